From an optimization exercise on the open Yosys and OpenROAD flow, aimed at small area; shortcuts taken in it are not production practice.
RTL that was checked went through simulation tests only; none was proved equivalent to the original.
Order is by start time. A run may have started before the one above it ended, and the first run may already hold edits.
Some runs may be left out. An edit can pass the tests and still lose a function that they never use.
The RTL of runs 2 and 3 was laid out without a check of its function.
No activity file was given, so power comes from the tool's default toggle rates.

==> flow/design.v <==
module pacal_core (
    input  wire        clk,
    input  wire        rst,           
    input  wire        load_en,
    input  wire [1:0]  load_sel,      
    input  wire [3:0]  load_addr,
    input  wire [15:0] load_data,
    input  wire        run,
    input  wire        stop,
    input  wire [3:0]  irq_req,       
    input  wire [3:0]  irq_mask,
    input  wire        irq_enable,
    input  wire        key_avail,
    input  wire [3:0]  key_data,
    output wire        key_pop,
    output wire        char_valid,
    output wire [3:0]  char_data,
    output wire        running,
    output wire [2:0]  fault,
    input  wire [4:0]  dbg_addr,
    output reg  [3:0]  dbg_data
);
    localparam F_NONE     = 3'd0;
    localparam F_UNKNOWN  = 3'd1;
    localparam F_UNDER    = 3'd2;
    localparam F_OVER     = 3'd3;
    localparam F_RETRANGE = 3'd4;
    localparam F_IRET     = 3'd5;
    function [9:0] encode;
        input [15:0] w;
        reg [3:0] op;
        reg       m;
        reg [2:0] f;
        reg [1:0] ra, rb;
        reg [3:0] imm;
        reg       opnd_ok;
        begin
            op  = w[15:12];
            m   = w[11];
            f   = w[10:8];
            ra  = w[7:6];
            rb  = w[5:4];
            imm = w[3:0];
            opnd_ok = m ? (rb == 2'b00) : (imm == 4'h0);
            encode = 10'b0000_10_0000;
            case (op)
                4'h0: if (w == 16'h0000) encode = 10'b0000_00_0000;
                4'hB: if (f == 3'b000 && ra == 2'b00 && opnd_ok)
                          encode = m ? {4'b1011, 2'b11, imm} : {4'b1111, 2'b11, 2'b00, rb};
                4'hC: if (f <= 3'b010 && ra == 2'b00 && opnd_ok)
                          encode = m ? {4'b1011, f[1:0], imm} : {4'b1111, f[1:0], 2'b00, rb};
                4'hD: if (f == 3'b000 && ra == 2'b00 && opnd_ok)
                          encode = m ? {4'b0000, 2'b01, imm} : {4'b1111, 2'b00, 2'b01, rb};
                4'hE: if (w == 16'hE000 || w == 16'hE100)
                          encode = {4'b0000, 2'b00, 2'b10, 1'b0, f[0]};
                4'hF: if (w == 16'hF000)
                          encode = {4'b0000, 2'b00, 2'b11, 2'b00};
                      else if ((w & 16'hFFFC) == 16'hF100)
                          encode = {4'b0000, 2'b00, 2'b01, imm[1:0]};
                default:  
                    if (f == 3'b000 && opnd_ok)
                        encode = m ? {op, ra, imm} : {2'b11, op[3:2], ra, op[1:0], rb};
            endcase
        end
    endfunction
    reg [9:0]  imem [0:15];
    reg [4:0]  prog_len;
    reg [3:0]  rom0, rom1;
    reg [3:0]  ram  [0:9];
    reg [3:0]  regs [0:3];
    reg [3:0]  pc;
    reg        flag_c, flag_z;
    reg [3:0]  top;                   
    reg [3:0]  ring [0:15];           
    reg [3:0]  rcnt;                  
    reg [4:0]  depth;
    reg [3:0]  irq_status;
    reg        in_handler;
    reg [3:0]  saved_pc;
    reg [1:0]  saved_flags;           
    reg        run_q;
    reg [2:0]  fault_q;
    reg [3:0]  fault_pc;
    assign running = run_q;
    assign fault   = fault_q;
    wire [9:0] e     = imem[pc];
    wire [3:0] slot  = e[9:6];
    wire [1:0] ra    = e[5:4];
    wire [1:0] rb    = e[1:0];
    wire [3:0] imm   = e[3:0];
    wire       regf  = (e[9:8] == 2'b11);             
    wire       d_m1  = (slot != 4'h0) && (slot <= 4'hA);
    wire       d_m0  = regf && (e[7:6] != 2'b11);
    wire [3:0] op    = regf ? {e[7:6], e[3:2]} : slot;
    wire       is_d  = d_m1 || d_m0;
    wire       is_j  = (slot == 4'hB) || (slot == 4'hF && e[3:2] == 2'b00);
    wire       is_call = (slot == 4'h0 && e[5:4] == 2'b01) || (slot == 4'hF && e[3:2] == 2'b01);
    wire       misc  = (slot == 4'h0) && (e[5:4] == 2'b00);
    wire       is_nop  = misc && (e[3:2] == 2'b00);
    wire       is_irq  = misc && (e[3:2] == 2'b01);
    wire       is_rets = misc && (e[3:2] == 2'b10);
    wire       is_hlt  = misc && (e[3:2] == 2'b11);
    wire       is_ill  = !is_d && !is_j && !is_call && !misc;
    wire       is_end = ({1'b0, pc} >= prog_len);
    wire [1:0] rport  = run_q ? rb : dbg_addr[1:0];
    wire [3:0] rbv    = regs[rport];
    wire [3:0] a      = regs[ra];
    wire [3:0] b      = regf ? rbv : imm;
    wire [4:0] add_s = {1'b0, a} + {1'b0, b};
    wire [4:0] sub_s = {1'b0, a} - {1'b0, b};
    wire [7:0] mul_p = a * b;
    reg  [3:0] res;
    reg        res_c, res_z;
    always @(*) begin
        res   = 4'h0;
        res_c = 1'b0;
        case (op)
            4'h1: begin res = add_s[3:0]; res_c = add_s[4]; end
            4'h2, 4'h7: begin res = sub_s[3:0]; res_c = sub_s[4]; end
            4'h3: begin res = mul_p[3:0]; res_c = (mul_p[7:4] != 4'h0); end
            4'h4: res = a & b;
            4'h5: res = a | b;
            4'h6: res = a ^ b;
            default: ;
        endcase
        res_z = (op == 4'h3) ? (mul_p == 8'd0) : (res == 4'h0);
    end
    wire [3:0] maddr = run_q ? b : dbg_addr[3:0];
    reg  [3:0] mdata;
    always @(*) begin
        case (maddr)
            4'd0:  mdata = rom0;
            4'd1:  mdata = rom1;
            4'd2:  mdata = ram[0];
            4'd3:  mdata = ram[1];
            4'd4:  mdata = ram[2];
            4'd5:  mdata = ram[3];
            4'd6:  mdata = ram[4];
            4'd7:  mdata = ram[5];
            4'd8:  mdata = ram[6];
            4'd9:  mdata = ram[7];
            4'd10: mdata = ram[8];
            4'd11: mdata = ram[9];
            default: mdata = 4'h0;
        endcase
    end
    wire [3:0] bus_rdata = (b == 4'd13) ? {3'b000, key_avail} :
                           (b == 4'd14) ? (key_avail ? key_data : 4'h0) : mdata;
    reg cond;
    always @(*) begin
        case (e[5:4])
            2'b00: cond = flag_z;
            2'b01: cond = ~flag_z;
            2'b10: cond = flag_c;
            default: cond = 1'b1;
        endcase
    end
    wire [3:0] armed    = irq_status & irq_mask;
    wire       irq_take = irq_enable && !in_handler && (armed != 4'h0);
    wire [1:0] irq_line = armed[0] ? 2'd0 : armed[1] ? 2'd1 : armed[2] ? 2'd2 : 2'd3;
    wire       act      = run_q && !stop && !irq_take;    
    wire       sready   = (rcnt == depth[3:0]);          
    wire       empty    = (depth == 5'd0);
    wire       full     = depth[4];
    wire       ret_bad  = ({1'b0, top} >= prog_len);
    wire       is_ret   = is_rets && !e[0];
    wire       is_iret  = is_rets && e[0];
    reg  [2:0] fcode;
    always @(*) begin
        fcode = F_NONE;
        if (is_ill) fcode = F_UNKNOWN;
        else if (is_call && full) fcode = F_OVER;
        else if (is_ret && empty) fcode = F_UNDER;
        else if (is_ret && ret_bad) fcode = F_RETRANGE;
        else if (is_iret && !in_handler) fcode = F_IRET;
    end
    wire       x_fault  = !is_end && (fcode != F_NONE);
    wire       x_stop   = is_end || is_hlt;
    wire       x_wait   = !is_end && !x_fault && (is_call || is_ret) && !sready;
    wire       x_go     = act && !x_stop && !x_fault && !x_wait;   
    wire       is_load  = is_d && op == 4'h9;
    wire       is_store = is_d && op == 4'hA;
    wire       wr_reg   = is_d && (op <= 4'h6 || op == 4'h8 || op == 4'h9);
    wire       wr_flags = is_d && op <= 4'h7;
    assign key_pop    = x_go && is_load && (b == 4'd14) && key_avail;
    assign char_valid = x_go && is_store && (b == 4'd15);
    assign char_data  = a;
    wire [3:0] wval = (op == 4'h8) ? b : (op == 4'h9) ? bus_rdata : res;
    wire [3:0] pc1 = pc + 4'd1;
    integer i;
    always @(posedge clk) begin
        for (i = 0; i < 15; i = i + 1) ring[i] <= ring[i + 1];
        ring[15] <= sready ? top : ring[0];
        rcnt <= rcnt + 4'd1;
        if (rst) begin
            for (i = 0; i < 4; i = i + 1) regs[i] <= 4'h0;
            for (i = 0; i < 10; i = i + 1) ram[i] <= 4'h0;
            prog_len    <= 5'd0;
            pc          <= 4'h0;
            flag_c      <= 1'b0;
            flag_z      <= 1'b0;
            depth       <= 5'd0;
            rcnt        <= 4'd0;
            irq_status  <= 4'h0;
            in_handler  <= 1'b0;
            saved_pc    <= 4'h0;
            saved_flags <= 2'b00;
            run_q       <= 1'b0;
            fault_q     <= F_NONE;
            fault_pc    <= 4'h0;
        end else begin
            irq_status <= irq_status | irq_req;
            if (!run_q) begin
                if (load_en) begin
                    case (load_sel)
                        2'd0: imem[load_addr] <= encode(load_data);
                        2'd1: begin
                            if (load_addr == 4'd0) rom0 <= load_data[3:0];
                            if (load_addr == 4'd1) rom1 <= load_data[3:0];
                        end
                        2'd2: begin
                            prog_len <= load_data[4:0];
                            pc       <= 4'h0;
                        end
                        default: ;
                    endcase
                end else if (run) begin
                    run_q    <= 1'b1;
                    fault_q  <= F_NONE;
                    fault_pc <= 4'h0;
                end
            end else if (stop) begin
                run_q <= 1'b0;
            end else if (irq_take) begin
                saved_pc    <= pc;
                saved_flags <= {flag_c, flag_z};
                in_handler  <= 1'b1;
                irq_status  <= (irq_status & ~(4'b0001 << irq_line)) | irq_req;
                pc          <= {irq_line, 2'b00};
            end else if (x_stop) begin
                run_q <= 1'b0;
            end else if (x_fault) begin
                run_q    <= 1'b0;
                fault_q  <= fcode;
                fault_pc <= pc;
            end else if (!x_wait) begin
                pc <= pc1;
                if (wr_reg) regs[ra] <= wval;
                if (wr_flags) begin
                    flag_c <= res_c;
                    flag_z <= res_z;
                end
                if (is_store && b >= 4'd2 && b <= 4'd11) ram[b - 4'd2] <= a;
                if (is_irq) irq_status <= irq_status | irq_req | (4'b0001 << e[1:0]);
                if (is_j && cond) pc <= b;
                if (is_call) begin
                    pc    <= b;
                    top   <= pc1;
                    depth <= depth + 5'd1;
                end
                if (is_ret) begin
                    pc    <= top;
                    top   <= ring[15];
                    depth <= depth - 5'd1;
                end
                if (is_iret) begin
                    pc         <= saved_pc;
                    flag_c     <= saved_flags[1];
                    flag_z     <= saved_flags[0];
                    in_handler <= 1'b0;
                end
            end
        end
    end
    always @(*) begin
        if (!dbg_addr[4])
            dbg_data = mdata;
        else begin
            case (dbg_addr[3:0])
                4'd0, 4'd1, 4'd2, 4'd3: dbg_data = rbv;
                4'd4:  dbg_data = {2'b00, flag_c, flag_z};
                4'd5:  dbg_data = pc;
                4'd6:  dbg_data = fault_pc;
                4'd7:  dbg_data = depth[3:0];
                4'd8:  dbg_data = {3'b000, depth[4]};
                4'd9:  dbg_data = empty ? 4'h0 : top;
                4'd10: dbg_data = irq_status;
                4'd11: dbg_data = {3'b000, in_handler};
                4'd12: dbg_data = saved_pc;
                4'd13: dbg_data = {2'b00, saved_flags};
                default: dbg_data = 4'h0;
            endcase
        end
    end
endmodule
==> flow/run.sh <==
#!/bin/bash
# synth_recipe.tcl (not shown) runs the flow's synth.tcl, then flattens the netlist and writes it again
# the make line also repeats each setting of config.mk as NAME=value (left out here)
make -C /OpenROAD-flow-scripts/flow DESIGN_CONFIG=/design/flow/config.mk WORK_HOME=/design/flow/orfs CLKGATE_MAP_FILE= SYNTH_SCRIPT=/design/flow/synth_recipe.tcl finish
==> flow/config.mk <==
export PLATFORM = sky130hd
export DESIGN_NAME = pacal_core
export DESIGN_NICKNAME = pacal_core
export VERILOG_FILES = /design/flow/design.v
export SDC_FILE = /design/flow/constraint.sdc
export NUM_CORES = 4
export LEC_CHECK = 0
export CAP_MARGIN = 20
export CORE_MARGIN = 2
export CORE_UTILIZATION = 40
export SLEW_MARGIN = 20
==> flow/constraint.sdc <==
create_clock -name core_clock -period 10.0 [get_ports {clk}]
set_input_delay 2.0000 -clock core_clock [delete_from_list [all_inputs] [get_ports {clk}]]
set_output_delay 2.0000 -clock core_clock [all_outputs]
set_load 0.01 [all_outputs]
==> results of run 1 <==
worst max path at each step:
stage | start | end | cells past startpoint
2_1_floorplan | dbg_addr[0] | flag_z | 23
3_3_place_gp | dbg_addr[0] | dbg_data[3] | 13
3_5_place_dp | dbg_addr[0] | dbg_data[3] | 13
4_1_cts | dbg_addr[0] | dbg_data[3] | 13
5_1_grt | dbg_addr[0] | dbg_data[3] | 13
6_report | dbg_addr[0] | dbg_data[3] | 13
through the flow:
step                      power (uW)  hold WS (ns)  worst slack [ns]
final                           3153        0.3250             1.489
after global routing            3259        0.3262             1.249
after CTS                       3175        0.3241             1.568
after detailed placement        1790        0.3121             1.570
after global placement          1788        0.3101             1.619
after floorplan                 1694        0.3096             3.440
report_power, final:
group          internal [uW]  switching, uW
clock                    820            568
combinational           83.1            144
sequential              1520           19.7
synthesized netlist by cell type (33+ instances only):
master    count
a21oi_1      76
clkbuf_1     37
dfxtp_1     107
edfxtp_1    228
ha_1         38
inv_1        46
mux2i_1      37
mux4_2       49
nand2_1     114
nand3_1      53
nor2_1      158
nor3_1       33
o21ai_0      51
kinds of logic after synthesis:
kind of cell / count (synthesis) / synth area share (%)
buf+inv: 111 / 2.839
xor+xnor: 17 / 0.8986
flops: 335 / 54.25
mux: 119 / 11.14
fa+ha+maj: 45 / 3.715
simple gates: 497 / 14.57
compound gates: 307 / 12.59
state kept, by name, summed over array words and instances, names as in the netlist, 2 cells and up, named ones only:
name / flops
fault_q: 3
prog_len: 5
rcnt: 4
pc: 4
fault_pc: 4
saved_pc: 4
irq_status: 4
regs: 16
depth: 5
top: 4
ram: 40
ring: 64
imem: 160
rom1: 4
saved_flags: 2
rom0: 4
metal layers:
metal	vias up	global-route usage (%)	part of all wire, %
met1	6120	30.58	43
met3	96	3.192	6.4
met4	0	8.030	3.3
li1	5590	-	-
met2	445	36.36	47
met5	-	0	0
worst max-delay path: cells and delay by family:
kind / cells / cell delay, ns
and+or+nand+nor: 4 / 1.22
AOI/OAI and AO/OA: 5 / 1.19
muxes: 1 / 0.40
buffers and inverters: 3 / 1.67
cell type report:
cell class                 instances  area [sq um]
multi-input combinational        985          7119
fill                            3673         21780
sequential                       335          8991
clock buffer                      47          1036
inverter                          51         191.4
tap                              532         665.6
clock inverter                    19         207.7
timing repair buffer              93         840.8
==> impl_metrics.tcl, run 1 <==
set metrics [dict create \
    drtIter0Drc 1145 \
    design_area_sq_um 19050 \
    synth_seq_cells 335 \
    maxSlewViolCount 0 \
    slowest_delay_ns 0.72 \
    nets 1594 \
    root_buffer "clkbuf_16" \
    grt_pass1_wl_mm 73.36 \
    route.detailed.drc 0 \
    worstPathCellList "clkdlybuf4s50_1, nor2_1, clkinv_1, o21a_1, a21oi_2, o21ai_0, and3_1, nor2_1, mux2_2, o221ai_1, nor2_1, a31oi_1, clkdlybuf4s50_1" \
    port_buffers 59 \
    dr.pass1.iters 6 \
    synthTopCellsByArea "edfxtp_1, dfxtp_1, mux4_2" \
    via_per_inst 5.941 \
    numCtsBuffers 37 \
    worstPathArrival_ns 6.51 \
    most-common-layout-cells "edfxtp_1, nor2_1, nand2_1, dfxtp_1, a21oi_1" \
    syn_inst 1431 \
    crit_fanout 16 \
    ys_seq_area_share_pct 54.25 \
    tightest_slew_ns 1.032 \
    rsz0062_at_grt "false" \
    synthArstFlopShare_pct 0 \
    avgRoutedWirePerCell_um 23.43 \
    die_h_um 207.5 \
    placementRows 74 \
    ioPinCount 60 \
    setup_viol 0 \
    drtAntennaViolNets 0 \
    worst_skew_pair.late_latency_ns 0.56 \
    period_share_pct 85.11 \
    diodes 0 \
    skew_ns 0.01307 \
    max_freq_ghz 0.1175 \
    clock-sinks 335 \
    yosys_warnings 2 \
    start_util_pct 40.58 \
    syn_area_per_cell_sq_um 11.58 \
    antenna_found_initial 0 \
    cts-hold-fix-buffers 0 \
    hold_end "ring[7][1]" \
    total_leakage_power_uw 0.006278 \
    worst_r2r_path_depth 23 \
    endpoint_kind "output port" \
    area_growth_pct 14.98 \
    placedCellCount 1996 \
    grtUsageTotal_pct 22.35 \
    die_area_sq_um 43070 \
    hold_violations 0 \
    detailed_place_hpwl_mm 35.62 \
    synth-edff-count 228 \
    mostFrequentLayoutCell "edfxtp_1" \
    p_per_area_nw_per_um2 165.5 \
    synthDistinctLibCells 95 \
    ctsResizeCount 0 \
    hold_path.class "reg2reg" \
    final_util_pct 46.66 \
    gp_congestion 0.9218 \
    min_path_cells 0 \
    crit_path_start_kind "input pin" \
    yosysTopAreaCell "edfxtp_1" \
    dr_total_vias 12250 \
    path_common_cell "nor2_1" \
    fin_tns_setup_ns 0 \
    status "finished clean" \
    syn_nets 1522 \
    wl_mm 48.32 \
    die_w_um 207.5 \
    reg2reg_slack_ns 2.62 \
    post-cts-setup-buffers 0 \
    grt_pass1_vias 11780 \
    r2r-end "flag_z" \
    crit_path_top_delay_cell "clkdlybuf4s50_1" \
    crit_type "in2out" \
    clock_path_buffers 3 \
    syn_area_sq_um 16570 \
    cts_max_level 2 \
    grt_max_degree 58 \
    cts_tree "done" \
    max-slew-margin-rel_pct 30.88 \
    synth_top_area_share_pct 41.32 \
    fin_crit_ns 8.511 \
    synth_flop_cell "edfxtp_1" \
    required_ns 8.00 \
    cap_viol_max_count 0 \
    overflow 0 \
    dpl_cell_area_sq_um 17800 \
    vdd_drop_max_mv 0.1309 \
    core_area_sq_um 40830 \
    drive_above_1_share_pct 13.46 \
    cts.clk_slew.worst_paths_ns 0.06 \
    final_cells 2062 \
    hold_start "ring[8][1]" \
]
==> run 2: changes to the inputs <==
--- a/flow/design.v
+++ b/flow/design.v
@@ -63,7 +63,8 @@
             endcase
         end
     endfunction
-    reg [9:0]  imem [0:15];
+    reg [9:0]  iring [0:15];          
+    reg [3:0]  cnt;                   
     reg [4:0]  prog_len;
     reg [3:0]  rom0, rom1;
     reg [3:0]  ram  [0:9];
@@ -71,9 +72,10 @@
     reg [3:0]  pc;
     reg        flag_c, flag_z;
     reg [3:0]  top;                   
-    reg [3:0]  ring [0:15];           
-    reg [3:0]  rcnt;                  
+    reg [3:0]  sring [0:15];          
     reg [4:0]  depth;
+    reg        synced;                
+    reg        ret_pend;              
     reg [3:0]  irq_status;
     reg        in_handler;
     reg [3:0]  saved_pc;
@@ -81,9 +83,12 @@
     reg        run_q;
     reg [2:0]  fault_q;
     reg [3:0]  fault_pc;
+    reg        started;               
+    reg        ending;                
+    reg [3:0]  wait_n;                
     assign running = run_q;
     assign fault   = fault_q;
-    wire [9:0] e     = imem[pc];
+    wire [9:0] e     = iring[0];
     wire [3:0] slot  = e[9:6];
     wire [1:0] ra    = e[5:4];
     wire [1:0] rb    = e[1:0];
@@ -96,11 +101,12 @@
     wire       is_j  = (slot == 4'hB) || (slot == 4'hF && e[3:2] == 2'b00);
     wire       is_call = (slot == 4'h0 && e[5:4] == 2'b01) || (slot == 4'hF && e[3:2] == 2'b01);
     wire       misc  = (slot == 4'h0) && (e[5:4] == 2'b00);
-    wire       is_nop  = misc && (e[3:2] == 2'b00);
     wire       is_irq  = misc && (e[3:2] == 2'b01);
     wire       is_rets = misc && (e[3:2] == 2'b10);
     wire       is_hlt  = misc && (e[3:2] == 2'b11);
     wire       is_ill  = !is_d && !is_j && !is_call && !misc;
+    wire       is_ret  = is_rets && !e[0];
+    wire       is_iret = is_rets && e[0];
     wire       is_end = ({1'b0, pc} >= prog_len);
     wire [1:0] rport  = run_q ? rb : dbg_addr[1:0];
     wire [3:0] rbv    = regs[rport];
@@ -158,13 +164,11 @@
     wire [3:0] armed    = irq_status & irq_mask;
     wire       irq_take = irq_enable && !in_handler && (armed != 4'h0);
     wire [1:0] irq_line = armed[0] ? 2'd0 : armed[1] ? 2'd1 : armed[2] ? 2'd2 : 2'd3;
-    wire       act      = run_q && !stop && !irq_take;    
-    wire       sready   = (rcnt == depth[3:0]);          
+    wire       here     = (cnt == pc);                  
+    wire       sready   = (cnt == depth[3:0]);          
     wire       empty    = (depth == 5'd0);
     wire       full     = depth[4];
     wire       ret_bad  = ({1'b0, top} >= prog_len);
-    wire       is_ret   = is_rets && !e[0];
-    wire       is_iret  = is_rets && e[0];
     reg  [2:0] fcode;
     always @(*) begin
         fcode = F_NONE;
@@ -176,8 +180,9 @@
     end
     wire       x_fault  = !is_end && (fcode != F_NONE);
     wire       x_stop   = is_end || is_hlt;
-    wire       x_wait   = !is_end && !x_fault && (is_call || is_ret) && !sready;
-    wire       x_go     = act && !x_stop && !x_fault && !x_wait;   
+    wire       act      = run_q && !stop && !ending && !irq_take && !ret_pend && here;
+    wire       x_go     = act && !x_stop && !x_fault && !is_ret &&
+                          !(is_call && !synced && !sready);
     wire       is_load  = is_d && op == 4'h9;
     wire       is_store = is_d && op == 4'hA;
     wire       wr_reg   = is_d && (op <= 4'h6 || op == 4'h8 || op == 4'h9);
@@ -187,11 +192,17 @@
     assign char_data  = a;
     wire [3:0] wval = (op == 4'h8) ? b : (op == 4'h9) ? bus_rdata : res;
     wire [3:0] pc1 = pc + 4'd1;
+    wire [9:0] lword = encode(load_data);
+    wire       iwe   = !run_q && load_en && (load_sel == 2'd0) && !rst;
+    wire [3:0] wslot = load_addr + ~cnt;
     integer i;
     always @(posedge clk) begin
-        for (i = 0; i < 15; i = i + 1) ring[i] <= ring[i + 1];
-        ring[15] <= sready ? top : ring[0];
-        rcnt <= rcnt + 4'd1;
+        cnt <= cnt + 4'd1;
+        for (i = 0; i < 16; i = i + 1)
+            iring[i] <= (iwe && wslot == i) ? lword : iring[(i + 1) % 16];
+        for (i = 0; i < 15; i = i + 1) sring[i] <= sring[i + 1];
+        sring[15] <= sready ? top : sring[0];
+        if (sready) synced <= 1'b1;
         if (rst) begin
             for (i = 0; i < 4; i = i + 1) regs[i] <= 4'h0;
             for (i = 0; i < 10; i = i + 1) ram[i] <= 4'h0;
@@ -200,7 +211,8 @@
             flag_c      <= 1'b0;
             flag_z      <= 1'b0;
             depth       <= 5'd0;
-            rcnt        <= 4'd0;
+            synced      <= 1'b1;
+            ret_pend    <= 1'b0;
             irq_status  <= 4'h0;
             in_handler  <= 1'b0;
             saved_pc    <= 4'h0;
@@ -208,12 +220,12 @@
             run_q       <= 1'b0;
             fault_q     <= F_NONE;
             fault_pc    <= 4'h0;
+            ending      <= 1'b0;
         end else begin
             irq_status <= irq_status | irq_req;
             if (!run_q) begin
                 if (load_en) begin
                     case (load_sel)
-                        2'd0: imem[load_addr] <= encode(load_data);
                         2'd1: begin
                             if (load_addr == 4'd0) rom0 <= load_data[3:0];
                             if (load_addr == 4'd1) rom1 <= load_data[3:0];
@@ -228,46 +240,67 @@
                     run_q    <= 1'b1;
                     fault_q  <= F_NONE;
                     fault_pc <= 4'h0;
+                    started  <= 1'b0;
+                    wait_n   <= 4'd0;
                 end
             end else if (stop) begin
-                run_q <= 1'b0;
+                run_q    <= 1'b0;
+                ending   <= 1'b0;
+                ret_pend <= 1'b0;
+            end else if (ending) begin
+                wait_n <= wait_n + 4'd1;
+                if (wait_n == 4'd15) begin
+                    run_q  <= 1'b0;
+                    ending <= 1'b0;
+                end
             end else if (irq_take) begin
                 saved_pc    <= pc;
                 saved_flags <= {flag_c, flag_z};
                 in_handler  <= 1'b1;
                 irq_status  <= (irq_status & ~(4'b0001 << irq_line)) | irq_req;
                 pc          <= {irq_line, 2'b00};
-            end else if (x_stop) begin
-                run_q <= 1'b0;
-            end else if (x_fault) begin
-                run_q    <= 1'b0;
-                fault_q  <= fcode;
-                fault_pc <= pc;
-            end else if (!x_wait) begin
-                pc <= pc1;
-                if (wr_reg) regs[ra] <= wval;
-                if (wr_flags) begin
-                    flag_c <= res_c;
-                    flag_z <= res_z;
-                end
-                if (is_store && b >= 4'd2 && b <= 4'd11) ram[b - 4'd2] <= a;
-                if (is_irq) irq_status <= irq_status | irq_req | (4'b0001 << e[1:0]);
-                if (is_j && cond) pc <= b;
-                if (is_call) begin
-                    pc    <= b;
-                    top   <= pc1;
-                    depth <= depth + 5'd1;
-                end
-                if (is_ret) begin
-                    pc    <= top;
-                    top   <= ring[15];
-                    depth <= depth - 5'd1;
+                ret_pend    <= 1'b0;
+            end else if (ret_pend) begin
+                if (sready) begin
+                    pc       <= top;
+                    top      <= sring[15];
+                    depth    <= depth - 5'd1;
+                    ret_pend <= 1'b0;
                 end
-                if (is_iret) begin
-                    pc         <= saved_pc;
-                    flag_c     <= saved_flags[1];
-                    flag_z     <= saved_flags[0];
-                    in_handler <= 1'b0;
+            end else if (!here) begin
+                if (!started) wait_n <= wait_n + 4'd1;
+            end else begin
+                started <= 1'b1;
+                if (x_stop) begin
+                    ending <= 1'b1;
+                end else if (x_fault) begin
+                    ending   <= 1'b1;
+                    fault_q  <= fcode;
+                    fault_pc <= pc;
+                end else if (is_ret) begin
+                    ret_pend <= 1'b1;
+                end else if (x_go) begin
+                    pc <= pc1;
+                    if (wr_reg) regs[ra] <= wval;
+                    if (wr_flags) begin
+                        flag_c <= res_c;
+                        flag_z <= res_z;
+                    end
+                    if (is_store && b >= 4'd2 && b <= 4'd11) ram[b - 4'd2] <= a;
+                    if (is_irq) irq_status <= irq_status | irq_req | (4'b0001 << e[1:0]);
+                    if (is_j && cond) pc <= b;
+                    if (is_call) begin
+                        pc     <= b;
+                        top    <= pc1;
+                        depth  <= depth + 5'd1;
+                        synced <= 1'b0;
+                    end
+                    if (is_iret) begin
+                        pc         <= saved_pc;
+                        flag_c     <= saved_flags[1];
+                        flag_z     <= saved_flags[0];
+                        in_handler <= 1'b0;
+                    end
                 end
             end
         end
--- a/flow/config.mk
+++ b/flow/config.mk
@@ -5,7 +5,9 @@
 export SDC_FILE = /design/flow/constraint.sdc
 export NUM_CORES = 4
 export LEC_CHECK = 0
+export ABC_AREA = 1
 export CAP_MARGIN = 20
 export CORE_MARGIN = 2
-export CORE_UTILIZATION = 40
+export CORE_UTILIZATION = 60
+export CTS_BUF_LIST = sky130_fd_sc_hd__clkbuf_4
 export SLEW_MARGIN = 20
==> run 2 against run 1 <==
Still clean on timing, DRC and antenna; clock skew is 0.047 ns higher; synthesized cell count grew 33%; sequential power is 5% lower.
==> impl_metrics.tcl, run 2 <==
set metrics [dict create \
    status "finished clean" \
    r2r-end "flag_z" \
    gp_congestion 0.9967 \
    setup_viol 0 \
    fin_crit_ns 7.477 \
    drtAntennaViolNets 0 \
    synthSimpleGateAreaFrac_pct 26.03 \
    cp-endpoint "dbg_data[2]" \
    fin_ws_ns 2.523 \
    rsz0062_at_grt "false" \
    clock-sinks 339 \
    antenna_found_initial 1 \
    placementRows 58 \
    nets 2097 \
    cts_max_level 3 \
    synth-edff-count 73 \
    r2r_start "run_q" \
    drive_above_1_share_pct 11.06 \
    synth_flop_cell "dfxtp_1" \
    worst_r2r_path_depth 22 \
    syn_nets 1994 \
    hold_violations 0 \
    synth_seq_cells 339 \
    cts.clk_slew.worst_paths_ns 0.07 \
    cts-hold-fix-buffers 0 \
    seq_area_sq_um 7517 \
    synthTopCellsByCount "nand2_1, dfxtp_1, nor2_1" \
    final_cells 2393 \
    crit_fanout 11 \
    dpl_cell_area_sq_um 16080 \
    grtUsageTotal_pct 31.67 \
    core_area_sq_um 25040 \
    slowest_delay_ns 0.66 \
    hold_start "sring[4][0]" \
    ys_seq_area_share_pct 49.27 \
    synthXorXnorAreaFrac_pct 1.263 \
    crit_path_top_delay_cell "nor2_1" \
    synth_compound_area_share_pct 12.42 \
    overflow 0 \
    area_growth_pct 12.50 \
    via_per_inst 5.517 \
    grt_max_degree 39 \
    required_ns 8.00 \
    yosys_warnings 3 \
    die_area_sq_um 26720 \
    max_freq_ghz 0.1337 \
    drtIter0Drc 1343 \
    syn_area_sq_um 15260 \
    wl_mm 41.84 \
    vdd_drop_max_mv 0.1663 \
    synthTopCellsByArea "dfxtp_1, edfxtp_1, nand2_1" \
    hold_path.class "reg2reg" \
    detailed_place_hpwl_mm 30.49 \
    ioPinCount 60 \
    path_common_cell "nand2_1" \
    tightest_slew_ns 1.003 \
    worst_skew_pair.late_latency_ns 0.71 \
    cts_tree "done" \
    syn_area_per_cell_sq_um 8.038 \
    syn_inst 1898 \
    synth_comb_area_leader "simple AND/OR/NAND/NOR gates" \
    total_leakage_power_uw 0.007246 \
    mostFrequentLayoutCell "nand2_1" \
    clock_path_buffers 3 \
    period_share_pct 74.77 \
    dr_total_vias 13200 \
    ctsResizeCount 0 \
    most-common-layout-cells "nand2_1, dfxtp_1, nor2_1, o21ai_0, inv_1" \
    root_buffer "clkbuf_4" \
    placedCellCount 2245 \
    worstPathCellList "clkdlybuf4s50_1, nand2_2, nand2_2, nand2_1, nand2_1, nand2_1, nand3_1, nand3_1, nand2_1, nor2_1, nand2_1, inv_1, nand2_1, nand2_1, nor2_1, nand3_1, nand2_1, o21ai_0, clkdlybuf4s50_1" \
    endpoint_kind "output port" \
    die_h_um 163.5 \
    synth.most_common_cell "nand2_1" \
    crit_type "in2out" \
    avgRoutedWirePerCell_um 17.48 \
    fillers 2125 \
    numCtsBuffers 84 \
    worstPathArrival_ns 5.48 \
    dp_slack_ns 2.609 \
    top_register "iring" \
    largest_reg_flops 160 \
    route.detailed.drc 0 \
    synthArstFlopShare_pct 0 \
    largest_registers "iring (160), sring (64), ram (40)" \
    die_w_um 163.5 \
    startpoint "dbg_addr[0]" \
    yosysTopAreaCell "dfxtp_1" \
    cap_viol_max_count 0 \
    final_util_pct 68.55 \
    multiInputGateArea_sq_um 6744 \
    post-cts-setup-buffers 0 \
    design_area_sq_um 17160 \
    port_buffers 59 \
    synth-adder-area-share_pct 4.494 \
    reg2reg_slack_ns 4.81 \
    skew_ns 0.06016 \
    max-slew-margin-rel_pct 32.50 \
    dr.pass1.iters 8 \
    start_util_pct 60.93 \
    fin_tns_setup_ns 0 \
    p_per_area_nw_per_um2 167.4 \
    crit_path_start_kind "input pin" \
    grt_pass1_wl_mm 66.13 \
    grt_pass1_vias 12860 \
    synthDistinctLibCells 63 \
    maxSlewViolCount 0 \
    synth_top_area_share_pct 34.91 \
    synth_mux_area_share_pct 0 \
]
run 2: critical path: cells and delay by family:
kind,cells,cell delay (ns)
buffers and inverters,3,1.21
AOI/OAI and AO/OA,1,0.13
and+or+nand+nor,15,2.14
run 2: stage by stage:
stage	power (uW)	hold WS (ns)
final	2873	0.2988
after CTS	2889	0.2970
after detailed placement	1737	0.3132
after global placement	1736	0.3101
after floorplan	1638	0.3096
after global routing	2988	0.2927
run 2: cells by family (layout without fill, tap and decap cells):
group	count (synthesis)	in the layout
buf+inv	251	415
xor+xnor	22	22
flops	339	339
fa+ha+maj	50	50
compound gates	337	337
other cells	0	1
simple gates	899	899
run 2: how the worst min path moves through the flow:
| stage | cells past startpoint | endpoint |
|---|---|---|
| 2_1_floorplan | 0 | sring[0][0] |
| 3_3_place_gp | 0 | sring[11][3] |
| 3_5_place_dp | 0 | sring[1][0] |
| 4_1_cts | 0 | sring[3][0] |
| 5_1_grt | 0 | sring[3][0] |
| 6_report | 0 | sring[3][0] |
run 2: cell type report:
class                      instances  area share [%]
clock buffer                     118           5.161
antenna                            1         0.01458
inverter                         203           4.498
sequential                       339           43.80
timing repair buffer              65           3.703
tap                              330           2.406
clock inverter                    29           1.123
multi-input combinational       1308           39.29
run 2: routing by layer:
metal	global-route usage [%]	wire (um)	part of all wire [%]	vias to the layer above
met4	12.44	1244	3.0	0
met2	52.40	19790	47	532
met3	5.967	3243	7.8	98
met5	0	0	0	-
met1	41.19	17560	42	6074
li1	-	-	-	6497
run 2: report_power, final:
part           total (uW)  internal (uW)  switching (uW)
Sequential           1460           1430            22.0
Clock                1160            603             556
Combinational         258           89.7             168
==> run 3: changes to the inputs <==
--- a/flow/design.v
+++ b/flow/design.v
@@ -112,25 +112,26 @@
     wire [3:0] rbv    = regs[rport];
     wire [3:0] a      = regs[ra];
     wire [3:0] b      = regf ? rbv : imm;
-    wire [4:0] add_s = {1'b0, a} + {1'b0, b};
-    wire [4:0] sub_s = {1'b0, a} - {1'b0, b};
-    wire [7:0] mul_p = a * b;
+    wire       is_sub = (op == 4'h2) || (op == 4'h7);
+    wire       is_mul = (op == 4'h3);
+    wire [4:0] sum    = {1'b0, a} + {1'b0, b ^ {4{is_sub}}} + {4'b0000, is_sub};
+    wire [7:0] mul_p  = a * b;
     reg  [3:0] res;
-    reg        res_c, res_z;
+    reg        res_c;
     always @(*) begin
         res   = 4'h0;
         res_c = 1'b0;
         case (op)
-            4'h1: begin res = add_s[3:0]; res_c = add_s[4]; end
-            4'h2, 4'h7: begin res = sub_s[3:0]; res_c = sub_s[4]; end
+            4'h1: begin res = sum[3:0]; res_c = sum[4]; end
+            4'h2, 4'h7: begin res = sum[3:0]; res_c = ~sum[4]; end
             4'h3: begin res = mul_p[3:0]; res_c = (mul_p[7:4] != 4'h0); end
             4'h4: res = a & b;
             4'h5: res = a | b;
             4'h6: res = a ^ b;
             default: ;
         endcase
-        res_z = (op == 4'h3) ? (mul_p == 8'd0) : (res == 4'h0);
     end
+    wire       res_z  = (res == 4'h0) && !(is_mul && res_c);
     wire [3:0] maddr = run_q ? b : dbg_addr[3:0];
     reg  [3:0] mdata;
     always @(*) begin
@@ -199,7 +200,7 @@
     always @(posedge clk) begin
         cnt <= cnt + 4'd1;
         for (i = 0; i < 16; i = i + 1)
-            iring[i] <= (iwe && wslot == i) ? lword : iring[(i + 1) % 16];
+            iring[i] <= (iwe && wslot == i) ? (lword ^ {10{i[0]}}) : ~iring[(i + 1) % 16];
         for (i = 0; i < 15; i = i + 1) sring[i] <= sring[i + 1];
         sring[15] <= sready ? top : sring[0];
         if (sready) synced <= 1'b1;
@@ -286,7 +287,9 @@
                         flag_c <= res_c;
                         flag_z <= res_z;
                     end
-                    if (is_store && b >= 4'd2 && b <= 4'd11) ram[b - 4'd2] <= a;
+                    if (is_store)
+                        for (i = 0; i < 10; i = i + 1)
+                            if (b == i + 2) ram[i] <= a;
                     if (is_irq) irq_status <= irq_status | irq_req | (4'b0001 << e[1:0]);
                     if (is_j && cond) pc <= b;
                     if (is_call) begin
--- a/flow/config.mk
+++ b/flow/config.mk
@@ -8,6 +8,8 @@
 export ABC_AREA = 1
 export CAP_MARGIN = 20
 export CORE_MARGIN = 2
-export CORE_UTILIZATION = 60
-export CTS_BUF_LIST = sky130_fd_sc_hd__clkbuf_4
+export CORE_UTILIZATION = 55
+export CTS_BUF_LIST = sky130_fd_sc_hd__clkbuf_8
+export CTS_CLUSTER_DIAMETER = 60
+export CTS_CLUSTER_SIZE = 20
 export SLEW_MARGIN = 20
==> run 3 against run 2 <==
Sequential power increased by 3%; utilization decreased by 8.3 points; final cell count decreased by 0.96%; clock skew decreased by 0.024 ns; count of clock-buffer cells in the layout decreased by 90; maximum frequency increased by 1.8%; power decreased by 5.4%; area after synthesis increased by 0.21%; die area increased by 9.1%; worst setup slack improved by 0.14 ns.
==> impl_metrics.tcl, run 3 <==
set metrics [dict create \
    status "finished clean" \
    largest_registers "iring (160), sring (64), ram (40)" \
    skew_ns 0.03633 \
    rsz0062_at_grt "false" \
    r2r-end "flag_c" \
    die_area_sq_um 29150 \
    area_growth_pct 8.528 \
    port_buffers 59 \
    synth_flop_cell "dfxtp_1" \
    worstPathCellList "clkdlybuf4s50_1, nand2_1, nand3_1, nand2_1, nor2_1, nand2_1, and3_1, nor2_2, nand2_1, nor2_1, nand2_1, nor2_4, nand2_1, nor4_1, clkdlybuf4s50_1" \
    dr.pass1.iters 6 \
    worst_skew_pair.late_latency_ns 0.64 \
    swShare_pct 29.69 \
    drtAntennaViolNets 0 \
    synthTopCellsByArea "dfxtp_1, nor2_1, nand2_1" \
    core_area_sq_um 27550 \
    p_sw_uw 807.4 \
    min_path_cells 0 \
    crit_path_top_delay_cell "clkdlybuf4s50_1" \
    hold_end "sring[8][1]" \
    dr_total_vias 12870 \
    tightest_slew_ns 0.7921 \
    grt_max_degree 64 \
    cts_tree "done" \
    worstPathArrival_ns 5.34 \
    diodes 0 \
    syn_inst 1958 \
    endpoint_kind "output port" \
    synth.most_common_cell "nor2_1" \
    ctsResizeCount 0 \
    cts.clk_slew.worst_paths_ns 0.11 \
    dpl_cell_area_sq_um 16030 \
    antenna_found_initial 0 \
    setup_viol 0 \
    crit_type "in2out" \
    cap_viol_max_count 0 \
    worst_r2r_path_depth 25 \
    hold_start "sring[9][1]" \
    route.detailed.drc 0 \
    path_delay_family "simple AND/OR/NAND/NOR gates" \
    design_area_sq_um 16590 \
    syn_nets 2051 \
    drtIter0Drc 1101 \
    yosysTopAreaCell "dfxtp_1" \
    synthTopCellsByCount "nor2_1, dfxtp_1, nand2_1" \
    maxSlewViolCount 0 \
    power_frac_comb_pct 15.2 \
    synthDistinctLibCells 63 \
    synth_seq_cells 339 \
    r2r_start "run_q" \
    max-slew-margin-rel_pct 47.05 \
    required_ns 8.00 \
    syn_area_per_cell_sq_um 7.808 \
    grtUsageTotal_pct 28.67 \
    die_w_um 170.7 \
    gp_congestion 0.9660 \
    clkPwrFrac_pct 29.7 \
    largest_reg_flops 160 \
    p_per_area_nw_per_um2 163.9 \
    cts_max_level 1 \
    fin_tns_setup_ns 0 \
    start_util_pct 55.49 \
    die_h_um 170.7 \
    root_buffer "clkbuf_8" \
    clock_path_buffers 3 \
    cts-hold-fix-buffers 0 \
    grt_pass1_vias 11990 \
    detailed_place_hpwl_mm 31.09 \
    via_per_inst 5.431 \
    mostFrequentLayoutCell "nor2_1" \
    drive_above_1_share_pct 7.329 \
    vdd_drop_max_mv 0.1906 \
    crit_fanout 12 \
    nets 2071 \
    reg2reg_slack_ns 4.66 \
    path_common_cell "nand2_1" \
    avgRoutedWirePerCell_um 17.50 \
    p_int_uw 1912 \
    fin_crit_ns 7.341 \
    slowest_delay_ns 0.58 \
    crit_buf_inv 2 \
    overflow 0 \
    hold_path.class "reg2reg" \
    clock-sinks 339 \
    synth-edff-count 33 \
    holdWs_ns 0.3218 \
    placementRows 61 \
    wl_mm 41.48 \
    yosys_warnings 4 \
    ys_seq_area_share_pct 46.55 \
    most-common-layout-cells "nor2_1, dfxtp_1, nand2_1, a21oi_1, inv_1" \
    crit_path_start_kind "input pin" \
    hold_violations 0 \
    seq_power_share_pct 55.1 \
    ioPinCount 60 \
    synth_top_area_share_pct 40.07 \
    power_uw 2719 \
    max_freq_ghz 0.1362 \
    total_leakage_power_uw 0.007047 \
    grt_pass1_wl_mm 65.68 \
    period_share_pct 73.41 \
    top_register "iring" \
    numCtsBuffers 26 \
    post-cts-setup-buffers 0 \
    synthArstFlopShare_pct 0 \
    syn_area_sq_um 15290 \
]
==> run 3: area by class of cell <==
| cell class | instances | area (sq um) |
|---|---|---|
| clock buffer | 28 | 385.4 |
| clock inverter | 14 | 177.7 |
| fill | 2559 | 10960 |
| inverter | 203 | 767.0 |
| multi-input combinational | 1344 | 7044 |
| sequential | 339 | 7117 |
| tap | 378 | 473.0 |
| timing repair buffer | 64 | 628.1 |
==> run 3: metal layers <==
layer | global-route usage (%) | routed length, um | share of wire, % | vias to the layer above
met3 | 3.678 | 2154 | 5.2 | 75
met4 | 8.398 | 1218 | 2.9 | 0
met2 | 47.70 | 19440 | 47 | 359
li1 | - | - | - | 6450
met1 | 39.13 | 18670 | 45 | 5988
met5 | 0 | 0 | 0 | -
==> run 3: kinds of logic (layout without fill, tap and decap cells) <==
family / after synthesis / count (layout) / share of synthesized area [%]
flops: 339 / 339 / 46.55
xor+xnor: 22 / 22 / 1.260
buf+inv: 275 / 309 / 7.374
fa+ha+maj: 47 / 47 / 4.190
mux: 15 / 15 / 0.9821
compound gates: 362 / 362 / 12.98
simple gates: 898 / 898 / 26.66
==> run 3: worst max path at each step <==
stage | from | end | slack, ns | depth (start not counted)
2_1_floorplan | irq_mask[1] | key_pop | 4.44 | 13
3_3_place_gp | dbg_addr[0] | dbg_data[2] | 2.85 | 16
3_5_place_dp | irq_mask[1] | key_pop | 2.70 | 15
4_1_cts | irq_mask[1] | key_pop | 2.69 | 15
5_1_grt | irq_mask[1] | key_pop | 2.42 | 15
6_report | irq_mask[1] | key_pop | 2.66 | 15
==> run 3: worst reg2reg max path: cells and delay by family (launching register included) <==
kind,cells,cell delay [ns]
buf+inv,5,0.87
flops,1,0.55
xor+xnor,1,0.07
fa+ha+maj,3,1.40
compound gates,3,0.63
simple gates,13,1.71
==> run 3: power groups by stage <==
stage | Combinational (uW) | Clock [uW] | Sequential (uW)
CTS | 409 | 824 | 1500
floorplan | 279 | 0 | 1510
global placement | 402 | 0 | 1530
finish | 413 | 809 | 1500
global route | 458 | 875 | 1510
detailed placement | 406 | 0 | 1530
==> run 3: stage by stage <==
step | setup slack (ns) | std cells | util (%)
after floorplan | 4.437 | 1958 | -
after global placement | 2.852 | 2328 | 58.18
after detailed placement | 2.703 | 2328 | 58.18
after CTS | 2.694 | 2370 | 60.22
after global routing | 2.424 | 2370 | 60.22
final | 2.659 | 2370 | 60.22
==> run 4: changes to the inputs <==
--- a/flow/design.v
+++ b/flow/design.v
@@ -115,7 +115,20 @@
     wire       is_sub = (op == 4'h2) || (op == 4'h7);
     wire       is_mul = (op == 4'h3);
     wire [4:0] sum    = {1'b0, a} + {1'b0, b ^ {4{is_sub}}} + {4'b0000, is_sub};
-    wire [7:0] mul_p  = a * b;
+    wire [3:0] mul_lo = (b[0] ? a : 4'h0) + (b[1] ? {a[2:0], 1'b0} : 4'h0) +
+                        (b[2] ? {a[1:0], 2'b00} : 4'h0) + (b[3] ? {a[0], 3'b000} : 4'h0);
+    reg        mul_hi;
+    always @(*) begin
+        case (a)
+            4'd0: mul_hi = 1'b0;
+            4'd1: mul_hi = 1'b0;
+            4'd2: mul_hi = b > 4'd7;
+            4'd3: mul_hi = b > 4'd5;
+            4'd4, 4'd5: mul_hi = b > 4'd3;
+            4'd6, 4'd7: mul_hi = b > 4'd2;
+            default: mul_hi = b > 4'd1;
+        endcase
+    end
     reg  [3:0] res;
     reg        res_c;
     always @(*) begin
@@ -124,7 +137,7 @@
         case (op)
             4'h1: begin res = sum[3:0]; res_c = sum[4]; end
             4'h2, 4'h7: begin res = sum[3:0]; res_c = ~sum[4]; end
-            4'h3: begin res = mul_p[3:0]; res_c = (mul_p[7:4] != 4'h0); end
+            4'h3: begin res = mul_lo; res_c = mul_hi; end
             4'h4: res = a & b;
             4'h5: res = a | b;
             4'h6: res = a ^ b;
==> flow/flow/run.sh (new file) <==
#!/bin/bash
set -euo pipefail
W=$(pwd)
mkdir -p my

# ORFS's synthesis, with ABC's script replaced right after the preamble
# that builds abc_args ({-script FILE ...}).
awk -v s="$W/flow/abc.script" '
  { print }
  /^source \$::env\(SCRIPTS_DIR\)\/synth_preamble.tcl/ {
    print "set abc_args [lreplace $abc_args 1 1 " s "]"
  }' "$FLOW_HOME/scripts/synth.tcl" > my/synth.tcl
grep -q "lreplace \$abc_args" my/synth.tcl
sed -e "s#\$::env(SCRIPTS_DIR)/synth.tcl#$W/my/synth.tcl#" synth_recipe.tcl > my/synth_recipe.tcl
grep -q "$W/my/synth.tcl" my/synth_recipe.tcl

# The standard flow's make command, with the synthesis script and the extra settings
sed -e "s#SYNTH_SCRIPT=[^ ]*#SYNTH_SCRIPT=$W/my/synth_recipe.tcl#" standard.sh > my/standard.sh
grep -q "my/synth_recipe.tcl" my/standard.sh
export BUFFER_PORTS_ARGS="-buffer_cell sky130_fd_sc_hd__buf_1"
export CTS_ARGS="-sink_clustering_enable -repair_clock_nets -sink_clustering_size 16 -sink_clustering_max_diameter 50 -buf_list sky130_fd_sc_hd__clkbuf_8 -dont_use_dummy_load"

bash my/standard.sh finish > flow_make.log 2>&1
test -s out/final.def
==> flow/flow/abc.script (new file) <==
strash
&get -n
&fraig -x
&put
scorr
dc2
strash
&get -n
&deepsyn -T 40
&dch -f
&nf -R 1000
&put
==> flow/standard.sh (new file) <==
#!/bin/bash
# synth_recipe.tcl (not shown) runs the flow's synth.tcl, then flattens the netlist and writes it again
# the make line also repeats each setting of config.mk as NAME=value (left out here)
make -C /OpenROAD-flow-scripts/flow DESIGN_CONFIG=/design/flow/config.mk WORK_HOME=/design/flow/orfs CLKGATE_MAP_FILE= SYNTH_SCRIPT=/design/flow/synth_recipe.tcl "${@:-finish}"
==> flow/config.mk (replaced) <==
export PLATFORM = sky130hd
export DESIGN_NAME = pacal_core
export DESIGN_NICKNAME = pacal_core
export VERILOG_FILES = /design/flow/design.v
export SDC_FILE = /design/flow/constraint.sdc
export NUM_CORES = 4
export LEC_CHECK = 0
export CAP_MARGIN = 20
export CORE_MARGIN = 2
export CORE_UTILIZATION = 55
export CTS_BUF_LIST = sky130_fd_sc_hd__clkbuf_8
export CTS_CLUSTER_DIAMETER = 50
export CTS_CLUSTER_SIZE = 16
export SLEW_MARGIN = 20
removed: flow/run.sh
==> run 4 against run 3 <==
Highest routed layer unchanged; utilization is 0.96 points higher; clock power fell by about 10%; area after synthesis decreased by 14%; sequential share of layout area rose by 6.7 points; still clean.
==> impl_metrics.tcl, run 4 <==
set metrics [dict create \
    grt_max_degree 49 \
    mostFrequentLayoutCell "dfxtp_1" \
    grt_pass1_wl_mm 56.31 \
    max-slew-margin-rel_pct 33.71 \
    syn_area_per_cell_sq_um 9.335 \
    drtAntennaViolNets 0 \
    most-common-layout-cells "dfxtp_1, nor2_1, a21oi_1, nand2_1, o21ai_0" \
    ioPinCount 60 \
    hold_path.class "reg2reg" \
    drtIter0Drc 1086 \
    synth_flop_cell "dfxtp_1" \
    area_growth_pct 9.190 \
    worst_skew_pair.late_latency_ns 0.57 \
    path_common_cell "buf_1" \
    route.detailed.drc 0 \
    core_area_sq_um 23470 \
    port_buffers 59 \
    cap_viol_max_count 0 \
    fillers 2051 \
    detailed_place_hpwl_mm 27.26 \
    via_per_inst 5.987 \
    yosys_warnings 4 \
    numCtsBuffers 34 \
    skew_ns 0.09948 \
    yosysTopAreaCell "dfxtp_1" \
    ctsResizeCount 0 \
    die_area_sq_um 25170 \
    worstPathArrival_ns 5.67 \
    reg2reg_slack_ns 4.97 \
    cts-hold-fix-buffers 0 \
    synth.most_common_cell "dfxtp_1" \
    synthArstFlopShare_pct 0 \
    grtUsageMet1_pct 39.45 \
    crit_fanout 9 \
    clock-sinks 339 \
    wl_mm 36.75 \
    gp_congestion 0.9625 \
    slowest_delay_ns 0.53 \
    seq_area_sq_um 7117 \
    fin_crit_ns 7.666 \
    synth-edff-count 33 \
    max_freq_ghz 0.1304 \
    holdWs_ns 0.2899 \
    drive_above_1_share_pct 3.694 \
    die_w_um 158.6 \
    syn_inst 1409 \
    multiInputGateArea_sq_um 5903 \
    rsz0062_at_grt "false" \
    synthTopCellsByCount "dfxtp_1, nor2_1, a21oi_1" \
    worstPathCellList "buf_1, mux2i_1, mux4_2, nor2_1, a21oi_1, clkinv_1, nand2_1, o21ai_0, a222oi_1, nand3_1, a211oi_1, a22oi_1, buf_1" \
    p_per_area_nw_per_um2 170.2 \
    cts_tree "done" \
    period_share_pct 76.66 \
    status "finished clean" \
    cts_max_level 2 \
    vdd_drop_max_mv 0.1443 \
    synth_seq_cells 339 \
    dr_total_vias 10990 \
    dr.pass1.iters 5 \
    nets 1598 \
    required_ns 8.00 \
    synthDistinctLibCells 59 \
    grtUsageTotal_pct 29.40 \
    crit_type "in2out" \
    use_met3_pct 5.852 \
    top_usage_layer "met2" \
    grt_use_met2_pct 47.04 \
    synthTopCellsByArea "dfxtp_1, edfxtp_1, a21oi_1" \
    grt_pass1_vias 10040 \
    crit_path_start_kind "input pin" \
    setup_viol 0 \
    largest_registers "iring (160), sring (64), ram (40)" \
    hold_violations 0 \
    start_util_pct 56.03 \
    ys_seq_area_share_pct 54.11 \
    clock_path_buffers 3 \
    maxSlewViolCount 0 \
    die_h_um 158.6 \
    total_leakage_power_uw 0.005458 \
    overflow 0 \
    cts.clk_slew.worst_paths_ns 0.09 \
    top_register "iring" \
    root_buffer "clkbuf_8" \
    syn_area_sq_um 13150 \
    syn_nets 1489 \
    tightest_slew_ns 0.9884 \
    post-cts-setup-buffers 0 \
    crit_path_top_delay_cell "mux2i_1" \
    antenna_found_initial 1 \
    endpoint_kind "output port" \
    fin_tns_setup_ns 0 \
    synth_top_area_share_pct 46.58 \
    avgRoutedWirePerCell_um 20.02 \
    largest_reg_flops 160 \
    placementRows 56 \
]
==> run 4: cell types whose count changed in the layout (fill, tap and decap cells not counted), moves of 29 or more <==
cell	change
nor2_1	-84
clkinv_1	+29
o21ai_0	-38
buf_1	+58
clkdlybuf4s50_1	-59
a22o_1	+36
nand3_1	-110
inv_1	-169
nand2_1	-166
==> run 4: power by group <==
group	total (uW)	internal (uW)	switching [uW]	leakage, uW
combinational	242	83.8	158	0.00225
sequential	1480	1450	31.7	0.00296
clock	725	303	421	0.000244
total	2440	1830	611	0.00546
==> run 4: layout make-up <==
class	count	area share, %
antenna	1	0.01742
clock buffer	34	3.258
inverter	39	1.019
multi-input combinational	1031	41.10
sequential	339	49.56
tap	319	2.779
timing repair buffer	73	2.265
==> run 4: final timing paths <==
kind,start,endpoint,depth (start not counted)
setup / recovery,dbg_addr[0],dbg_data[2],13
hold / removal,sring[1][2],sring[0][2],0
setup reg to reg,run_q,regs[2][3],18
hold reg to reg,sring[1][2],sring[0][2],0
==> run 4: per-layer routing <==
| metal | wire, um | vias to the layer above |
|---|---|---|
| li1 | - | 5257 |
| met1 | 15920 | 5190 |
| met2 | 16650 | 436 |
| met3 | 2833 | 109 |
| met4 | 1347 | 0 |
| met5 | 0 | - |
==> run 4: critical path, delay by kind of cell <==
family / cells / cell delay (ns)
muxes: 2 / 0.89
and+or+nand+nor: 3 / 0.42
AOI/OAI and AO/OA: 5 / 1.53
buffers and inverters: 3 / 0.81
==> run 4: metrics by stage <==
step           std cells  power, uW  setup slack, ns  instance area (sq um)  utilization, %
3_3_place_gp        1800       1741            2.607                  13890           59.16
6_report            1836       2444            2.334                  14360           61.18
4_1_cts             1834       2454            2.419                  14350           61.15
2_1_floorplan       1409       1653            2.899                  13150               -
3_5_place_dp        1800       1744            2.433                  13890           59.16
5_1_grt             1835       2543            2.005                  14360           61.17
==> run 4: logic make-up (layout without fill, tap and decap cells) <==
family                     after synthesis  after routing  share of synthesized area (%)
and+or+nand+nor                        529            529                          17.71
other                                    0              1                              0
AOI/OAI and AO/OA                      422            422                          19.85
buffers and inverters                   39            146                          1.113
adders and majority gates               34             34                          3.463
muxes                                   16             16                          1.750
xor gates and xnor gates                30             30                          1.998
DFF                                    339            339                          54.11
==> run 5: changes to the inputs <==
--- a/flow/design.v
+++ b/flow/design.v
@@ -82,7 +82,7 @@
     reg [1:0]  saved_flags;           
     reg        run_q;
     reg [2:0]  fault_q;
-    reg [3:0]  fault_pc;
+    reg        pc_zero;               
     reg        started;               
     reg        ending;                
     reg [3:0]  wait_n;                
@@ -114,7 +114,9 @@
     wire [3:0] b      = regf ? rbv : imm;
     wire       is_sub = (op == 4'h2) || (op == 4'h7);
     wire       is_mul = (op == 4'h3);
-    wire [4:0] sum    = {1'b0, a} + {1'b0, b ^ {4{is_sub}}} + {4'b0000, is_sub};
+    wire       is_mov = (op == 4'h8);
+    wire [3:0] a_in   = is_mov ? 4'h0 : a;        
+    wire [4:0] sum    = {1'b0, a_in} + {1'b0, b ^ {4{is_sub}}} + {4'b0000, is_sub};
     wire [3:0] mul_lo = (b[0] ? a : 4'h0) + (b[1] ? {a[2:0], 1'b0} : 4'h0) +
                         (b[2] ? {a[1:0], 2'b00} : 4'h0) + (b[3] ? {a[0], 3'b000} : 4'h0);
     reg        mul_hi;
@@ -135,7 +137,7 @@
         res   = 4'h0;
         res_c = 1'b0;
         case (op)
-            4'h1: begin res = sum[3:0]; res_c = sum[4]; end
+            4'h1, 4'h8: begin res = sum[3:0]; res_c = sum[4]; end
             4'h2, 4'h7: begin res = sum[3:0]; res_c = ~sum[4]; end
             4'h3: begin res = mul_lo; res_c = mul_hi; end
             4'h4: res = a & b;
@@ -204,7 +206,7 @@
     assign key_pop    = x_go && is_load && (b == 4'd14) && key_avail;
     assign char_valid = x_go && is_store && (b == 4'd15);
     assign char_data  = a;
-    wire [3:0] wval = (op == 4'h8) ? b : (op == 4'h9) ? bus_rdata : res;
+    wire [3:0] wval = (op == 4'h9) ? bus_rdata : res;
     wire [3:0] pc1 = pc + 4'd1;
     wire [9:0] lword = encode(load_data);
     wire       iwe   = !run_q && load_en && (load_sel == 2'd0) && !rst;
@@ -221,7 +223,6 @@
             for (i = 0; i < 4; i = i + 1) regs[i] <= 4'h0;
             for (i = 0; i < 10; i = i + 1) ram[i] <= 4'h0;
             prog_len    <= 5'd0;
-            pc          <= 4'h0;
             flag_c      <= 1'b0;
             flag_z      <= 1'b0;
             depth       <= 5'd0;
@@ -233,7 +234,7 @@
             saved_flags <= 2'b00;
             run_q       <= 1'b0;
             fault_q     <= F_NONE;
-            fault_pc    <= 4'h0;
+            pc_zero     <= 1'b1;
             ending      <= 1'b0;
         end else begin
             irq_status <= irq_status | irq_req;
@@ -246,14 +247,15 @@
                         end
                         2'd2: begin
                             prog_len <= load_data[4:0];
-                            pc       <= 4'h0;
+                            pc_zero  <= 1'b1;
                         end
                         default: ;
                     endcase
                 end else if (run) begin
                     run_q    <= 1'b1;
                     fault_q  <= F_NONE;
-                    fault_pc <= 4'h0;
+                    pc_zero  <= 1'b0;
+                    if (pc_zero) pc <= 4'h0;
                     started  <= 1'b0;
                     wait_n   <= 4'd0;
                 end
@@ -290,7 +292,6 @@
                 end else if (x_fault) begin
                     ending   <= 1'b1;
                     fault_q  <= fcode;
-                    fault_pc <= pc;
                 end else if (is_ret) begin
                     ret_pend <= 1'b1;
                 end else if (x_go) begin
@@ -328,8 +329,8 @@
             case (dbg_addr[3:0])
                 4'd0, 4'd1, 4'd2, 4'd3: dbg_data = rbv;
                 4'd4:  dbg_data = {2'b00, flag_c, flag_z};
-                4'd5:  dbg_data = pc;
-                4'd6:  dbg_data = fault_pc;
+                4'd5:  dbg_data = pc_zero ? 4'h0 : pc;
+                4'd6:  dbg_data = (fault_q != F_NONE) ? pc : 4'h0;
                 4'd7:  dbg_data = depth[3:0];
                 4'd8:  dbg_data = {3'b000, depth[4]};
                 4'd9:  dbg_data = empty ? 4'h0 : top;
--- a/flow/flow/run.sh
+++ b/flow/flow/run.sh
@@ -18,7 +18,7 @@
 sed -e "s#SYNTH_SCRIPT=[^ ]*#SYNTH_SCRIPT=$W/my/synth_recipe.tcl#" standard.sh > my/standard.sh
 grep -q "my/synth_recipe.tcl" my/standard.sh
 export BUFFER_PORTS_ARGS="-buffer_cell sky130_fd_sc_hd__buf_1"
-export CTS_ARGS="-sink_clustering_enable -repair_clock_nets -sink_clustering_size 16 -sink_clustering_max_diameter 50 -buf_list sky130_fd_sc_hd__clkbuf_8 -dont_use_dummy_load"
+export CTS_ARGS="-sink_clustering_enable -repair_clock_nets -sink_clustering_size 16 -sink_clustering_max_diameter 100 -buf_list sky130_fd_sc_hd__clkbuf_8 -dont_use_dummy_load"
 
 bash my/standard.sh finish > flow_make.log 2>&1
 test -s out/final.def
--- a/flow/config.mk
+++ b/flow/config.mk
@@ -9,6 +9,6 @@
 export CORE_MARGIN = 2
 export CORE_UTILIZATION = 55
 export CTS_BUF_LIST = sky130_fd_sc_hd__clkbuf_8
-export CTS_CLUSTER_DIAMETER = 50
+export CTS_CLUSTER_DIAMETER = 100
 export CTS_CLUSTER_SIZE = 16
 export SLEW_MARGIN = 20
==> run 5 against run 4 <==
Still clean on timing, DRC and antenna; count of clock-buffer cells in the layout fell by 10; synthesized cell count is 0.43% lower; hold slack better by 0.034 ns; wire length shrank 0.34%; critical path depth grew 1; via count decreased by 2.0%.
==> impl_metrics.tcl, run 5 <==
set metrics [dict create \
    worst_skew_pair.late_latency_ns 0.60 \
    route.detailed.drc 0 \
    syn_nets 1483 \
    cts_max_level 1 \
    hold_path.class "reg2reg" \
    grt_pass1_wl_mm 56.10 \
    synth_seq_cells 336 \
    endpoint_kind "output port" \
    crit_path_top_delay_cell "mux4_2" \
    syn_inst 1403 \
    p_per_area_nw_per_um2 166.8 \
    vdd_drop_max_mv 0.1198 \
    cts_tree "done" \
    fin_ws_ns 2.147 \
    synthTopCellsByArea "dfxtp_1, edfxtp_1, nor2_1" \
    holdWs_ns 0.3240 \
    crit_buf_inv 3 \
    dr_total_vias 10770 \
    drtIter0Drc 856 \
    placementRows 56 \
    maxSlewViolCount 0 \
    clock-sinks 336 \
    numCtsBuffers 24 \
    mostFrequentLayoutCell "dfxtp_1" \
    drtAntennaViolNets 0 \
    post-cts-setup-buffers 0 \
    synthArstFlopShare_pct 0 \
    die_area_sq_um 24900 \
    antenna_found_initial 2 \
    setup_viol 0 \
    yosysTopAreaCell "dfxtp_1" \
    nets 1578 \
    synthDistinctLibCells 55 \
    fin_tns_setup_ns 0 \
    via_per_inst 5.930 \
    dp_slack_ns 2.238 \
    worstPathCellList "buf_1, nor2_1, a21oi_1, mux4_2, mux2_1, clkinv_1, nor2_1, a22oi_1, nor2_1, a222oi_1, nand3_1, a211oi_1, a21oi_1, buf_1" \
    cap_viol_max_count 0 \
    rsz0062_at_grt "false" \
    area_growth_pct 7.964 \
    crit_fanout 10 \
    required_ns 8.00 \
    largest_reg_flops 160 \
    die_h_um 157.8 \
    syn_area_per_cell_sq_um 9.272 \
    synthTopCellsByCount "dfxtp_1, nor2_1, a21oi_1" \
    port_buffers 59 \
    max-slew-margin-rel_pct 28.16 \
    crit_type "in2out" \
    dr.pass1.iters 6 \
    fin_crit_ns 7.853 \
    syn_area_sq_um 13010 \
    die_w_um 157.8 \
    clock_path_buffers 3 \
    fillers 2111 \
    slowest_delay_ns 0.60 \
    crit_path_start_kind "input pin" \
    ys_seq_area_share_pct 54.55 \
    cts.clk_slew.worst_paths_ns 0.10 \
    path_common_cell "nor2_1" \
    ioPinCount 60 \
    tightest_slew_ns 1.075 \
    overflow 0 \
    yosys_warnings 4 \
    largest_registers "iring (160), sring (64), ram (40)" \
    wl_mm 36.62 \
    drive_above_1_share_pct 2.674 \
    ctsResizeCount 0 \
    max_freq_ghz 0.1273 \
    grtUsageTotal_pct 29.32 \
    period_share_pct 78.53 \
    detailed_place_hpwl_mm 27.06 \
    path_delay_family "compound AO/OA/AOI/OAI gates" \
    top_register "iring" \
    status "finished clean" \
    root_buffer "clkbuf_8" \
    avgRoutedWirePerCell_um 20.17 \
    most-common-layout-cells "dfxtp_1, nor2_1, a21oi_1, nand2_1, o21ai_0" \
    gp_congestion 1.005 \
    hold_violations 0 \
    synth-edff-count 37 \
    grt_pass1_vias 9953 \
    cts-hold-fix-buffers 0 \
    skew_ns 0.07692 \
    synth_flop_cell "dfxtp_1" \
    synth.most_common_cell "dfxtp_1" \
    worstPathArrival_ns 5.85 \
    start_util_pct 55.75 \
    synth_top_area_share_pct 46.01 \
    core_area_sq_um 23330 \
    grt_max_degree 46 \
    total_leakage_power_uw 0.005346 \
]
run 5: changes by cell type after synthesis, moves of 7 or more:
cell and delta:
nor2_1 +46, nand2_1 -39, a21oi_1 +26, and2_0 -14, o21ai_0 -12, nand3_1 +11
clkinv_1 +9, nand2b_1 -8, dfxtp_1 -7
run 5: layout make-up:
type,count,area [sq um],share of cell area [%]
diodes,1,2.502,0.01782
flip-flops and latches,336,7097,50.53
well taps,319,399.1,2.842
clock buffers,24,330.3,2.352
multi-input cells,1019,5738,40.86
repair buffers,69,297.8,2.120
inverters,48,180.2,1.283
run 5: cell families (layout without fill, tap and decap cells):
logic type | Yosys count | after routing | share of synthesized area [%]
AO/OA/AOI/OAI | 421 | 421 | 19.80
XOR/XNOR | 29 | 29 | 1.953
adder cells (fa/ha/maj) | 34 | 34 | 3.501
buffers and inverters | 48 | 141 | 1.385
flip-flops | 336 | 336 | 54.55
multiplexers | 11 | 11 | 1.299
other | 0 | 1 | 0
AND/OR/NAND/NOR | 524 | 524 | 17.51
run 5: per-stage QoR:
| stage | utilization (%) | total power [uW] | std cells | instance area (sq um) |
|---|---|---|---|---|
| floorplan | - | 1656 | 1403 | 13010 |
| finish | 60.19 | 2342 | 1816 | 14040 |
| CTS | 60.18 | 2348 | 1815 | 14040 |
| global route | 60.18 | 2438 | 1815 | 14040 |
| global placement | 58.77 | 1747 | 1791 | 13710 |
| detailed placement | 58.77 | 1750 | 1791 | 13710 |
run 5: where the power goes:
part	switching, uW	leakage [uW]	internal (uW)
clock network	401	0.000173	216
registers	38.1	0.00293	1440
logic	158	0.00224	88.2
run 5: worst paths after layout:
kind	startpoint	endpoint	slack, ns	cells after the start
hold / removal	sring[13][0]	sring[12][0]	0.32	0
setup reg to reg	run_q	regs[3][3]	4.98	19
setup / recovery	dbg_addr[1]	dbg_data[1]	2.15	14
hold reg to reg	sring[13][0]	sring[12][0]	0.32	0
run 5: layer usage:
| layer | GRT usage (%) | wire [um] | vias to the layer above |
|---|---|---|---|
| li1 | - | - | 5193 |
| met1 | 39.79 | 16040 | 5093 |
| met2 | 47.43 | 16670 | 394 |
| met3 | 5.256 | 2643 | 86 |
| met4 | 9.870 | 1260 | 2 |
| met5 | 0 | 13 | - |
==> run 6: changes to the inputs <==
--- a/flow/config.mk
+++ b/flow/config.mk
@@ -5,10 +5,10 @@
 export SDC_FILE = /design/flow/constraint.sdc
 export NUM_CORES = 4
 export LEC_CHECK = 0
-export CAP_MARGIN = 20
+export CAP_MARGIN = 0
 export CORE_MARGIN = 2
 export CORE_UTILIZATION = 55
 export CTS_BUF_LIST = sky130_fd_sc_hd__clkbuf_8
 export CTS_CLUSTER_DIAMETER = 100
 export CTS_CLUSTER_SIZE = 16
-export SLEW_MARGIN = 20
+export SLEW_MARGIN = 0
==> run 6 against run 5 <==
Combinational power increased by 4%; utilization grew 0.13 points; die area up 0.17%; clock skew rose by 0.015 ns; maximum frequency is 2.7% lower; power rose by 1.3%; via count fell by 1.2%; count of clock-buffer cells in the layout increased by 2; sequential power barely moved; critical path type unchanged; critical endpoint is now dbg_data[0]; wire length fell by 2.5%; largest power group unchanged.
==> impl_metrics.tcl, run 6 <==
set metrics [dict create \
    status "finished clean" \
    synth_flop_cell "dfxtp_1" \
    largest_registers "iring (160), sring (64), ram (40)" \
    ioPinCount 60 \
    grt_pass1_wl_mm 54.97 \
    grtUsageTotal_pct 28.58 \
    p_per_area_nw_per_um2 168.5 \
    worst_skew_pair.late_latency_ns 0.61 \
    clock-sinks 336 \
    hold_path.class "reg2reg" \
    grt_pass1_vias 9648 \
    root_buffer "clkbuf_8" \
    cap_viol_max_count 0 \
    yosys_warnings 4 \
    avgRoutedWirePerCell_um 19.66 \
    largest_reg_flops 160 \
    crit_fanout 8 \
    drtAntennaViolNets 0 \
    synthDistinctLibCells 55 \
    core_area_sq_um 23330 \
    ys_seq_area_share_pct 54.46 \
    placedCellCount 1789 \
    cts.clk_slew.worst_paths_ns 0.09 \
    die_area_sq_um 24940 \
    cts-hold-fix-buffers 0 \
    synthTopCellsByCount "dfxtp_1, nor2_1, a21oi_1" \
    synth-edff-count 37 \
    fin_tns_setup_ns 0 \
    final_cells 1815 \
    maxSlewViolCount 0 \
    placementRows 56 \
    hold_violations 0 \
    route.detailed.drc 0 \
    port_buffers 59 \
    synth.most_common_cell "dfxtp_1" \
    dr_total_vias 10640 \
    area_growth_pct 8.017 \
    gp_congestion 1.010 \
    max-slew-margin-rel_pct 27.26 \
    rsz0062_at_grt "false" \
    tightest_slew_ns 1.080 \
    fillers 2045 \
    top_register "iring" \
    most-common-layout-cells "dfxtp_1, nor2_1, a21oi_1, nand2_1, o21ai_0" \
    start_util_pct 55.85 \
    ctsResizeCount 0 \
    grt_max_degree 34 \
    nets 1578 \
    overflow 0 \
    synth_seq_cells 336 \
    wl_mm 35.69 \
    syn_nets 1483 \
    clock_path_buffers 3 \
    vdd_drop_max_mv 0.1684 \
    fin_crit_ns 8.070 \
    mostFrequentLayoutCell "dfxtp_1" \
    required_ns 8.00 \
    drtIter0Drc 1096 \
    crit_path_start_kind "input pin" \
    numCtsBuffers 26 \
    skew_ns 0.09199 \
    cts_max_level 1 \
    worstPathArrival_ns 6.07 \
    dpl_cell_area_sq_um 13720 \
    via_per_inst 5.861 \
    crit_type "in2out" \
    synth_top_area_share_pct 45.93 \
    power_uw 2372 \
    antenna_found_initial 1 \
    design_area_sq_um 14080 \
    cts_tree "done" \
    syn_area_per_cell_sq_um 9.288 \
    yosysTopAreaCell "dfxtp_1" \
    die_h_um 157.9 \
    max_freq_ghz 0.1239 \
    detailed_place_hpwl_mm 26.21 \
    die_w_um 157.9 \
    syn_area_sq_um 13030 \
    synthArstFlopShare_pct 0 \
    period_share_pct 80.70 \
    setup_viol 0 \
    dr.pass1.iters 5 \
    post-cts-setup-buffers 0 \
    endpoint_kind "output port" \
    syn_inst 1403 \
    drive_above_1_share_pct 2.607 \
    total_leakage_power_uw 0.005400 \
    diodes 0 \
    synthTopCellsByArea "dfxtp_1, edfxtp_1, nor2_1" \
]
-- run 6: logic make-up (layout without fill, tap and decap cells) --
logic type / after synthesis / count (layout) / synth area share, %
xor gates and xnor gates: 30 / 30 / 2.016
adders and majority gates: 34 / 34 / 3.495
DFF: 336 / 336 / 54.46
and+or+nand+nor: 524 / 524 / 17.22
muxes: 21 / 21 / 2.055
buffers and inverters: 50 / 143 / 1.440
AOI/OAI and AO/OA: 408 / 408 / 19.32
-- run 6: stage by stage --
step / setup WS [ns] / util [%] / hold slack (ns)
after global routing: 1.614 / 60.33 / 0.2849
after global placement: 2.237 / 58.79 / 0.3102
final: 1.930 / 60.33 / 0.2786
after floorplan: 2.946 / - / 0.3096
after CTS: 2.042 / 60.33 / 0.2751
after detailed placement: 2.036 / 58.79 / 0.3121
-- run 6: final timing paths --
| path | start | end | slack (ns) | cells past startpoint |
|---|---|---|---|---|
| worst min register to register | sring[11][3] | sring[10][3] | 0.28 | 0 |
| worst max register to register | run_q | regs[3][3] | 4.87 | 18 |
| worst max-delay path | dbg_addr[0] | dbg_data[0] | 1.93 | 13 |
| worst min-delay path | sring[11][3] | sring[10][3] | 0.28 | 0 |
-- run 6: layout make-up --
type	count	area (sq um)	area share (%)
clock buffers	26	357.8	2.542
inverters	50	187.7	1.333
multi-input cells	1017	5753	40.87
flip-flops and latches	336	7097	50.42
well taps	319	399.1	2.836
repair buffers	67	281.5	2.000
-- run 6: critical path, stage by stage --
cell	delay, ns
buf_1	0.17
mux2i_1	0.49
mux4_2	0.37
nor2_1	0.05
a21oi_1	0.68
nor2_1	0.28
a21oi_1	0.38
nor2_1	0.17
a222oi_1	0.45
nand4_1	0.17
a211oi_1	0.49
a22oi_1	0.20
buf_1	0.16
-- run 6: layer usage --
| layer | vias up | GRT usage, % | part of all wire, % |
|---|---|---|---|
| met5 | - | 0 | 0 |
| met4 | 0 | 10.30 | 3.6 |
| met3 | 73 | 4.243 | 7.8 |
| met2 | 447 | 44.39 | 44 |
| met1 | 4941 | 40.64 | 45 |
| li1 | 5177 | - | - |
-- run 6: report_power, final --
part           total [uW]  internal (uW)  switching [uW]
Sequential           1480           1440            38.4
Combinational         257           89.6             168
Clock                 636            232             404
==> run 7: changes to the inputs <==
--- a/flow/design.v
+++ b/flow/design.v
@@ -211,17 +211,21 @@
     wire [9:0] lword = encode(load_data);
     wire       iwe   = !run_q && load_en && (load_sel == 2'd0) && !rst;
     wire [3:0] wslot = load_addr + ~cnt;
+    wire       ram_we = x_go && is_store;
+    integer k;
+    always @(posedge clk)
+        for (k = 0; k < 10; k = k + 1)
+            if (rst || (ram_we && b == k + 2)) ram[k] <= rst ? 4'h0 : a;
     integer i;
     always @(posedge clk) begin
         cnt <= cnt + 4'd1;
         for (i = 0; i < 16; i = i + 1)
-            iring[i] <= (iwe && wslot == i) ? (lword ^ {10{i[0]}}) : ~iring[(i + 1) % 16];
+            iring[i] <= (iwe && wslot == i) ? lword : iring[(i + 1) % 16];
         for (i = 0; i < 15; i = i + 1) sring[i] <= sring[i + 1];
         sring[15] <= sready ? top : sring[0];
         if (sready) synced <= 1'b1;
         if (rst) begin
             for (i = 0; i < 4; i = i + 1) regs[i] <= 4'h0;
-            for (i = 0; i < 10; i = i + 1) ram[i] <= 4'h0;
             prog_len    <= 5'd0;
             flag_c      <= 1'b0;
             flag_z      <= 1'b0;
@@ -301,9 +305,6 @@
                         flag_c <= res_c;
                         flag_z <= res_z;
                     end
-                    if (is_store)
-                        for (i = 0; i < 10; i = i + 1)
-                            if (b == i + 2) ram[i] <= a;
                     if (is_irq) irq_status <= irq_status | irq_req | (4'b0001 << e[1:0]);
                     if (is_j && cond) pc <= b;
                     if (is_call) begin
--- a/flow/config.mk
+++ b/flow/config.mk
@@ -5,10 +5,10 @@
 export SDC_FILE = /design/flow/constraint.sdc
 export NUM_CORES = 4
 export LEC_CHECK = 0
-export CAP_MARGIN = 0
+export CAP_MARGIN = 20
 export CORE_MARGIN = 2
 export CORE_UTILIZATION = 55
 export CTS_BUF_LIST = sky130_fd_sc_hd__clkbuf_8
 export CTS_CLUSTER_DIAMETER = 100
 export CTS_CLUSTER_SIZE = 16
-export SLEW_MARGIN = 0
+export SLEW_MARGIN = 20
==> run 7 against run 6 <==
Largest power group unchanged; sequential power down 3%; critical path type unchanged; clock skew decreased by 0.039 ns; count of clock-buffer cells in the layout fell by 2; wire length shrank 3.0%; flip-flop and latch count did not move; critical path depth grew 4; maximum frequency increased by 4.6%.
==> impl_metrics.tcl, run 7 <==
set metrics [dict create \
    status "finished clean" \
    syn_area_sq_um 12940 \
    via_per_inst 5.804 \
    p_per_area_nw_per_um2 157.2 \
    grt_pass1_vias 9640 \
    ioPinCount 60 \
    grtUsageTotal_pct 28.06 \
    grtUsageMet1_pct 36.05 \
    overflow 0 \
    route.detailed.drc 0 \
    required_ns 8.00 \
    detailed_place_hpwl_mm 25.62 \
    skew_ns 0.05336 \
    nets 1519 \
    worstPathCellList "buf_1, nor2_1, a21oi_1, nand2_1, o22ai_1, nor3_1, a21oi_1, clkinv_1, nor2_1, a21oi_1, nor2_1, a22oi_1, and4_1, nand2_1, nor2_1, a21oi_1, buf_1" \
    drive_above_1_share_pct 2.644 \
    cap_viol_max_count 0 \
    crit_path_top_delay_cell "a21oi_1" \
    synth-edff-count 77 \
    synthArstFlopShare_pct 0 \
    largest_reg_flops 160 \
    top_register "iring" \
    yosys_warnings 4 \
    path_delay_family "compound AO/OA/AOI/OAI gates" \
    grt_use_met2_pct 48.37 \
    hold_path.class "reg2reg" \
    drtIter0Drc 691 \
    synthTopCellsByCount "nand2_1, dfxtp_1, o21ai_0" \
    diodes 0 \
    core_area_sq_um 23260 \
    drtAntennaViolNets 0 \
    endpoint_kind "output port" \
    synthDistinctLibCells 60 \
    yosysTopAreaCell "dfxtp_1" \
    slowest_delay_ns 0.58 \
    fin_tns_setup_ns 0 \
    root_buffer "clkbuf_8" \
    worstPathArrival_ns 5.71 \
    vdd_drop_max_mv 0.1618 \
    cts_max_level 1 \
    final_util_pct 60.13 \
    antenna_found_initial 0 \
    die_h_um 157.4 \
    crit_path_start_kind "input pin" \
    largest_registers "iring (160), sring (64), ram (40)" \
    synth_top_area_share_pct 40.08 \
    crit_type "in2out" \
    mostFrequentLayoutCell "nand2_1" \
    dr_total_vias 10190 \
    design_area_sq_um 13990 \
    final_cells 1756 \
    die_w_um 157.4 \
    ctsResizeCount 0 \
    worst_skew_pair.late_latency_ns 0.59 \
    crit_buf_inv 3 \
    period_share_pct 77.15 \
    grt_max_degree 26 \
    gp_congestion 0.9507 \
    wl_mm 34.61 \
    area_growth_pct 8.124 \
    syn_nets 1422 \
    start_util_pct 55.62 \
    ys_seq_area_share_pct 57.95 \
    dr.pass1.iters 6 \
    clock-sinks 336 \
    max-slew-margin-rel_pct 36.14 \
    setup_viol 0 \
    cts-hold-fix-buffers 0 \
    numCtsBuffers 24 \
    top_usage_layer "met2" \
    die_area_sq_um 24770 \
    synth_flop_cell "dfxtp_1" \
    use_met3_pct 3.662 \
    fin_ws_ns 2.285 \
    dpl_cell_area_sq_um 13660 \
    total_leakage_power_uw 0.005009 \
    cts.clk_slew.worst_paths_ns 0.10 \
    placedCellCount 1732 \
    synth_seq_cells 336 \
    tightest_slew_ns 0.9558 \
    most-common-layout-cells "nand2_1, dfxtp_1, o21ai_0, nor2_1, edfxtp_1" \
    dp_slack_ns 2.401 \
    avgRoutedWirePerCell_um 19.71 \
    hold_violations 0 \
    rsz0062_at_grt "false" \
    clock_path_buffers 3 \
    syn_inst 1342 \
    max_freq_ghz 0.1296 \
    maxSlewViolCount 0 \
    grt_pass1_wl_mm 53.64 \
    synth.most_common_cell "nand2_1" \
    placementRows 56 \
    crit_fanout 9 \
    post-cts-setup-buffers 0 \
    syn_area_per_cell_sq_um 9.640 \
    cts_tree "done" \
    fin_crit_ns 7.715 \
    port_buffers 59 \
    synthTopCellsByArea "dfxtp_1, edfxtp_1, nand2_1" \
]
-- run 7: kinds of logic (layout without fill, tap and decap cells) --
family | after synthesis | count (layout) | share of synthesized area [%]
adder cells (fa/ha/maj) | 34 | 34 | 3.520
AND/OR/NAND/NOR | 510 | 510 | 16.82
multiplexers | 3 | 3 | 0.2514
AO/OA/AOI/OAI | 385 | 385 | 18.19
buffers and inverters | 45 | 140 | 1.306
XOR/XNOR | 29 | 29 | 1.963
flip-flops | 336 | 336 | 57.95
-- run 7: metrics by stage --
step,hold slack [ns],total power [uW]
2_1_floorplan,0.3096,1550
3_3_place_gp,0.3103,1615
3_5_place_dp,0.3121,1616
4_1_cts,0.3167,2213
5_1_grt,0.3346,2277
6_report,0.3214,2200
-- run 7: cell type report --
class	instances	area [sq um]
clock buffers	24	330.3
repair buffers	71	311.5
fillers	2122	9274
well taps	319	399.1
inverters	45	168.9
multi-input cells	961	5281
flip-flops and latches	336	7497
-- run 7: power by group --
part / internal, uW / switching, uW / total [uW]
registers: 1420 / 21.8 / 1440
clock network: 215 / 398 / 614
logic: 45.0 / 98.1 / 143
total: 1680 / 518 / 2200
-- run 7: worst paths after layout --
kind	to	slack [ns]	cells past startpoint	startpoint
max	dbg_data[1]	2.29	17	dbg_addr[1]
min	sring[1][2]	0.32	0	sring[2][2]
max reg2reg	regs[1][3]	5.00	20	run_q
min reg2reg	sring[1][2]	0.32	0	sring[2][2]
-- run 7: metal layers --
layer	up-vias	wire (um)	share of wire [%]
met1	4785	14850	43
met3	85	1809	5.2
met5	-	0	0
li1	4982	-	-
met4	0	1359	3.9
met2	340	16590	48
==> run 8: changes to the inputs <==
--- a/flow/config.mk
+++ b/flow/config.mk
@@ -7,7 +7,7 @@
 export LEC_CHECK = 0
 export CAP_MARGIN = 20
 export CORE_MARGIN = 2
-export CORE_UTILIZATION = 55
+export CORE_UTILIZATION = 65
 export CTS_BUF_LIST = sky130_fd_sc_hd__clkbuf_8
 export CTS_CLUSTER_DIAMETER = 100
 export CTS_CLUSTER_SIZE = 16
==> run 8 against run 7 <==
Flip-flop and latch count unchanged; critical path depth decreased by 1; cell area shrank 0.37%; count of clock-buffer cells in the layout unchanged; maximum frequency down 0.52%; clock skew fell by 0.012 ns; register-to-register slack got worse by 0.08 ns; worst setup slack worse by 0.041 ns; non-clock buffer count is the same; largest cell class unchanged; combinational power barely moved.
==> impl_metrics.tcl, run 8 <==
set metrics [dict create \
    seq_power_share_pct 65.8 \
    port_buffers 59 \
    antenna_found_initial 0 \
    synthSimpleGateAreaFrac_pct 16.82 \
    final_util_pct 71.38 \
    swShare_pct 23.32 \
    route.detailed.drc 0 \
    clkPwrFrac_pct 27.6 \
    fin_tns_setup_ns 0 \
    skew_ns 0.04155 \
    crit_path_top_delay_cell "a21oi_1" \
    hold_violations 0 \
    synth.most_common_cell "nand2_1" \
    drtIter0Drc 967 \
    grt_pass1_wl_mm 53.49 \
    synthXorXnorAreaFrac_pct 1.963 \
    max_freq_ghz 0.1289 \
    via_per_inst 6.113 \
    syn_nets 1422 \
    vdd_drop_max_mv 0.1479 \
    synthTopCellsByArea "dfxtp_1, edfxtp_1, nand2_1" \
    status "finished clean" \
    rsz0062_at_grt "false" \
    grtUsageTotal_pct 31.88 \
    worstPathCellList "buf_1, nor2_1, a21oi_1, nand2_1, o22ai_1, nor3_1, a21oi_1, clkinv_1, nor2_1, a21oi_1, nor2_1, a22oi_1, nand4_1, a211oi_1, a21oi_1, buf_1" \
    overflow 0 \
    synthArstFlopShare_pct 0 \
    crit_type "in2out" \
    maxSlewViolCount 0 \
    grt_pass1_vias 9858 \
    syn_inst 1342 \
    hold_path.class "reg2reg" \
    power_uw 2193 \
    largest_reg_flops 160 \
    synth_comb_area_leader "compound AO/OA/AOI/OAI gates" \
    synth_seq_cells 336 \
    placementRows 51 \
    power_frac_comb_pct 6.6 \
    yosys_warnings 4 \
    diodes 0 \
    dr.pass1.iters 5 \
    synth_flop_cell "dfxtp_1" \
    syn_area_per_cell_sq_um 9.640 \
    most-common-layout-cells "nand2_1, dfxtp_1, o21ai_0, nor2_1, edfxtp_1" \
    p_int_uw 1682 \
    worstPathArrival_ns 5.76 \
    holdWs_ns 0.3319 \
    syn_area_sq_um 12940 \
    area_growth_pct 7.727 \
    largest_registers "iring (160), sring (64), ram (40)" \
    clock-sinks 336 \
    die_w_um 145.1 \
    die_h_um 145.1 \
    synth_mux_area_share_pct 0.2515 \
    cts-hold-fix-buffers 0 \
    period_share_pct 77.55 \
    tightest_slew_ns 0.9002 \
    cts_tree "done" \
    ioPinCount 60 \
    synth_top_area_share_pct 40.08 \
    fillers 1470 \
    numCtsBuffers 24 \
    worst_skew_pair.late_latency_ns 0.58 \
    p_sw_uw 511.4 \
    p_per_area_nw_per_um2 157.4 \
    clock_path_buffers 3 \
    crit_path_start_kind "input pin" \
    drive_above_1_share_pct 2.853 \
    cts.clk_slew.worst_paths_ns 0.10 \
    max-slew-margin-rel_pct 39.47 \
    path_common_cell "a21oi_1" \
    start_util_pct 66.26 \
    synthTopCellsByCount "nand2_1, dfxtp_1, o21ai_0" \
    ctsResizeCount 0 \
    root_buffer "clkbuf_8" \
    ys_seq_area_share_pct 57.95 \
    dp_slack_ns 2.456 \
    core_area_sq_um 19530 \
    cap_viol_max_count 0 \
    top_register "iring" \
    multiInputGateArea_sq_um 5298 \
    detailed_place_hpwl_mm 24.81 \
    nets 1519 \
    endpoint_kind "output port" \
    synth_compound_area_share_pct 18.19 \
    dr_total_vias 10400 \
    drtAntennaViolNets 0 \
    crit_fanout 9 \
    synth-edff-count 77 \
    total_leakage_power_uw 0.005012 \
    avgRoutedWirePerCell_um 19.93 \
    fin_crit_ns 7.755 \
    setup_viol 0 \
    synthDistinctLibCells 60 \
    wl_mm 33.92 \
    fin_ws_ns 2.245 \
    yosysTopAreaCell "dfxtp_1" \
    slowest_delay_ns 0.50 \
    synth-adder-area-share_pct 3.520 \
    die_area_sq_um 21050 \
    required_ns 8.00 \
    post-cts-setup-buffers 0 \
    mostFrequentLayoutCell "nand2_1" \
    gp_congestion 0.9947 \
    cts_max_level 1 \
    grt_max_degree 26 \
    seq_area_sq_um 7497 \
]
run 8: cell counts after synthesis:
No cell type changed its count.
run 8: power groups by stage:
stage	registers [uW]	clock network [uW]	logic (uW)
final	1440	606	145
after global routing	1440	668	160
after CTS	1440	615	143
after detailed placement	1470	0	142
after global placement	1470	0	140
after floorplan	1460	0	87.1
run 8: layer usage:
layer | track usage [%] | wire, um
met3 | 8.208 | 3183
met1 | 41.94 | 13980
met5 | 0 | 0
met4 | 9.951 | 1147
met2 | 52.14 | 15610
run 8: cell families after synthesis:
kind of cell               count (synthesis)
and+or+nand+nor                          510
DFF                                      336
xor gates and xnor gates                  29
adders and majority gates                 34
buffers and inverters                     45
muxes                                      3
AOI/OAI and AO/OA                        385
run 8: worst max-delay path: cells and delay by family:
kind	cells	cell delay (ns)
AND/OR/NAND/NOR	6	1.17
AO/OA/AOI/OAI	7	1.69
buffers and inverters	3	0.89
run 8: path summary, 6_finish.rpt:
check	endpoint	slack, ns	start	cells after the start
worst max-delay path	dbg_data[2]	2.24	dbg_addr[1]	16
worst min-delay path	sring[0][0]	0.33	sring[1][0]	0
worst max register to register	regs[3][3]	4.92	run_q	20
worst min register to register	sring[0][0]	0.33	sring[1][0]	0
run 8: final cells by class:
class                   count  share of cell area (%)
clock buffers              24                   2.370
inverters                  45                   1.212
multi-input cells         961                   38.01
flip-flops and latches    336                   53.79
well taps                 265                   2.379
repair buffers             71                   2.235
run 8: stage by stage:
step	area, sq um	std cells
floorplan	12940	1342
global placement	13590	1678
detailed placement	13600	1678
CTS	13930	1702
global route	13940	1702
finish	13940	1702
==> run 9: changes to the inputs <==
==> flow/flow/abc.script (replaced) <==
strash
&get -n
&fraig -x
&put
scorr
dc2
strash
&get -n
&deepsyn -T 60
&put
dch -f
amap
&get -n
&dch -f
&nf -R 1000
&put
--- a/flow/config.mk
+++ b/flow/config.mk
@@ -7,7 +7,7 @@
 export LEC_CHECK = 0
 export CAP_MARGIN = 20
 export CORE_MARGIN = 2
-export CORE_UTILIZATION = 65
+export CORE_UTILIZATION = 55
 export CTS_BUF_LIST = sky130_fd_sc_hd__clkbuf_8
 export CTS_CLUSTER_DIAMETER = 100
 export CTS_CLUSTER_SIZE = 16
==> run 9 against run 8 <==
Power barely moved; cell area rose by 0.27%; synthesized cell count unchanged; largest cell class unchanged; sequential power barely moved; flip-flop and latch count unchanged; area after synthesis is 0.15% lower; die area increased by 17%; largest power group unchanged.
==> impl_metrics.tcl, run 9 <==
set metrics [dict create \
    status "finished clean" \
    dr_total_vias 10180 \
    grtUsageMet1_pct 36.83 \
    p_per_area_nw_per_um2 156.8 \
    worst_skew_pair.late_latency_ns 0.55 \
    ys_seq_area_share_pct 58.03 \
    cts_max_level 1 \
    hold_violations 0 \
    hold_end "sring[10][1]" \
    synth-edff-count 77 \
    crit_type "in2out" \
    required_ns 8.00 \
    use_met3_pct 4.543 \
    maxSlewViolCount 0 \
    gp_congestion 0.9457 \
    post-cts-setup-buffers 0 \
    hold_start "sring[11][1]" \
    power_uw 2191 \
    yosys_warnings 4 \
    period_share_pct 74.24 \
    route.detailed.drc 0 \
    min_path_cells 0 \
    synth_flop_cell "dfxtp_1" \
    numCtsBuffers 24 \
    die_h_um 157.3 \
    die_area_sq_um 24730 \
    placedCellCount 1731 \
    detailed_place_hpwl_mm 24.53 \
    largest_reg_flops 160 \
    r2r-end "regs[3][3]" \
    cts_tree "done" \
    fin_crit_ns 7.424 \
    placementRows 56 \
    worst_r2r_path_depth 18 \
    grt_pass1_wl_mm 52.55 \
    syn_nets 1422 \
    start_util_pct 55.53 \
    wl_mm 33.53 \
    endpoint_kind "output port" \
    fillers 2124 \
    max_freq_ghz 0.1347 \
    synthDistinctLibCells 52 \
    area_growth_pct 8.175 \
    synth_top_area_share_pct 40.14 \
    drtAntennaViolNets 0 \
    max-slew-margin-rel_pct 38.07 \
    worstPathArrival_ns 5.42 \
    startpoint "dbg_addr[1]" \
    multiInputGateArea_sq_um 5271 \
    synthTopCellsByArea "dfxtp_1, edfxtp_1, o21ai_0" \
    root_buffer "clkbuf_8" \
    dr.pass1.iters 6 \
    cap_viol_max_count 0 \
    antenna_found_initial 0 \
    largest_registers "iring (160), sring (64), ram (40)" \
    grt_use_met2_pct 44.54 \
    drive_above_1_share_pct 2.716 \
    total_leakage_power_uw 0.004950 \
    seq_area_sq_um 7497 \
    design_area_sq_um 13970 \
    crit_path_start_kind "input pin" \
    crit_fanout 11 \
    most-common-layout-cells "nand2_1, dfxtp_1, o21ai_0, nor2_1, edfxtp_1" \
    cts-hold-fix-buffers 0 \
    skew_ns 0.02861 \
    final_cells 1755 \
    grt_pass1_vias 9477 \
    grt_max_degree 39 \
    synth.most_common_cell "nand2_1" \
    reg2reg_slack_ns 4.81 \
    overflow 0 \
    rsz0062_at_grt "false" \
    syn_inst 1342 \
    top_usage_layer "met2" \
    drtIter0Drc 755 \
    clock-sinks 336 \
    mostFrequentLayoutCell "nand2_1" \
    ctsResizeCount 0 \
    dpl_cell_area_sq_um 13630 \
    top_register "iring" \
    synthTopCellsByCount "nand2_1, dfxtp_1, o21ai_0" \
    die_w_um 157.3 \
    fin_tns_setup_ns 0 \
    diodes 0 \
    syn_area_per_cell_sq_um 9.626 \
    synth_seq_cells 336 \
    r2r_start "iring[0][9]" \
    tightest_slew_ns 0.9211 \
    setup_viol 0 \
    cts.clk_slew.worst_paths_ns 0.09 \
    hold_path.class "reg2reg" \
    via_per_inst 5.799 \
    syn_area_sq_um 12920 \
    ioPinCount 60 \
    clock_path_buffers 3 \
    final_util_pct 60.07 \
    avgRoutedWirePerCell_um 19.11 \
    synthArstFlopShare_pct 0 \
    core_area_sq_um 23260 \
    grtUsageTotal_pct 27.26 \
    port_buffers 59 \
    nets 1518 \
    yosysTopAreaCell "dfxtp_1" \
    vdd_drop_max_mv 0.1644 \
]
-- run 9: cell types whose count changed after synthesis, moves of 3 or more --
cell,previous run,this run
a221o_1,7,1
mux2_1,2,5
a222oi_1,10,13
nor4_1,5,8
nand2_1,274,267
o21ai_0,203,213
nor2b_1,9,14
a221oi_1,7,11
a21oi_1,43,46
nand4_1,8,11
o21a_1,3,0
-- run 9: through the flow --
| step | setup WS (ns) | hold WS (ns) |
|---|---|---|
| after floorplan | 3.586 | 0.3096 |
| after global placement | 2.768 | 0.3107 |
| after detailed placement | 2.643 | 0.3121 |
| after CTS | 2.647 | 0.3333 |
| after global routing | 2.165 | 0.3371 |
| final | 2.576 | 0.3288 |
-- run 9: logic make-up (layout without fill, tap and decap cells) --
| family | after synthesis | in the layout | synth area share (%) |
|---|---|---|---|
| flops | 336 | 336 | 58.03 |
| simple gates | 508 | 508 | 16.92 |
| buf+inv | 46 | 140 | 1.337 |
| mux | 6 | 6 | 0.5133 |
| fa+ha+maj | 34 | 34 | 3.525 |
| xor+xnor | 29 | 29 | 1.966 |
| compound gates | 383 | 383 | 17.70 |
-- run 9: layout make-up --
class | count | share of cell area (%)
Sequential cell | 336 | 53.65
Tap cell | 319 | 2.856
Timing Repair Buffer | 70 | 2.176
Multi-Input combinational cell | 960 | 37.72
Clock buffer | 24 | 2.364
Inverter | 46 | 1.236
-- run 9: worst max-delay path by stage --
stage	endpoint	slack (ns)
2_1_floorplan	dbg_data[2]	3.59
3_3_place_gp	dbg_data[0]	2.77
3_5_place_dp	dbg_data[1]	2.64
4_1_cts	dbg_data[1]	2.65
5_1_grt	dbg_data[0]	2.17
6_report	dbg_data[1]	2.58
-- run 9: where the power goes --
group / leakage, uW / internal (uW) / switching, uW
clock: 0.000173 / 216 / 388
sequential: 0.00288 / 1420 / 18.5
combinational: 0.00190 / 46.5 / 102
total: 0.00495 / 1680 / 508
-- run 9: metal layers --
metal  share of wire [%]  vias to the layer above
li1                    -                     4981
met2                  46                      350
met5                   0                        -
met4                 3.4                        0
met1                  44                     4772
met3                 6.4                       75
-- run 9: critical path, stage by stage --
cell and delay (ns):
buf_1 0.21, nor2b_1 0.30, a21o_1 0.14, nand2_1 0.11, o22ai_1 0.22, nor3_1 0.09
a21oi_1 0.25, clkinv_1 0.37, nand2_1 0.24, nand2_1 0.07, o21ai_0 0.18, nor2_1 0.19
a222oi_1 0.37, and4_1 0.23, nand2_1 0.12, nor2_1 0.13, a21oi_1 0.05, buf_1 0.14
==> run 10: changes to the inputs <==
--- a/flow/design.v
+++ b/flow/design.v
@@ -207,7 +207,8 @@
     assign char_valid = x_go && is_store && (b == 4'd15);
     assign char_data  = a;
     wire [3:0] wval = (op == 4'h9) ? bus_rdata : res;
-    wire [3:0] pc1 = pc + 4'd1;
+    wire [3:0] cnt1 = cnt + 4'd1;
+    wire [3:0] pc1  = cnt1;
     wire [9:0] lword = encode(load_data);
     wire       iwe   = !run_q && load_en && (load_sel == 2'd0) && !rst;
     wire [3:0] wslot = load_addr + ~cnt;
@@ -218,7 +219,7 @@
             if (rst || (ram_we && b == k + 2)) ram[k] <= rst ? 4'h0 : a;
     integer i;
     always @(posedge clk) begin
-        cnt <= cnt + 4'd1;
+        cnt <= cnt1;
         for (i = 0; i < 16; i = i + 1)
             iring[i] <= (iwe && wslot == i) ? lword : iring[(i + 1) % 16];
         for (i = 0; i < 15; i = i + 1) sring[i] <= sring[i + 1];
==> flow/flow/abc.script (replaced) <==
strash
&get -n
&fraig -x
&put
scorr
dc2
strash
&get -n
&deepsyn -T 40
&dch -f
&nf -R 1000
&put
==> run 10 against run 9 <==
Sequential share of layout area increased by 0.14 points; register-to-register slack got worse by 0.27 ns; clock power rose by 2%; utilization up 1.1 points; first-iteration DRC count up 40%; power grew 1.0%; hold slack lost 0.0057 ns; synthesized cell count fell by 1.3%; cell area fell by 0.26%; area after synthesis down 0.34%; highest routed layer unchanged.
==> impl_metrics.tcl, run 10 <==
set metrics [dict create \
    clkPwrFrac_pct 27.9 \
    fin_tns_setup_ns 0 \
    worstPathArrival_ns 5.94 \
    required_ns 8.00 \
    synthXorXnorAreaFrac_pct 1.769 \
    fin_crit_ns 7.940 \
    synth_compound_area_share_pct 16.87 \
    total_leakage_power_uw 0.004984 \
    cts_tree "done" \
    skew_ns 0.07530 \
    placementRows 55 \
    overflow 0 \
    die_w_um 157 \
    r2r_start "run_q" \
    synth-edff-count 77 \
    dr_total_vias 10050 \
    hold_violations 0 \
    tightest_slew_ns 0.9530 \
    worstPathCellList "buf_1, mux2_1, mux4_2, mux2i_1, nor2_1, o21ai_0, nor2_1, a22o_1, a221o_1, a21oi_1, nand4_1, nor2_1, a21oi_1, buf_1" \
    post-cts-setup-buffers 0 \
    grt_pass1_wl_mm 53.34 \
    cts_max_level 1 \
    port_buffers 59 \
    grtUsageTotal_pct 28.04 \
    worst_skew_pair.late_latency_ns 0.58 \
    via_per_inst 5.795 \
    antenna_found_initial 0 \
    start_util_pct 56.52 \
    max_freq_ghz 0.1259 \
    reg2reg_slack_ns 4.54 \
    swShare_pct 23.47 \
    synthSimpleGateAreaFrac_pct 16.65 \
    detailed_place_hpwl_mm 25.00 \
    r2r-end "regs[2][3]" \
    synth_flop_cell "dfxtp_1" \
    ioPinCount 60 \
    synth_mux_area_share_pct 1.613 \
    dp_slack_ns 2.131 \
    vdd_drop_max_mv 0.1699 \
    ctsResizeCount 0 \
    synth_top_area_share_pct 40.27 \
    area_growth_pct 8.261 \
    syn_area_sq_um 12870 \
    power_frac_comb_pct 7.1 \
    worst_r2r_path_depth 18 \
    setup_viol 0 \
    period_share_pct 79.40 \
    synth_comb_area_leader "compound AO/OA/AOI/OAI gates" \
    die_h_um 157 \
    synth.most_common_cell "nand2_1" \
    syn_area_per_cell_sq_um 9.717 \
    largest_registers "iring (160), sring (64), ram (40)" \
    clock_path_buffers 3 \
    fin_ws_ns 2.060 \
    startpoint "dbg_addr[1]" \
    min_path_cells 0 \
    holdWs_ns 0.3230 \
    cts.clk_slew.worst_paths_ns 0.10 \
    rsz0062_at_grt "false" \
    cts-hold-fix-buffers 0 \
    top_register "iring" \
    numCtsBuffers 25 \
    yosysTopAreaCell "dfxtp_1" \
    die_area_sq_um 24650 \
    synthDistinctLibCells 51 \
    final_util_pct 61.19 \
    diodes 0 \
    gp_congestion 0.9724 \
    route.detailed.drc 0 \
    yosys_warnings 4 \
    crit_fanout 12 \
    root_buffer "clkbuf_8" \
    hold_end "sring[2][2]" \
    crit_path_start_kind "input pin" \
    synthTopCellsByArea "dfxtp_1, edfxtp_1, o21ai_0" \
    most-common-layout-cells "nand2_1, dfxtp_1, o21ai_0, nor2_1, edfxtp_1" \
    endpoint_kind "output port" \
    cap_viol_max_count 0 \
    avgRoutedWirePerCell_um 19.77 \
    seq_power_share_pct 65.1 \
    nets 1502 \
    core_area_sq_um 22780 \
    p_per_area_nw_per_um2 158.8 \
    drtIter0Drc 1057 \
    p_sw_uw 519.6 \
    hold_path.class "reg2reg" \
    p_int_uw 1694 \
    hold_start "sring[3][2]" \
    slowest_delay_ns 0.77 \
    syn_nets 1404 \
    synthTopCellsByCount "nand2_1, dfxtp_1, o21ai_0" \
    grt_max_degree 26 \
    drive_above_1_share_pct 3.096 \
    synth_seq_cells 336 \
    mostFrequentLayoutCell "nand2_1" \
    crit_path_top_delay_cell "mux2i_1" \
    maxSlewViolCount 0 \
    clock-sinks 336 \
    ys_seq_area_share_pct 58.23 \
    drtAntennaViolNets 0 \
    largest_reg_flops 160 \
    synth-adder-area-share_pct 3.440 \
    status "finished clean" \
    wl_mm 34.27 \
    dr.pass1.iters 5 \
    grt_pass1_vias 9514 \
    max-slew-margin-rel_pct 34.65 \
    crit_type "in2out" \
    path_common_cell "nor2_1" \
    syn_inst 1325 \
    synthArstFlopShare_pct 0 \
]
## run 10: changes by cell type after synthesis, sizes merged, moves of 5 or more
cell / before / now
nand3: 22 / 28
nand2: 267 / 273
nor2: 117 / 109
nor2b: 14 / 8
o22ai: 18 / 5
a21oi: 46 / 41
## run 10: critical path: cells and delay by family
| kind | cells | cell delay [ns] |
|---|---|---|
| mux | 3 | 1.69 |
| buf+inv | 2 | 0.45 |
| compound gates | 5 | 1.09 |
| simple gates | 4 | 0.68 |
## run 10: worst max path at each step
| stage | endpoint | slack, ns | cells past startpoint |
|---|---|---|---|
| 2_1_floorplan | dbg_data[1] | 3.24 | 10 |
| 3_3_place_gp | dbg_data[0] | 2.23 | 12 |
| 3_5_place_dp | dbg_data[0] | 2.13 | 12 |
| 4_1_cts | dbg_data[3] | 2.12 | 14 |
| 5_1_grt | dbg_data[3] | 1.74 | 14 |
| 6_report | dbg_data[3] | 2.06 | 14 |
## run 10: logic make-up after synthesis
group / Yosys count
compound gates: 363
buf+inv: 49
xor+xnor: 26
mux: 15
flops: 336
fa+ha+maj: 33
simple gates: 503
## run 10: layout make-up
cell class                      count  area (sq um)
Clock buffer                       25         344.1
Fill cell                        1986          8840
Inverter                           49         183.9
Multi-Input combinational cell    940          5210
Sequential cell                   336          7497
Tap cell                          313         391.6
Timing Repair Buffer               71         311.5
## run 10: power by group through the flow
stage / combinational (uW) / clock [uW] / sequential [uW]
3_5_place_dp: 153 / 0 / 1470
3_3_place_gp: 153 / 0 / 1470
6_report: 156 / 617 / 1440
2_1_floorplan: 90.2 / 0 / 1460
5_1_grt: 172 / 673 / 1440
4_1_cts: 154 / 628 / 1440
## run 10: routing by layer
metal  wire length, um  share of wire, %  GRT usage, %
met5                 0                 0             0
met3              2616               7.6         4.433
met2             15450                45         45.49
met4              1149               3.4         8.781
met1             15060                44         38.77
## run 10: stage by stage
step | power [uW] | area, sq um | instances
finish | 2214 | 13940 | 1734
global route | 2289 | 13940 | 1734
CTS | 2222 | 13920 | 1733
detailed placement | 1625 | 13580 | 1708
global placement | 1626 | 13580 | 1708
floorplan | 1554 | 12870 | 1325
==> run 11: changes to the inputs <==
--- a/flow/design.v
+++ b/flow/design.v
@@ -63,6 +63,17 @@
             endcase
         end
     endfunction
+    function ge_len;
+        input [3:0] x;
+        input [4:0] y;
+        begin
+            ge_len = !y[4] &&
+                     ((x[3] && !y[3]) || ((x[3] || !y[3]) &&
+                     ((x[2] && !y[2]) || ((x[2] || !y[2]) &&
+                     ((x[1] && !y[1]) || ((x[1] || !y[1]) &&
+                      (x[0] || !y[0])))))));
+        end
+    endfunction
     reg [9:0]  iring [0:15];          
     reg [3:0]  cnt;                   
     reg [4:0]  prog_len;
@@ -107,7 +118,7 @@
     wire       is_ill  = !is_d && !is_j && !is_call && !misc;
     wire       is_ret  = is_rets && !e[0];
     wire       is_iret = is_rets && e[0];
-    wire       is_end = ({1'b0, pc} >= prog_len);
+    wire       is_end = ge_len(pc, prog_len);
     wire [1:0] rport  = run_q ? rb : dbg_addr[1:0];
     wire [3:0] rbv    = regs[rport];
     wire [3:0] a      = regs[ra];
@@ -184,7 +195,7 @@
     wire       sready   = (cnt == depth[3:0]);          
     wire       empty    = (depth == 5'd0);
     wire       full     = depth[4];
-    wire       ret_bad  = ({1'b0, top} >= prog_len);
+    wire       ret_bad  = ge_len(top, prog_len);
     reg  [2:0] fcode;
     always @(*) begin
         fcode = F_NONE;
==> run 11 against run 10 <==
Via count about the same; first-iteration DRC count decreased by 30%; sequential share of layout area increased by 0.30 points; worst setup slack improved by 0.16 ns; critical path depth unchanged; cell area decreased by 0.56%; combinational power decreased by about 10%; final cell count decreased by 0.69%; register-to-register slack improved by 0.69 ns; wire length increased by 2.8%; maximum frequency increased by 2.1%.
==> impl_metrics.tcl, run 11 <==
set metrics [dict create \
    cts-hold-fix-buffers 0 \
    yosysTopAreaCell "dfxtp_1" \
    hold_violations 0 \
    drtIter0Drc 741 \
    crit_path_start_kind "input pin" \
    reg2reg_slack_ns 5.23 \
    synth.most_common_cell "dfxtp_1" \
    clkPwrFrac_pct 27.9 \
    min_path_cells 0 \
    hold_path.class "reg2reg" \
    cts.clk_slew.worst_paths_ns 0.09 \
    multiInputGateArea_sq_um 5150 \
    period_share_pct 77.80 \
    worst_skew_pair.late_latency_ns 0.59 \
    synth_seq_cells 336 \
    synthTopCellsByCount "dfxtp_1, nand2_1, o21ai_0" \
    worst_r2r_path_depth 17 \
    area_growth_pct 8.279 \
    fillers 2017 \
    largest_reg_flops 160 \
    synthTopCellsByArea "dfxtp_1, edfxtp_1, o21ai_0" \
    nets 1482 \
    p_per_area_nw_per_um2 157.9 \
    die_area_sq_um 24510 \
    design_area_sq_um 13860 \
    gp_congestion 0.9717 \
    status "finished clean" \
    p_int_uw 1679 \
    yosys_warnings 4 \
    die_w_um 156.6 \
    ys_seq_area_share_pct 58.57 \
    numCtsBuffers 24 \
    synth_flop_cell "dfxtp_1" \
    cap_viol_max_count 0 \
    power_frac_comb_pct 6.4 \
    synthDistinctLibCells 57 \
    drtAntennaViolNets 0 \
    start_util_pct 56.20 \
    ctsResizeCount 0 \
    grt_pass1_vias 9610 \
    syn_inst 1314 \
    ioPinCount 60 \
    post-cts-setup-buffers 0 \
    mostFrequentLayoutCell "dfxtp_1" \
    synthArstFlopShare_pct 0 \
    required_ns 8.00 \
    fin_tns_setup_ns 0 \
    avgRoutedWirePerCell_um 20.46 \
    detailed_place_hpwl_mm 26.05 \
    core_area_sq_um 22780 \
    crit_fanout 8 \
    seq_area_sq_um 7497 \
    most-common-layout-cells "dfxtp_1, nand2_1, o21ai_0, nor2_1, edfxtp_1" \
    fin_crit_ns 7.780 \
    root_buffer "clkbuf_8" \
    synth-edff-count 77 \
    tightest_slew_ns 1.026 \
    drive_above_1_share_pct 3.194 \
    maxSlewViolCount 0 \
    cts_tree "done" \
    dr_total_vias 10040 \
    placementRows 55 \
    dpl_cell_area_sq_um 13520 \
    rsz0062_at_grt "false" \
    route.detailed.drc 0 \
    setup_viol 0 \
    largest_registers "iring (160), sring (64), ram (40)" \
    top_register "iring" \
    vdd_drop_max_mv 0.1593 \
    syn_area_per_cell_sq_um 9.742 \
    port_buffers 59 \
    dr.pass1.iters 5 \
    grt_max_degree 32 \
    clock-sinks 336 \
    synth_top_area_share_pct 40.50 \
    cts_max_level 1 \
    syn_area_sq_um 12800 \
    p_sw_uw 509.8 \
    overflow 0 \
    syn_nets 1385 \
    max-slew-margin-rel_pct 30.99 \
    via_per_inst 5.830 \
    max_freq_ghz 0.1285 \
    grt_pass1_wl_mm 54.57 \
    diodes 0 \
    wl_mm 35.23 \
    die_h_um 156.6 \
    swShare_pct 23.30 \
    clock_path_buffers 3 \
    total_leakage_power_uw 0.004936 \
    grtUsageTotal_pct 29.24 \
    antenna_found_initial 0 \
    seq_power_share_pct 65.7 \
    endpoint_kind "output port" \
    crit_type "in2out" \
    worstPathArrival_ns 5.78 \
    skew_ns 0.05003 \
]
==> run 11: changes by cell type in the layout (fill, tap and decap cells not counted), sizes merged, moves of 3 or more <==
cell    before  now
nor2b        8   13
nor2       109  114
o22ai        5   10
a31oi       13    7
a31o         0    3
nand3       28   21
o41ai        0    3
a22oi       10   18
or2          2    6
a21oi       41   51
ha          29   21
a221oi      12    8
a221o        5    1
nand2      273  254
==> run 11: cells by family (layout without fill, tap and decap cells) <==
logic type	count (synthesis)	after routing	share of synthesized area, %
AND/OR/NAND/NOR	488	488	16.37
multiplexers	13	13	1.456
buffers and inverters	48	143	1.407
adder cells (fa/ha/maj)	27	27	2.835
AO/OA/AOI/OAI	374	374	17.45
XOR/XNOR	28	28	1.916
flip-flops	336	336	58.57
==> run 11: worst max-delay path, stage by stage <==
cell and delay, ns:
buf_1 0.15, mux2i_1 0.51, mux4_2 0.60, mux2i_1 0.52
clkinv_1 0.28, nor2_1 0.23, a21oi_1 0.15, nor2_1 0.37
a22oi_1 0.16, and4_1 0.24, nand2_1 0.11, nor2_1 0.05
a21oi_1 0.21, buf_1 0.18
==> run 11: through the flow <==
step	power (uW)	instances	setup slack, ns	utilization (%)	hold slack (ns)
2_1_floorplan	1542	1314	3.295	-	0.3096
3_3_place_gp	1607	1698	2.461	59.30	0.3095
3_5_place_dp	1607	1698	2.312	59.34	0.3121
4_1_cts	2203	1722	2.290	60.79	0.3284
5_1_grt	2265	1722	1.926	60.85	0.3330
6_report	2188	1722	2.220	60.85	0.3278
==> run 11: path summary, 6_finish.rpt <==
path | from | endpoint
setup reg to reg | iring[0][4] | regs[0][3]
hold reg to reg | sring[13][2] | sring[12][2]
setup / recovery | dbg_addr[0] | dbg_data[2]
hold / removal | sring[13][2] | sring[12][2]
==> run 11: area by class of cell <==
| type | instances | share of cell area (%) |
|---|---|---|
| clock buffers | 24 | 2.383 |
| multi-input cells | 930 | 37.15 |
| inverters | 48 | 1.300 |
| well taps | 313 | 2.825 |
| repair buffers | 71 | 2.248 |
| flip-flops and latches | 336 | 54.09 |
==> run 11: routing by layer <==
layer	part of all wire (%)	up-vias	GRT usage (%)
met3	4.8	96	3.545
met2	49	323	51.44
li1	-	4855	-
met4	4.8	0	12.76
met1	41	4766	36.25
met5	0	-	0
==> run 11: power by group through the flow <==
stage	clock network, uW	logic [uW]	registers (uW)
4_1_cts	627	138	1440
2_1_floorplan	0	80.7	1460
5_1_grt	669	155	1440
3_3_place_gp	0	136	1470
6_report	610	140	1440
3_5_place_dp	0	137	1470

[separate check: timing with driven ports]
In the flow no input, the clock included, has a driving cell. The finished layouts below were timed again as built, in two steps.
Step 1: set_driving_cell puts a clkbuf_16 on clk and a buf_2 on each other input, an assumption about the parent block.
Step 2 adds t to the input delays and takes it off the output delays; t is the mean of the earliest and latest rising clock arrival at the registers after step 1. Input paths then give back, and output paths get back, about the clock's delay inside the block.
Three values: no drivers, after step 1, after step 2; two values: the first two.
run	t (ns)	setup WS [ns]	worst setup path after step 2	latest minus earliest clock arrival (ns)	worst register clock-pin slew, ns
run 1	0.603	1.489 / 1.467 / 1.467	input to output	0.013 / 0.014	0.06 / 0.06
run 2	0.729	2.523 / 2.480 / 2.480	input to output	0.060 / 0.060	0.07 / 0.07
run 3	0.669	2.659 / 2.633 / 2.633	input to output	0.037 / 0.037	0.12 / 0.12
run 4	0.564	2.334 / 2.300 / 2.300	input to output	0.103 / 0.103	0.10 / 0.10
run 5	0.607	2.147 / 2.111 / 2.111	input to output	0.080 / 0.080	0.11 / 0.11
run 6	0.609	1.930 / 1.907 / 1.907	input to output	0.093 / 0.093	0.11 / 0.11
run 7	0.607	2.285 / 2.241 / 2.241	input to output	0.054 / 0.054	0.12 / 0.12
run 8	0.601	2.245 / 2.216 / 2.216	input to output	0.042 / 0.042	0.10 / 0.10
run 9	0.579	2.576 / 2.542 / 2.542	input to output	0.029 / 0.029	0.11 / 0.11
run 10	0.588	2.060 / 2.025 / 2.025	input to output	0.075 / 0.075	0.10 / 0.10
run 11	0.610	2.220 / 2.183 / 2.183	input to output	0.050 / 0.050	0.11 / 0.11
After both steps every run listed still meets setup and hold. For run 7, which loses most, drivers alone change the setup slack by -0.044 ns; drivers and shift together by -0.044 ns.
